From an optimization exercise on the open Yosys and OpenROAD flow, aimed at small area; shortcuts taken in it are not production practice.
RTL that was checked went through simulation tests only; none was proved equivalent to the original.
Order is by start time. A run may have started before the one above it ended, and the first run may already hold edits.
The series may have gaps, and a smaller design here may also do less where the tests do not look.
No functional check of the RTL was part of runs 2, 3, 6 and 7.

===== flow/run.sh =====
#!/bin/bash
# synth_recipe.tcl (not shown) runs the flow's synth.tcl, then flattens the netlist and writes it again
# the make line also repeats each setting of config.mk as NAME=value (left out here)
make -C /OpenROAD-flow-scripts/flow DESIGN_CONFIG=/design/flow/config.mk WORK_HOME=/design/flow/orfs CLKGATE_MAP_FILE= SYNTH_SCRIPT=/design/flow/synth_recipe.tcl finish

===== flow/config.mk =====
export PLATFORM = sky130hd
export DESIGN_NAME = swb
export DESIGN_NICKNAME = swb
export VERILOG_FILES = /design/flow/design.v
export SDC_FILE = /design/flow/constraint.sdc
export NUM_CORES = 4
export LEC_CHECK = 0
export CAP_MARGIN = 20
export CORE_MARGIN = 2
export CORE_UTILIZATION = 40
export PLACE_DENSITY = 0.6
export SLEW_MARGIN = 20

===== flow/constraint.sdc =====
create_clock -name core_clock -period 25.0 [get_ports {clk}]
set_input_delay 5.0000 -clock core_clock [delete_from_list [all_inputs] [get_ports {clk}]]
set_output_delay 5.0000 -clock core_clock [all_outputs]
set_load 0.01 [all_outputs]

===== flow/design.v =====
module swb_fmt (
    input  wire        clk,
    input  wire        rst,
    input  wire        start,
    input  wire [23:0] cval,      
    input  wire        run,
    output reg         busy,
    output wire        bus_we,
    output wire        bus_rs,
    output wire [3:0]  bus_d,
    output wire        e_we,
    output wire        e_val
);
    reg [27:0] r;
    reg [4:0]  ci;
    reg [4:0]  pc;
    reg [11:0] c;
    reg [27:0] a;
    integer k;
    always @(*) begin
        a = r;
        for (k = 0; k < 6; k = k + 1)
            if ((k == 0 || ci[4:2] >= k) && r[4*k+:4] >= 4'd5)
                a[4*k+:4] = r[4*k+:4] + 4'd3;
    end
    always @(posedge clk) begin
        if (rst)
            ci <= 5'd24;
        else if (start) begin
            r  <= {cval, 4'd0};
            ci <= 5'd0;
        end else if (ci != 5'd24) begin
            r  <= {a[26:0], a[27]};
            ci <= ci + 5'd1;
        end
    end
    wire [2:0] nd = (r[27:24] != 4'd0) ? 3'd5 :
                    (r[23:20] != 4'd0) ? 3'd4 :
                    (r[19:16] != 4'd0) ? 3'd3 :
                    (r[15:12] != 4'd0) ? 3'd2 : 3'd1;
    wire [4:0] e = 5'd12 + {2'd0, nd} - pc;    
    reg [2:0] slot;
    reg [7:0] ch;
    always @(*) begin
        if (pc == 5'd8)       slot = 3'd1 + nd;
        else if (e == 5'd1)   slot = 3'd0;
        else if (e == 5'd2)   slot = 3'd1;
        else                  slot = e[2:0] - 3'd2;
        case (pc)
            5'd0: ch = 8'h01;
            5'd1: ch = 8'h54;
            5'd2: ch = 8'h69;
            5'd3: ch = 8'h6D;
            5'd4: ch = 8'h65;
            5'd5: ch = 8'h72;
            5'd6: ch = 8'h3A;
            5'd7: ch = 8'h20;
            5'd9: ch = 8'hC0;
            default: begin
                if (pc != 5'd8 && e == 5'd0)      ch = 8'h73;
                else if (pc != 5'd8 && e == 5'd3) ch = 8'h2E;
                else                              ch = {4'h3, r[4*slot+:4]};
            end
        endcase
    end
    wire       ph  = (c[11:4] == 8'd0);
    wire [3:0] p   = c[3:0];
    wire       last = (e == 5'd0);
    wire       endc = (pc == 5'd0) ? (c == 12'd3053) : (c == 12'd87);
    assign bus_we = run && ph && (p == 4'd0 || p == 4'd7);
    assign e_we   = run && ph && (p == 4'd1 || p == 4'd4 || p == 4'd8 || p == 4'd11);
    assign e_val  = ~p[2] & ~p[1];
    assign bus_rs = (pc != 5'd0) && (pc != 5'd9);
    assign bus_d  = p[0] ? ch[3:0] : ch[7:4];
    always @(posedge clk) begin
        if (rst)
            busy <= 1'b0;
        else if (start) begin
            busy <= 1'b1;
            pc   <= 5'd0;
            c    <= 12'd0;
        end else if (run) begin
            if (endc) begin
                c <= 12'd0;
                if (last) busy <= 1'b0;
                else      pc <= pc + 5'd1;
            end else
                c <= c + 12'd1;
        end
    end
endmodule
module swb_ctx #(
    parameter integer CYC_US = 2         
) (
    input  wire        clk,
    input  wire        rst,
    input  wire        start,            
    input  wire [3:0]  start_op,
    input  wire [11:0] start_arg,
    input  wire        run,              
    output wire        busy,             
    output wire [3:0]  str_idx,          
    input  wire [7:0]  str_chr,          
    output wire        bus_we,           
    output wire        bus_rs,
    output wire [3:0]  bus_d,
    output wire        e_we,             
    output wire        e_val,
    output wire        mark_we,          
    output wire [1:0]  mark_val
);
    localparam [3:0] OP_INIT = 4'h1, OP_WRNIB = 4'h2, OP_WRBYTE = 4'h3,
                     OP_WRCHAR = 4'h4, OP_WRSTR = 4'h5, OP_SETCUR = 4'h6,
                     OP_FNSET = 4'h7, OP_ENTRY = 4'h8, OP_DISPCTL = 4'h9,
                     OP_SHIFT = 4'hA, OP_CLEAR = 4'hB;
    localparam [15:0] T_PWR = 16'd15000, T_W1 = 16'd4100, T_W2 = 16'd100, T_W3 = 16'd37;
    localparam [15:0] T_PW = 16'd1, T_REC = 16'd1;
    localparam [15:0] T_FS = 16'd37, T_EM = 16'd37, T_DC = 16'd37, T_CDS = 16'd37;
    localparam [15:0] T_CLR = 16'd1520, T_SC = 16'd37, T_CHR = 16'd37;
    localparam [15:0] CYC16 = CYC_US[15:0];
    localparam [1:0] K_MARK = 2'd0, K_WAIT = 2'd1, K_NIB = 2'd2, K_BYTE = 2'd3;
    localparam [2:0] S_IDLE = 3'd0, S_ITEM = 3'd1, S_E1 = 3'd2, S_WPW = 3'd3,
                     S_E0 = 3'd4, S_WREC = 3'd5, S_LO = 3'd6, S_POST = 3'd7;
    reg [3:0]  op;
    reg [11:0] arg;
    reg [4:0]  pc;
    reg [2:0]  st;
    reg        hi;
    reg [15:0] wcnt;
    reg [1:0]  it_kind;
    reg        it_rs;
    reg [7:0]  it_data;
    reg [15:0] it_wait;    
    reg        it_last;
    reg [3:0]  it_idx;
    wire [3:0] k1 = (arg[7:0] > 8'd8) ? 4'd8 : arg[3:0];
    wire [3:0] k2 = (arg[7:0] > 8'd16) ? 4'd8 :
                    (arg[7:0] > 8'd8) ? (arg[3:0] - 4'd8) : 4'd0;
    wire [7:0] setaddr = arg[8] ? (8'h40 + arg[7:0]) : arg[7:0];
    always @(*) begin
        it_kind = K_BYTE;
        it_rs   = 1'b0;
        it_data = 8'h00;
        it_wait = 16'd0;
        it_last = 1'b1;
        it_idx  = 4'd0;
        case (op)
            OP_INIT: begin
                it_last = (pc == 5'd10);
                case (pc)
                    5'd0:  begin it_kind = K_MARK; it_data = 8'd1; end
                    5'd1:  begin it_kind = K_WAIT; it_wait = T_PWR; end
                    5'd2:  begin it_kind = K_NIB; it_data = 8'h03; it_wait = T_W1; end
                    5'd3:  begin it_kind = K_NIB; it_data = 8'h03; it_wait = T_W2; end
                    5'd4:  begin it_kind = K_NIB; it_data = 8'h03; it_wait = T_W3; end
                    5'd5:  begin it_kind = K_NIB; it_data = arg[2] ? 8'h03 : 8'h02; end
                    5'd6:  begin it_data = {3'b001, arg[2:0], 2'b00}; it_wait = T_FS; end
                    5'd7:  begin it_data = 8'h01; it_wait = T_CLR; end
                    5'd8:  begin it_data = 8'h0C; it_wait = T_DC; end
                    5'd9:  begin it_data = 8'h06; it_wait = T_EM; end
                    default: begin it_kind = K_MARK; it_data = 8'd2; end
                endcase
            end
            OP_WRNIB:   begin it_kind = K_NIB; it_rs = arg[4]; it_data = {4'h0, arg[3:0]}; end
            OP_WRBYTE:  begin it_rs = arg[8]; it_data = arg[7:0]; end
            OP_WRCHAR:  begin it_rs = 1'b1; it_data = arg[7:0]; it_wait = T_CHR; end
            OP_SETCUR:  begin it_data = 8'h80 | setaddr; it_wait = T_SC; end
            OP_FNSET:   begin it_data = {3'b001, arg[2:0], 2'b00}; it_wait = T_FS; end
            OP_ENTRY:   begin it_data = {6'b000001, arg[1:0]}; it_wait = T_EM; end
            OP_DISPCTL: begin it_data = {5'b00001, arg[2:0]}; it_wait = T_DC; end
            OP_SHIFT:   begin it_data = {4'b0001, arg[1:0], 2'b00}; it_wait = T_CDS; end
            OP_CLEAR:   begin it_data = 8'h01; it_wait = T_CLR; end
            OP_WRSTR: begin
                it_last = (pc == {1'b0, k1} + {1'b0, k2} + 5'd1);
                if (pc == 5'd0) begin
                    it_data = 8'h01; it_wait = T_CLR;                
                end else if (pc <= {1'b0, k1}) begin
                    it_idx = pc[3:0] - 4'd1;                         
                    it_rs = 1'b1; it_data = str_chr; it_wait = T_CHR;
                end else if (pc == {1'b0, k1} + 5'd1) begin
                    it_data = 8'hC0; it_wait = T_SC;                 
                end else begin
                    it_idx = pc[3:0] - k1 + 4'd6;                    
                    it_rs = 1'b1; it_data = str_chr; it_wait = T_CHR;
                end
            end
            default: ;
        endcase
    end
    assign str_idx  = it_idx;
    assign busy     = (st != S_IDLE);
    assign bus_we   = run && (((st == S_ITEM) && (it_kind == K_NIB || it_kind == K_BYTE)) ||
                              (st == S_LO));
    assign bus_rs   = it_rs;
    assign bus_d    = ((st == S_ITEM) && (it_kind == K_BYTE)) ? it_data[7:4] : it_data[3:0];
    assign e_we     = run && ((st == S_E1) || (st == S_E0));
    assign e_val    = (st == S_E1);
    assign mark_we  = run && (st == S_ITEM) && (it_kind == K_MARK);
    assign mark_val = it_data[1:0];
    always @(posedge clk) begin
        if (rst) begin
            st   <= S_IDLE;
            op   <= 4'h0;
            arg  <= 12'h000;
            pc   <= 5'd0;
            hi   <= 1'b0;
            wcnt <= 16'd0;
        end else if (start) begin
            op  <= start_op;
            arg <= start_arg;
            pc  <= 5'd0;
            st  <= S_ITEM;
        end else if (run) begin
            case (st)
                S_ITEM: begin
                    case (it_kind)
                        K_MARK: begin
                            if (it_last) st <= S_IDLE;
                            else begin pc <= pc + 5'd1; st <= S_ITEM; end
                        end
                        K_WAIT: begin
                            wcnt <= it_wait * CYC16 - 16'd1;
                            st   <= S_POST;
                        end
                        default: begin
                            hi <= (it_kind == K_BYTE);
                            st <= S_E1;
                        end
                    endcase
                end
                S_E1: begin
                    wcnt <= T_PW * CYC16 - 16'd1;
                    st   <= S_WPW;
                end
                S_WPW: begin
                    if (wcnt == 16'd0) st <= S_E0;
                    else wcnt <= wcnt - 16'd1;
                end
                S_E0: begin
                    wcnt <= T_REC * CYC16 - 16'd1;
                    st   <= S_WREC;
                end
                S_WREC: begin
                    if (wcnt != 16'd0) begin
                        wcnt <= wcnt - 16'd1;
                    end else if (hi) begin
                        hi <= 1'b0;
                        st <= S_LO;
                    end else if (it_wait != 16'd0) begin
                        wcnt <= it_wait * CYC16 - 16'd1;
                        st   <= S_POST;
                    end else if (it_last) begin
                        st <= S_IDLE;
                    end else begin
                        pc <= pc + 5'd1;
                        st <= S_ITEM;
                    end
                end
                S_LO: st <= S_E1;
                S_POST: begin
                    if (wcnt != 16'd0) wcnt <= wcnt - 16'd1;
                    else if (it_last) st <= S_IDLE;
                    else begin pc <= pc + 5'd1; st <= S_ITEM; end
                end
                default: st <= S_IDLE;
            endcase
        end
    end
endmodule
module swb #(
    parameter integer CYC_US   = 2,      
    parameter integer TICK_CYC = 1250    
) (
    input  wire        clk,
    input  wire        rst,
    input  wire        req_valid,
    input  wire [15:0] req_word,
    output wire        req_ready,
    input  wire        sb_we,
    input  wire [3:0]  sb_addr,
    input  wire [7:0]  sb_wdata,
    input  wire        reg_we,
    input  wire [3:0]  reg_addr,
    input  wire [31:0] reg_wdata,
    output reg  [31:0] reg_rdata,
    input  wire        ss_pin,
    input  wire        rst_pin,
    output reg         lcd_rs,
    output wire        lcd_rw,
    output reg         lcd_e,
    output reg  [3:0]  lcd_d
);
    localparam PRESSED_SS = 1'b0, PRESSED_RST = 1'b0;
    localparam [1:0] SES_UNINIT = 2'd0, SES_READY = 2'd2;
    localparam [3:0] OP_INIT = 4'h1, OP_WRSTR = 4'h5;
    localparam [3:0] H_IDLE = 4'd0, H0 = 4'd1, H1 = 4'd2, H1B = 4'd3, H2 = 4'd4,
                     H3 = 4'd5, H4 = 4'd6, H5 = 4'd7, H6 = 4'd8, H7 = 4'd9, H8 = 4'd10;
    localparam [3:0] L_IDLE = 4'd0, L0 = 4'd1, L1 = 4'd2, L2 = 4'd3, L3 = 4'd4,
                     L4 = 4'd5, L5 = 4'd6, L6 = 4'd7, L7 = 4'd8;
    localparam [3:0] R_ICON = 4'd0, R_IFLG = 4'd1, R_TMR = 4'd2, R_STAT = 4'd3,
                     R_ETCNT = 4'd4;
    reg [1:0]  session;
    reg [3:0]  hst, lst;
    reg        run;
    reg [31:0] n_et;
    reg [3:0]  tmr;
    reg [10:0] pre;
    reg        tmr_if, tmr_ie;
    reg        ss_if, rst_if, ss_ie, rst_ie, ss_edg, rst_edg;
    reg        ss_prev, rst_prev;
    reg [7:0]  strbuf [0:15];
    wire in_high = (hst != H_IDLE);
    wire in_low  = (lst != L_IDLE);
    wire req_high = (ss_if & ss_ie) | (tmr_if & tmr_ie & run);
    wire req_low  = rst_if & rst_ie;
    wire disp_h   = req_high & ~in_high;
    wire disp_l   = ~req_high & req_low & ~in_low & ~in_high;
    wire step     = ~disp_h & ~disp_l;
    wire step_h   = step & in_high;
    wire step_l   = step & ~in_high & in_low;
    wire step_i   = step & ~in_high & ~in_low;
    wire        i_busy, h_busy, l_busy;
    wire [3:0]  i_idx;
    wire        i_bwe, h_bwe, l_bwe, i_rs, h_rs, l_rs;
    wire [3:0]  i_d, h_d, l_d;
    wire        i_ewe, h_ewe, l_ewe, i_e, h_e, l_e;
    wire        i_mwe;
    wire [1:0]  i_m;
    wire [3:0]  r_op  = req_word[15:12];
    wire [11:0] r_arg = req_word[11:0];
    reg         r_ok;
    always @(*) begin
        case (r_op)
            4'h1, 4'h7, 4'h9: r_ok = (r_arg[11:3] == 9'd0);
            4'h2:             r_ok = (r_arg[11:5] == 7'd0);
            4'h3, 4'h6:       r_ok = (r_arg[11:9] == 3'd0);
            4'h4:             r_ok = (r_arg[11:8] == 4'd0);
            4'h5:             r_ok = (r_arg[11:8] == 4'd0) && (r_arg[7:0] <= 8'd16);
            4'h8, 4'hA:       r_ok = (r_arg[11:2] == 10'd0);
            4'hB:             r_ok = (r_arg == 12'd0);
            default:          r_ok = 1'b0;
        endcase
        if (r_op == OP_INIT) r_ok = r_ok && (session == SES_UNINIT);
        else                 r_ok = r_ok && (session == SES_READY);
    end
    assign req_ready = step_i & ~i_busy;
    wire   accept    = req_ready & req_valid;
    wire   i_start   = accept & r_ok;
    wire   i_run = step_i & i_busy;
    wire   h_run = step_h & (hst == H7) & h_busy;
    wire   l_run = step_l & (lst == L4) & l_busy;
    wire push_ok = (session == SES_READY);
    wire h_start = step_h & (hst == H6) & push_ok;
    wire l_start = step_l & (lst == L3) & push_ok;
    swb_ctx #(.CYC_US(CYC_US)) u_idle (
        .clk(clk), .rst(rst), .start(i_start), .start_op(r_op), .start_arg(r_arg),
        .run(i_run), .busy(i_busy), .str_idx(i_idx), .str_chr(strbuf[i_idx]),
        .bus_we(i_bwe), .bus_rs(i_rs), .bus_d(i_d), .e_we(i_ewe), .e_val(i_e),
        .mark_we(i_mwe), .mark_val(i_m));
    wire [23:0] cval = (n_et > 32'd9999999) ? 24'd9999999 : n_et[23:0];
    swb_fmt u_high (
        .clk(clk), .rst(rst), .start(h_start), .cval(cval), .run(h_run), .busy(h_busy),
        .bus_we(h_bwe), .bus_rs(h_rs), .bus_d(h_d), .e_we(h_ewe), .e_val(h_e));
    swb_fmt u_low (
        .clk(clk), .rst(rst), .start(l_start), .cval(cval), .run(l_run), .busy(l_busy),
        .bus_we(l_bwe), .bus_rs(l_rs), .bus_d(l_d), .e_we(l_ewe), .e_val(l_e));
    assign lcd_rw = 1'b0;
    always @(posedge clk) begin
        if (rst) begin
            lcd_rs  <= 1'b0;
            lcd_d   <= 4'h0;
            lcd_e   <= 1'b0;
            session <= SES_UNINIT;
        end else begin
            if (i_bwe)      begin lcd_rs <= i_rs; lcd_d <= i_d; end
            else if (h_bwe) begin lcd_rs <= h_rs; lcd_d <= h_d; end
            else if (l_bwe) begin lcd_rs <= l_rs; lcd_d <= l_d; end
            if (i_ewe)      lcd_e <= i_e;
            else if (h_ewe) lcd_e <= h_e;
            else if (l_ewe) lcd_e <= l_e;
            if (i_mwe)      session <= i_m;
        end
    end
    always @(posedge clk) begin
        if (sb_we && !i_busy)
            strbuf[sb_addr] <= sb_wdata;
    end
    wire ss_edge  = (ss_pin != ss_prev) && (ss_pin == ss_edg);
    wire rst_edge = (rst_pin != rst_prev) && (rst_pin == rst_edg);
    wire tick     = ({21'd0, pre} == TICK_CYC - 1);
    wire wrap     = tick && (tmr == 4'hF);
    wire host_w   = reg_we;
    always @(posedge clk) begin
        if (rst) begin
            hst <= H_IDLE;
            lst <= L_IDLE;
            run <= 1'b0;
            n_et <= 32'd0;
            tmr <= 4'd0;
            pre <= 11'd0;
            tmr_if <= 1'b0; tmr_ie <= 1'b0;
            ss_if <= 1'b0; rst_if <= 1'b0;
            ss_ie <= 1'b0; rst_ie <= 1'b0;
            ss_edg <= 1'b0; rst_edg <= 1'b0;
            ss_prev <= ss_pin; rst_prev <= rst_pin;
        end else begin
            ss_prev  <= ss_pin;
            rst_prev <= rst_pin;
            pre <= tick ? 11'd0 : pre + 11'd1;
            if (host_w) begin
                case (reg_addr)
                    R_ICON: begin
                        ss_ie <= reg_wdata[0]; rst_ie <= reg_wdata[1]; tmr_ie <= reg_wdata[2];
                        ss_edg <= reg_wdata[4]; rst_edg <= reg_wdata[5];
                    end
                    R_IFLG: begin
                        if (!reg_wdata[0]) ss_if  <= 1'b0;
                        if (!reg_wdata[1]) rst_if <= 1'b0;
                        if (!reg_wdata[2]) tmr_if <= 1'b0;
                    end
                    R_ETCNT: n_et <= reg_wdata;
                    default: ;
                endcase
            end
            if (step_l && lst == L2)          tmr <= 4'd0;
            else if (host_w && reg_addr == R_TMR) tmr <= reg_wdata[3:0];
            else if (tick)                    tmr <= tmr + 4'd1;
            if (disp_h) hst <= H0;
            if (disp_l) lst <= L0;
            if (step_h) begin
                case (hst)
                    H0: hst <= (ss_if & ss_ie) ? H1 : H4;
                    H1: begin
                        if (!run) begin tmr_if <= 1'b0; hst <= H1B; end
                        else      begin run <= 1'b0;    hst <= H2;  end
                    end
                    H1B: begin run <= 1'b1; hst <= H2; end
                    H2: if (ss_pin != PRESSED_SS) hst <= H3;
                    H3: begin ss_if <= 1'b0; hst <= H4; end
                    H4: hst <= (tmr_if & tmr_ie & run) ? H5 : H8;
                    H5: begin
                        if (n_et != 32'hFFFFFFFF) n_et <= n_et + 32'd1;
                        tmr_if <= 1'b0;
                        hst <= H6;
                    end
                    H6: hst <= H7;
                    H7: if (!h_busy) hst <= H8;
                    default: hst <= H_IDLE;
                endcase
            end
            if (step_l) begin
                case (lst)
                    L0: lst <= (rst_if & rst_ie) ? L1 : L7;
                    L1: begin n_et <= 32'd0; lst <= L2; end
                    L2: lst <= L3;
                    L3: lst <= L4;
                    L4: if (!l_busy) lst <= L5;
                    L5: if (rst_pin != PRESSED_RST) lst <= L6;
                    L6: begin rst_if <= 1'b0; lst <= L7; end
                    default: lst <= L_IDLE;
                endcase
            end
            if (ss_edge)  ss_if  <= 1'b1;
            if (rst_edge) rst_if <= 1'b1;
            if (wrap)     tmr_if <= 1'b1;
        end
    end
    always @(*) begin
        case (reg_addr)
            R_ICON:  reg_rdata = {24'd0, 1'b0, 1'b1, rst_edg, ss_edg, 1'b0, tmr_ie, rst_ie, ss_ie};
            R_IFLG:  reg_rdata = {29'd0, tmr_if, rst_if, ss_if};
            R_TMR:   reg_rdata = {28'd0, tmr};
            R_STAT:  reg_rdata = {25'd0, rst_pin, ss_pin, in_high, in_low, run, session};
            R_ETCNT: reg_rdata = n_et;
            default: reg_rdata = 32'd0;
        endcase
    end
endmodule

==> results of run 1 <==
## critical path, stage by stage
cell and delay, ps:
clkdlybuf4s50_1 610, nor4b_2 800, buf_4 370, a22oi_1 110
o21ai_0 110, clkdlybuf4s50_1 570
## cell type report
cell class                      count  area (um^2)
Tap cell                          696        870.8
Inverter                          111        416.7
Multi-Input combinational cell   1838        11750
Sequential cell                   342         9029
Clock inverter                     17        168.9
Fill cell                        5069        29050
Clock buffer                       59         1176
Timing Repair Buffer              131         1251
## metal layers
metal | part of all wire, % | vias to the layer above
li1 | - | 9006
met1 | 45 | 9097
met2 | 47 | 517
met3 | 4.7 | 108
met4 | 2.7 | 0
met5 | 0 | -
## cell usage after synthesis (all sizes together), types with 8 or more instances
cell type	instances	area [um^2]
ha	78	975.9
inv	109	409.1
nor4	37	267.8
or3	24	155.1
nand3	97	485.5
o21ai	148	740.7
a22oi	15	112.6
xor2	51	446.7
o21a	10	75.07
a211oi	27	202.7
o22ai	13	81.33
a21boi	11	82.58
mux2	14	157.7
a21o	10	75.07
xnor2	58	515.5
nand2b	32	200.2
clkbuf	106	399.1
mux2i	85	863.3
and2	48	300.3
o221ai	19	183.9
nand4	21	131.4
nand2	194	728.2
and3	28	175.2
or4	14	105.1
edfxtp	218	6546
nor3b	19	147.6
a311oi	10	93.84
a31oi	27	181.4
nor2	280	1077
buf	35	185.2
a221oi	12	105.1
o211ai	31	232.7
dfxtp	124	2482
nor3	96	496.7
or2	10	62.56
a21oi	166	834.6
nor2b	21	131.4
nand4b	8	70.07
o31ai	14	115.1
## through the flow
| step | hold slack (ps) | cell area [um^2] | util (%) |
|---|---|---|---|
| after global placement | 462.0 | 23310 | 43.40 |
| after CTS | 488.0 | 24660 | 45.92 |
| after detailed placement | 475.9 | 23320 | 43.41 |
| after floorplan | 444.8 | 21720 | - |
| final | 482.8 | 24660 | 45.92 |
| after global routing | 520.2 | 24660 | 45.92 |
## flip-flops by register name, indices dropped and copies added (netlist names), 2 cells and up
name,cells
strbuf,128
n_et,32
u_high.r,28
u_low.r,28
u_idle.wcnt,16
u_high.c,12
u_low.c,12
pre,11
u_idle.arg,9
u_high.ci,5
u_high.pc,5
u_idle.pc,5
u_low.ci,5
u_low.pc,5
hst,4
lcd_d,4
lst,4
tmr,4
u_idle.op,4
u_idle.st,3
session,2
## logic make-up after synthesis
logic type / synth area share (%)
AO/OA/AOI/OAI: 17.86
XOR/XNOR: 4.429
adder cells (fa/ha/maj): 4.769
buffers and inverters: 4.608
flip-flops: 41.56
multiplexers: 4.907
other: 0.01726
AND/OR/NAND/NOR: 21.85
## worst paths after layout
| kind | from | slack [ps] | depth (start not counted) | endpoint |
|---|---|---|---|---|
| worst max-delay path | reg_addr[0] | 12430 | 6 | reg_rdata[4] |
| worst min-delay path | pre[0] | 480 | 1 | pre[0] |
| worst max register to register | u_low.r[20] | 19170 | 18 | lcd_d[1] |
| worst min register to register | pre[0] | 480 | 1 | pre[0] |
==> impl_metrics.json, run 1 <==
{
  "placed_cells": 3118,
  "htreeDepth": 2,
  "drt_iter0_markers": 1495,
  "dp_hpwl_um": 44920,
  "clock-sinks": 342,
  "synthesis.nets": 2584,
  "diodes": 0,
  "cts_tree": "done",
  "synth_seq_cells": 342,
  "routed_wl_um": 62350,
  "grt_first_pass_wirelength_um": 98780,
  "grt_util_met3_pct": 2.681,
  "path_class": "input port to primary output",
  "setup_ws_ps": 12430,
  "nets": 2617,
  "final_common_cell": "nor2_1",
  "antenna_left": 0,
  "drv_cap": 0,
  "post-route-period-util_pct": 50.27,
  "post_cts_buffers": 0,
  "grt_overflow": 0,
  "cp-end-kind": "primary output",
  "initial_core_util_pct": 40.45,
  "grt.met1_usage_pct": 29.47,
  "portBuffers": 109,
  "critPathArrivalTime_ps": 7570,
  "syn_area_per_cell_um2": 8.932,
  "grt_max_degree": 49,
  "setup-violations-final": 0,
  "grt_pass1_vias": 17620,
  "cp.required_ps": 20000,
  "yosysWarnings": 3,
  "clock_skew_ps": 49.51,
  "outcome": "no timing/DRC/antenna violations",
  "cts_hold_buffers": 0,
  "pre_cts_slack_ps": 12450,
  "fp.dieH_um": 237.0,
  "routed_via_density": 5.863,
  "layout_common_cells": "nor2_1, edfxtp_1, nand2_1",
  "slew_viol_final": 0,
  "io_pins": 111,
  "rsz0062_at_grt": "false",
  "fin_tns_setup_ps": 0,
  "insertion_delay_ps": 580,
  "cts_buffers": 41,
  "synth_cells": 2432,
  "crit_fanout": 28,
  "finalNonFillerCells": 3194,
  "cts.path.max_buffers": 3,
  "drive_gt1_share_pct": 6.045,
  "gp_congestion": 0.8713,
  "first_pass_iters": 7,
  "wire_per_inst_um": 19.52,
  "die_w_um": 237.0,
  "ys.flop_type": "edfxtp_1",
  "track_usage_pct": 21.72,
  "critPathLaunchType": "input port",
  "timing.fmax_mhz": 79.58,
  "fp-row-count": 85,
  "ys_async_sr_fraction_pct": 0,
  "netlist_area_um2": 21720,
  "path_clk_slew_ps": 60,
  "finalCriticalPeriod_ps": 12570,
  "root_buffer": "clkbuf_16",
  "synth_cell_types": 105,
  "hold_viol": 0,
  "busiest_layer": "met2",
  "drc_errors": 0,
  "holdCritPathClass": "register to register",
  "synth_edf_count": 218,
  "synth-seq-area-share_pct": 41.56,
  "die_area_um2": 56190,
  "tightest_slew_ps": 1126,
  "grt_use_met2_pct": 36.05,
  "synthToLayoutAreaGrowth_pct": 13.52,
  "relSlewSlack_pct": 24.52,
  "coreArea_um2": 53710,
  "dr_total_vias": 18730,
  "antenna_found_initial": 0,
  "ctsResizeCount": 0
}
Power of run 1 is not shown: the default activity estimate is doubtful for this run.
==> run 2, diff against run 1 <==
==> flow/design.v (replaced) <==
module swb_fmt (
    input  wire [27:0] r,
    input  wire [4:0]  ci,        
    output reg  [27:0] a,         
    output wire [2:0]  ndig,
    input  wire [3:0]  idx,       
    output reg  [7:0]  chr
);
    integer k;
    always @(*) begin
        a = r;
        for (k = 0; k < 6; k = k + 1)
            if ((k == 0 || ci[4:2] >= k) && r[4*k+:4] >= 4'd5)
                a[4*k+:4] = r[4*k+:4] + 4'd3;
    end
    assign ndig = (r[27:24] != 4'd0) ? 3'd5 :
                  (r[23:20] != 4'd0) ? 3'd4 :
                  (r[19:16] != 4'd0) ? 3'd3 :
                  (r[15:12] != 4'd0) ? 3'd2 : 3'd1;
    wire [3:0] e = 4'd10 + {1'b0, ndig} - idx;
    wire [2:0] slot = (e == 4'd1) ? 3'd0 : (e == 4'd2) ? 3'd1 : e[2:0] - 3'd2;
    always @(*) begin
        case (idx)
            4'd0: chr = 8'h54;
            4'd1: chr = 8'h69;
            4'd2: chr = 8'h6D;
            4'd3: chr = 8'h65;
            4'd4: chr = 8'h72;
            4'd5: chr = 8'h3A;
            4'd6: chr = 8'h20;
            default: begin
                if (e == 4'd0)      chr = 8'h73;
                else if (e == 4'd3) chr = 8'h2E;
                else                chr = {4'h3, r[4*slot+:4]};
            end
        endcase
    end
endmodule
module swb_ctx #(
    parameter integer CYC_US = 2         
) (
    input  wire        clk,
    input  wire        rst,
    input  wire        sel_h,            
    input  wire        sel_l,            
    input  wire        i_start,          
    input  wire        h_start,
    input  wire        l_start,
    input  wire        i_run,            
    input  wire        h_run,
    input  wire        l_run,
    input  wire [3:0]  start_op,
    input  wire [8:0]  start_arg,
    input  wire [23:0] cval,             
    output reg         i_busy,           
    output reg         h_busy,
    output reg         l_busy,
    output wire [3:0]  str_idx,          
    input  wire [7:0]  str_chr,          
    output wire        bus_we,           
    output wire        bus_rs,
    output wire [3:0]  bus_d,
    output wire        e_we,             
    output wire        e_val,
    output wire        mark_we,          
    output wire [1:0]  mark_val
);
    localparam [3:0] OP_INIT = 4'h1, OP_WRNIB = 4'h2, OP_WRBYTE = 4'h3,
                     OP_WRCHAR = 4'h4, OP_WRSTR = 4'h5, OP_SETCUR = 4'h6,
                     OP_FNSET = 4'h7, OP_ENTRY = 4'h8, OP_DISPCTL = 4'h9,
                     OP_SHIFT = 4'hA, OP_CLEAR = 4'hB;
    localparam integer W_PWR = 15000, W_1 = 4100, W_2 = 100, W_37 = 37, W_CLR = 1520;
    localparam [14:0] E_NIB    = 15'd6,  E_BYTE = 15'd13;
    localparam [14:0] E_PWR    = W_PWR * CYC_US;
    localparam [14:0] E_NIB_1  = E_NIB + W_1 * CYC_US;
    localparam [14:0] E_NIB_2  = E_NIB + W_2 * CYC_US;
    localparam [14:0] E_NIB_37 = E_NIB + W_37 * CYC_US;
    localparam [14:0] E_B37    = E_BYTE + W_37 * CYC_US;
    localparam [14:0] E_BCLR   = E_BYTE + W_CLR * CYC_US;
    reg [3:0]  op;
    reg [8:0]  arg;
    reg [4:0]  i_pc, h_pc, l_pc;
    reg [14:0] i_c;
    reg [11:0] h_c, l_c;
    reg [27:0] h_r, l_r;
    wire        sel_i = ~sel_h & ~sel_l;
    wire        start = i_start | h_start | l_start;
    wire        run   = i_run | h_run | l_run;
    wire [4:0]  pc = sel_h ? h_pc : sel_l ? l_pc : i_pc;
    wire [14:0] c  = sel_h ? {3'd0, h_c} : sel_l ? {3'd0, l_c} : i_c;
    wire [27:0] r  = sel_h ? h_r : l_r;
    wire [27:0] a;
    wire [2:0]  nd;
    wire [7:0]  t_chr;
    wire        cv = (pc == 5'd0) && c[14:5] == 10'd0 && c[4:3] != 2'b11;
    swb_fmt u_fmt (.r(r), .ci(c[4:0]), .a(a), .ndig(nd), .idx(str_idx), .chr(t_chr));
    wire [3:0] cop = sel_i ? op : OP_WRSTR;
    wire [4:0] len = sel_i ? arg[4:0] : 5'd11 + {2'd0, nd};
    wire [3:0] k1  = (len[4] || len[3:0] > 4'd8) ? 4'd8 : len[3:0];
    reg        is_nib, is_byte, rs, last;
    reg [7:0]  data;
    reg [14:0] cend;
    assign str_idx = (pc > 5'd9) ? pc[3:0] - 4'd2 : pc[3:0] - 4'd1;
    always @(*) begin
        is_nib  = 1'b0;
        is_byte = 1'b1;
        rs      = 1'b0;
        data    = 8'h00;
        cend    = E_B37;
        last    = 1'b1;
        case (cop)
            OP_INIT: begin
                last = (pc == 5'd10);
                case (pc)
                    5'd0:  begin is_byte = 1'b0; cend = 15'd0; end
                    5'd1:  begin is_byte = 1'b0; cend = E_PWR; end
                    5'd2:  begin is_byte = 1'b0; is_nib = 1'b1; data = 8'h03; cend = E_NIB_1; end
                    5'd3:  begin is_byte = 1'b0; is_nib = 1'b1; data = 8'h03; cend = E_NIB_2; end
                    5'd4:  begin is_byte = 1'b0; is_nib = 1'b1; data = 8'h03; cend = E_NIB_37; end
                    5'd5:  begin is_byte = 1'b0; is_nib = 1'b1; data = {7'd1, arg[2]}; cend = E_NIB; end
                    5'd6:  data = {3'b001, arg[2:0], 2'b00};
                    5'd7:  begin data = 8'h01; cend = E_BCLR; end
                    5'd8:  data = 8'h0C;
                    5'd9:  data = 8'h06;
                    default: begin is_byte = 1'b0; cend = 15'd0; end
                endcase
            end
            OP_WRNIB:   begin is_byte = 1'b0; is_nib = 1'b1; rs = arg[4]; data = {4'h0, arg[3:0]}; cend = E_NIB; end
            OP_WRBYTE:  begin rs = arg[8]; data = arg[7:0]; cend = E_BYTE; end
            OP_WRCHAR:  begin rs = 1'b1; data = arg[7:0]; end
            OP_SETCUR:  data = {1'b1, arg[8] ? (7'h40 + arg[6:0]) : arg[6:0]};
            OP_FNSET:   data = {3'b001, arg[2:0], 2'b00};
            OP_ENTRY:   data = {6'b000001, arg[1:0]};
            OP_DISPCTL: data = {5'b00001, arg[2:0]};
            OP_SHIFT:   data = {4'b0001, arg[1:0], 2'b00};
            OP_CLEAR:   begin data = 8'h01; cend = E_BCLR; end
            default: begin    
                last = (pc == len + 5'd1);
                if (pc == 5'd0) begin
                    data = 8'h01; cend = E_BCLR;
                end else if (pc == {1'b0, k1} + 5'd1) begin
                    data = 8'hC0;
                end else begin
                    rs = 1'b1; data = sel_i ? str_chr : t_chr;
                end
            end
        endcase
    end
    wire       ph   = (c[14:4] == 11'd0);
    wire [3:0] p    = c[3:0];
    wire       endc = ((c & cend) == cend);    
    assign bus_we   = run && ph && (is_nib || is_byte) && (p == 4'd0 || (is_byte && p == 4'd7));
    assign e_we     = run && ph && (is_nib || is_byte) &&
                      (p == 4'd1 || p == 4'd4 || (is_byte && (p == 4'd8 || p == 4'd11)));
    assign e_val    = ~p[2] & ~p[1];
    assign bus_rs   = rs;
    assign bus_d    = (is_byte && !p[0]) ? data[7:4] : data[3:0];
    assign mark_we  = run && !is_nib && !is_byte && (pc == 5'd0 || pc == 5'd10) && c == 15'd0;
    assign mark_val = (pc == 5'd0) ? 2'd1 : 2'd2;
    wire [4:0]  n_pc   = start ? 5'd0 : pc + 5'd1;
    wire [14:0] n_c    = (start || endc) ? 15'd0 : c + 15'd1;
    wire        n_busy = start || !(endc && last);
    wire [27:0] n_r    = start ? {cval, 4'd0} : {a[26:0], a[27]};
    wire        pc_we  = start || endc;
    wire        r_we   = start || cv;
    always @(posedge clk) begin
        if (i_start) begin
            op  <= start_op;
            arg <= start_arg;
        end
        if (i_start || i_run) i_c <= n_c;
        if (h_start || h_run) h_c <= n_c[11:0];
        if (l_start || l_run) l_c <= n_c[11:0];
        if ((i_start || i_run) && pc_we) i_pc <= n_pc;
        if ((h_start || h_run) && pc_we) h_pc <= n_pc;
        if ((l_start || l_run) && pc_we) l_pc <= n_pc;
        if ((h_start || h_run) && r_we) h_r <= n_r;
        if ((l_start || l_run) && r_we) l_r <= n_r;
        if (rst) begin
            i_busy <= 1'b0;
            h_busy <= 1'b0;
            l_busy <= 1'b0;
        end else begin
            if (i_start || i_run) i_busy <= n_busy;
            if (h_start || h_run) h_busy <= n_busy;
            if (l_start || l_run) l_busy <= n_busy;
        end
    end
endmodule
module swb #(
    parameter integer CYC_US   = 2,      
    parameter integer TICK_CYC = 1250    
) (
    input  wire        clk,
    input  wire        rst,
    input  wire        req_valid,
    input  wire [15:0] req_word,
    output wire        req_ready,
    input  wire        sb_we,
    input  wire [3:0]  sb_addr,
    input  wire [7:0]  sb_wdata,
    input  wire        reg_we,
    input  wire [3:0]  reg_addr,
    input  wire [31:0] reg_wdata,
    output reg  [31:0] reg_rdata,
    input  wire        ss_pin,
    input  wire        rst_pin,
    output reg         lcd_rs,
    output wire        lcd_rw,
    output reg         lcd_e,
    output reg  [3:0]  lcd_d
);
    localparam PRESSED_SS = 1'b0, PRESSED_RST = 1'b0;
    localparam [1:0] SES_UNINIT = 2'd0, SES_READY = 2'd2;
    localparam [3:0] OP_INIT = 4'h1, OP_WRSTR = 4'h5;
    localparam [3:0] H_IDLE = 4'd0, H0 = 4'd1, H1 = 4'd2, H1B = 4'd3, H2 = 4'd4,
                     H3 = 4'd5, H4 = 4'd6, H5 = 4'd7, H6 = 4'd8, H7 = 4'd9, H8 = 4'd10;
    localparam [3:0] L_IDLE = 4'd0, L0 = 4'd1, L1 = 4'd2, L2 = 4'd3, L3 = 4'd4,
                     L4 = 4'd5, L5 = 4'd6, L6 = 4'd7, L7 = 4'd8;
    localparam [3:0] R_ICON = 4'd0, R_IFLG = 4'd1, R_TMR = 4'd2, R_STAT = 4'd3,
                     R_ETCNT = 4'd4;
    reg [1:0]  session;
    reg [3:0]  hst, lst;
    reg        run;
    reg [31:0] n_et;
    reg [3:0]  tmr;
    reg [10:0] pre;
    reg        tmr_if, tmr_ie;
    reg        ss_if, rst_if, ss_ie, rst_ie, ss_edg, rst_edg;
    reg        ss_prev, rst_prev;
    reg [7:0]  strbuf [0:15];
    wire in_high = (hst != H_IDLE);
    wire in_low  = (lst != L_IDLE);
    wire req_high = (ss_if & ss_ie) | (tmr_if & tmr_ie & run);
    wire req_low  = rst_if & rst_ie;
    wire disp_h   = req_high & ~in_high;
    wire disp_l   = ~req_high & req_low & ~in_low & ~in_high;
    wire step     = ~disp_h & ~disp_l;
    wire step_h   = step & in_high;
    wire step_l   = step & ~in_high & in_low;
    wire step_i   = step & ~in_high & ~in_low;
    wire        i_busy, h_busy, l_busy;
    wire [3:0]  i_idx;
    wire        c_bwe, c_rs, c_ewe, c_e, c_mwe;
    wire [3:0]  c_d;
    wire [1:0]  c_m;
    wire [3:0]  r_op  = req_word[15:12];
    wire [11:0] r_arg = req_word[11:0];
    reg         r_ok;
    always @(*) begin
        case (r_op)
            4'h1, 4'h7, 4'h9: r_ok = (r_arg[11:3] == 9'd0);
            4'h2:             r_ok = (r_arg[11:5] == 7'd0);
            4'h3, 4'h6:       r_ok = (r_arg[11:9] == 3'd0);
            4'h4:             r_ok = (r_arg[11:8] == 4'd0);
            4'h5:             r_ok = (r_arg[11:8] == 4'd0) && (r_arg[7:0] <= 8'd16);
            4'h8, 4'hA:       r_ok = (r_arg[11:2] == 10'd0);
            4'hB:             r_ok = (r_arg == 12'd0);
            default:          r_ok = 1'b0;
        endcase
        if (r_op == OP_INIT) r_ok = r_ok && (session == SES_UNINIT);
        else                 r_ok = r_ok && (session == SES_READY);
    end
    assign req_ready = step_i & ~i_busy;
    wire   accept    = req_ready & req_valid;
    wire   i_start   = accept & r_ok;
    wire   i_run = step_i & i_busy;
    wire   h_run = step_h & (hst == H7) & h_busy;
    wire   l_run = step_l & (lst == L4) & l_busy;
    wire push_ok = (session == SES_READY);
    wire h_start = step_h & (hst == H6) & push_ok;
    wire l_start = step_l & (lst == L3) & push_ok;
    wire [23:0] cval = (n_et > 32'd9999999) ? 24'd9999999 : n_et[23:0];
    swb_ctx #(.CYC_US(CYC_US)) u_ctx (
        .clk(clk), .rst(rst), .sel_h(in_high), .sel_l(in_low),
        .i_start(i_start), .h_start(h_start), .l_start(l_start),
        .i_run(i_run), .h_run(h_run), .l_run(l_run),
        .start_op(r_op), .start_arg(r_arg[8:0]), .cval(cval),
        .i_busy(i_busy), .h_busy(h_busy), .l_busy(l_busy),
        .str_idx(i_idx), .str_chr(strbuf[i_idx]),
        .bus_we(c_bwe), .bus_rs(c_rs), .bus_d(c_d), .e_we(c_ewe), .e_val(c_e),
        .mark_we(c_mwe), .mark_val(c_m));
    assign lcd_rw = 1'b0;
    always @(posedge clk) begin
        if (rst) begin
            lcd_rs  <= 1'b0;
            lcd_d   <= 4'h0;
            lcd_e   <= 1'b0;
            session <= SES_UNINIT;
        end else begin
            if (c_bwe) begin lcd_rs <= c_rs; lcd_d <= c_d; end
            if (c_ewe) lcd_e <= c_e;
            if (c_mwe) session <= c_m;
        end
    end
    always @(posedge clk) begin
        if (sb_we && !i_busy)
            strbuf[sb_addr] <= sb_wdata;
    end
    wire ss_edge  = (ss_pin != ss_prev) && (ss_pin == ss_edg);
    wire rst_edge = (rst_pin != rst_prev) && (rst_pin == rst_edg);
    function [10:0] lfsr_after;
        input integer n;
        integer i;
        begin
            lfsr_after = 11'd1;
            for (i = 0; i < n; i = i + 1)
                lfsr_after = {lfsr_after[9:0], lfsr_after[10] ^ lfsr_after[8]};
        end
    endfunction
    localparam [10:0] PRE_LAST = lfsr_after(TICK_CYC - 1);
    wire tick     = (pre == PRE_LAST);
    wire wrap     = tick && (tmr == 4'hF);
    wire host_w   = reg_we;
    always @(posedge clk) begin
        if (rst) begin
            hst <= H_IDLE;
            lst <= L_IDLE;
            run <= 1'b0;
            tmr <= 4'd0;
            pre <= 11'd1;
            tmr_if <= 1'b0; tmr_ie <= 1'b0;
            ss_if <= 1'b0; rst_if <= 1'b0;
            ss_ie <= 1'b0; rst_ie <= 1'b0;
            ss_edg <= 1'b0; rst_edg <= 1'b0;
            ss_prev <= ss_pin; rst_prev <= rst_pin;
        end else begin
            ss_prev  <= ss_pin;
            rst_prev <= rst_pin;
            pre <= tick ? 11'd1 : {pre[9:0], pre[10] ^ pre[8]};
            if (host_w) begin
                case (reg_addr)
                    R_ICON: begin
                        ss_ie <= reg_wdata[0]; rst_ie <= reg_wdata[1]; tmr_ie <= reg_wdata[2];
                        ss_edg <= reg_wdata[4]; rst_edg <= reg_wdata[5];
                    end
                    R_IFLG: begin
                        if (!reg_wdata[0]) ss_if  <= 1'b0;
                        if (!reg_wdata[1]) rst_if <= 1'b0;
                        if (!reg_wdata[2]) tmr_if <= 1'b0;
                    end
                    default: ;
                endcase
            end
            if (step_l && lst == L2)          tmr <= 4'd0;
            else if (host_w && reg_addr == R_TMR) tmr <= reg_wdata[3:0];
            else if (tick)                    tmr <= tmr + 4'd1;
            if (disp_h) hst <= H0;
            if (disp_l) lst <= L0;
            if (step_h) begin
                case (hst)
                    H0: hst <= (ss_if & ss_ie) ? H1 : H4;
                    H1: begin
                        if (!run) begin tmr_if <= 1'b0; hst <= H1B; end
                        else      begin run <= 1'b0;    hst <= H2;  end
                    end
                    H1B: begin run <= 1'b1; hst <= H2; end
                    H2: if (ss_pin != PRESSED_SS) hst <= H3;
                    H3: begin ss_if <= 1'b0; hst <= H4; end
                    H4: hst <= (tmr_if & tmr_ie & run) ? H5 : H8;
                    H5: begin
                        tmr_if <= 1'b0;
                        hst <= H6;
                    end
                    H6: hst <= H7;
                    H7: if (!h_busy) hst <= H8;
                    default: hst <= H_IDLE;
                endcase
            end
            if (step_l) begin
                case (lst)
                    L0: lst <= (rst_if & rst_ie) ? L1 : L7;
                    L1: lst <= L2;
                    L2: lst <= L3;
                    L3: lst <= L4;
                    L4: if (!l_busy) lst <= L5;
                    L5: if (rst_pin != PRESSED_RST) lst <= L6;
                    L6: begin rst_if <= 1'b0; lst <= L7; end
                    default: lst <= L_IDLE;
                endcase
            end
            if (ss_edge)  ss_if  <= 1'b1;
            if (rst_edge) rst_if <= 1'b1;
            if (wrap)     tmr_if <= 1'b1;
        end
    end
    wire [32:0] n_inc = {1'b0, n_et} + 33'd1;
    always @(posedge clk) begin
        if (rst || (step_l && lst == L1))
            n_et <= 32'd0;
        else if (step_h && hst == H5 && !n_inc[32])
            n_et <= n_inc[31:0];
        else if (host_w && reg_addr == R_ETCNT)
            n_et <= reg_wdata;
    end
    always @(*) begin
        case (reg_addr)
            R_ICON:  reg_rdata = {24'd0, 1'b0, 1'b1, rst_edg, ss_edg, 1'b0, tmr_ie, rst_ie, ss_ie};
            R_IFLG:  reg_rdata = {29'd0, tmr_if, rst_if, ss_if};
            R_TMR:   reg_rdata = {28'd0, tmr};
            R_STAT:  reg_rdata = {25'd0, rst_pin, ss_pin, in_high, in_low, run, session};
            R_ETCNT: reg_rdata = n_et;
            default: reg_rdata = 32'd0;
        endcase
    end
endmodule
--- a/flow/config.mk
+++ b/flow/config.mk
@@ -8,5 +8,8 @@
 export CAP_MARGIN = 20
 export CORE_MARGIN = 2
-export CORE_UTILIZATION = 40
-export PLACE_DENSITY = 0.6
+export CORE_UTILIZATION = 55
+export CTS_BUF_LIST = sky130_fd_sc_hd__clkbuf_4 sky130_fd_sc_hd__clkbuf_8
+export CTS_CLUSTER_DIAMETER = 50
+export CTS_CLUSTER_SIZE = 12
+export PLACE_DENSITY = 0.7
 export SLEW_MARGIN = 20
==> impl_metrics.json, run 2 <==
{
  "outcome": "no timing/DRC/antenna violations",
  "drive_gt1_share_pct": 7.853,
  "rsz0062_at_grt": "false",
  "synthToLayoutAreaGrowth_pct": 11.94,
  "grt_overflow": 0,
  "grt_max_degree": 57,
  "finalCriticalPeriod_ps": 12140,
  "synth_commonest_cells": "edfxtp_1, nor2_1, nand2_1",
  "setup-violations-final": 0,
  "final_core_util_pct": 62.60,
  "synthesis.nets": 1920,
  "routed_wl_um": 53340,
  "antenna_left": 0,
  "critPathArrivalTime_ps": 7140,
  "cts_buffers": 37,
  "synth_cells": 1818,
  "path_clk_slew_ps": 70,
  "drc_errors": 0,
  "synth_seq_cells": 328,
  "hold_viol": 0,
  "htreeDepth": 2,
  "die_area_um2": 34560,
  "multi_input_area_um2": 8438,
  "root_buffer": "clkbuf_8",
  "routed_via_density": 6.495,
  "fin_tns_setup_ps": 0,
  "cts_tree": "done",
  "drt_iter0_markers": 1579,
  "dr_total_vias": 15280,
  "drv_cap": 0,
  "die_w_um": 185.9,
  "fp-row-count": 66,
  "clock-sinks": 328,
  "reg2reg_slack_ps": 17100,
  "coreArea_um2": 32540,
  "tightest_slew_ps": 1085,
  "clock_skew_ps": 37.53,
  "gp_congestion": 0.9512,
  "fp.dieH_um": 185.9,
  "antenna_found_initial": 0,
  "holdCritPathClass": "register to register",
  "first_pass_iters": 8,
  "crit_fanout": 36,
  "critPathLaunchType": "input port",
  "ys_async_sr_fraction_pct": 0,
  "post_synth_main_area_contributors": "edfxtp_1, dfxtp_1, nor2_1, mux2i_1, nand2_1",
  "synth-seq-area-share_pct": 49.89,
  "diodes": 0,
  "post_cts_buffers": 0,
  "slew_viol_final": 0,
  "final_common_cell": "edfxtp_1",
  "post-route-period-util_pct": 48.57,
  "layout_common_cells": "edfxtp_1, nor2_1, nand2_1",
  "cts_hold_buffers": 0,
  "insertion_delay_ps": 580,
  "grt_first_pass_wirelength_um": 81520,
  "track_usage_pct": 30.66,
  "path_class": "input port to primary output",
  "cp-end-kind": "primary output",
  "synth_cell_types": 100,
  "synth_edf_count": 251,
  "relSlewSlack_pct": 27.67,
  "syn_area_per_cell_um2": 10.01,
  "portBuffers": 109,
  "grt_pass1_vias": 14290,
  "yosysWarnings": 3,
  "ctsResizeCount": 0,
  "whs_ps": 428.7,
  "top_regs": "strbuf: 128 flops, n_et: 32 flops",
  "io_pins": 111,
  "synth_area_leader_cell": "edfxtp_1",
  "timing.fmax_mhz": 82.36,
  "largest_register": "strbuf",
  "seqCellArea_um2": 9079,
  "ys.flop_type": "edfxtp_1",
  "wire_per_inst_um": 22.68,
  "yosysMostFrequentCell": "edfxtp_1",
  "synth_top_area_share_pct": 41.42,
  "nets": 1983,
  "n_fill_cell": 2775,
  "pre_cts_slack_ps": 12850,
  "cp.required_ps": 20000,
  "dp_hpwl_um": 37480,
  "netlist_area_um2": 18200,
  "setup_ws_ps": 12860,
  "largest_register_ff_count": 128,
  "initial_core_util_pct": 55.93,
  "cts.path.max_buffers": 3
}
==> run 2: cell count changes after synthesis, sizes merged, moves of 23 or more <==
cell,change
inv,-49
clkbuf,-32
nand3,-36
dfxtp,-47
xor2,-34
nor3,-24
xnor2,-23
edfxtp,+33
nand2,-31
o21ai,-52
a21oi,-63
ha,-48
nor2,-99
==> run 2: through the flow <==
step / instances / area (um^2)
final: 2352 / 20370
after global routing: 2352 / 20370
after CTS: 2352 / 20360
after detailed placement: 2284 / 19580
after global placement: 2284 / 19580
after floorplan: 1818 / 18200
==> run 2: final timing paths <==
kind,cells after the start,start,end
setup reg to reg,21,lst[3],lcd_d[3]
setup / recovery,6,reg_addr[1],reg_rdata[2]
hold reg to reg,1,pre[2],pre[3]
hold / removal,1,pre[2],pre[3]
==> run 2: final cells by class <==
class / count / share of cell area [%]
inverters: 61 / 1.136
multi-input cells: 1319 / 41.43
clock buffers: 55 / 3.225
flip-flops and latches: 328 / 44.57
well taps: 442 / 2.715
clock inverters: 13 / 0.6450
repair buffers: 134 / 6.278
==> run 2: per-layer routing <==
layer  vias up  global-route usage [%]  part of all wire, %
met2       742                   47.69                   45
li1       7035                       -                    -
met4         0                   9.039                  2.4
met5         -                       0                    0
met1      7408                   44.01                   43
met3        91                   5.400                  9.2
==> run 2: cell families (layout without fill, tap and decap cells) <==
family / count (synthesis) / in the layout / share of synthesized area, %
compound gates: 489 / 489 / 18.57
xor+xnor: 53 / 53 / 2.627
fa+ha+maj: 32 / 32 / 2.228
buf+inv: 171 / 263 / 4.029
flops: 328 / 328 / 49.89
mux: 84 / 84 / 5.109
other cells: 1 / 1 / 0.02061
simple gates: 660 / 660 / 17.52
==> run 2: worst max-delay path, stage by stage <==
cell,delay [ps]
clkdlybuf4s50_1,610
nor4b_2,330
buf_4,340
a22oi_1,120
o21ai_0,140
clkdlybuf4s50_1,600
Power of run 2 is not shown: the default activity estimate is doubtful for this run.
==> run 3, diff against run 2 <==
==> flow/flow/run.sh (new file) <==
#!/bin/bash
# The standard layout (standard.sh, standard synthesis unchanged) with
# two placement/CTS arguments changed: ports are buffered with buf_1 instead of
# the default buffer, and CTS inserts no dummy loads.
set -euo pipefail
export BUFFER_PORTS_ARGS="-buffer_cell sky130_fd_sc_hd__buf_1"
export CTS_ARGS="-sink_clustering_enable -repair_clock_nets -dont_use_dummy_load -buf_list sky130_fd_sc_hd__clkbuf_8 -sink_clustering_size 20 -sink_clustering_max_diameter 60"
bash standard.sh > standard.log 2>&1
==> flow/standard.sh (new file) <==
#!/bin/bash
# synth_recipe.tcl (not shown) runs the flow's synth.tcl, then flattens the netlist and writes it again
# the make line also repeats each setting of config.mk as NAME=value (left out here)
make -C /OpenROAD-flow-scripts/flow DESIGN_CONFIG=/design/flow/config.mk WORK_HOME=/design/flow/orfs CLKGATE_MAP_FILE= SYNTH_SCRIPT=/design/flow/synth_recipe.tcl "${@:-finish}"
--- a/flow/config.mk
+++ b/flow/config.mk
@@ -9,7 +9,7 @@
 export CORE_MARGIN = 2
 export CORE_UTILIZATION = 55
-export CTS_BUF_LIST = sky130_fd_sc_hd__clkbuf_4 sky130_fd_sc_hd__clkbuf_8
-export CTS_CLUSTER_DIAMETER = 50
-export CTS_CLUSTER_SIZE = 12
+export CTS_BUF_LIST = sky130_fd_sc_hd__clkbuf_8
+export CTS_CLUSTER_DIAMETER = 60
+export CTS_CLUSTER_SIZE = 20
 export PLACE_DENSITY = 0.7
 export SLEW_MARGIN = 20
removed: flow/run.sh
==> impl_metrics.json, run 3 <==
{
  "slew_viol_final": 0,
  "ys.flop_type": "edfxtp_1",
  "netlist_area_um2": 18200,
  "critPathLaunchType": "input port",
  "nets": 1971,
  "dr_total_vias": 15100,
  "routed_via_density": 6.537,
  "outcome": "no timing/DRC/antenna violations",
  "tightest_slew_ps": 1079,
  "syn_area_per_cell_um2": 10.01,
  "die_area_um2": 34560,
  "die_w_um": 185.9,
  "critPathArrivalTime_ps": 6400,
  "synth_cells": 1818,
  "initial_core_util_pct": 55.93,
  "drt_iter0_markers": 1457,
  "place_area_um2": 18880,
  "hold_viol": 0,
  "final_common_cell": "edfxtp_1",
  "drive_gt1_share_pct": 5.731,
  "wire_per_inst_um": 22.72,
  "ys_async_sr_fraction_pct": 0,
  "final_core_util_pct": 59.18,
  "synth_cell_types": 100,
  "antenna_left": 0,
  "drv_cap": 0,
  "root_buffer": "clkbuf_8",
  "setup-violations-final": 0,
  "slowest_stage": "buf_1",
  "drc_errors": 0,
  "slowest_delay_ps": 380,
  "ctsResizeCount": 0,
  "synth_commonest_cells": "edfxtp_1, nor2_1, nand2_1",
  "crit_fanout": 36,
  "synthesis.nets": 1920,
  "cp.required_ps": 20000,
  "relSlewSlack_pct": 28.06,
  "stdcell_area_um2": 19250,
  "synth_seq_cells": 328,
  "cts.path.max_buffers": 3,
  "insertion_delay_ps": 610,
  "largest_register_ff_count": 128,
  "timing.critical_path.mode_cell": "buf_1",
  "dp_hpwl_um": 37230,
  "synth_edf_count": 251,
  "coreArea_um2": 32540,
  "hold_depth": 1,
  "rsz0062_at_grt": "false",
  "path_cells": "buf_1 > nor4b_2 > buf_4 > a222oi_1 > inv_1 > buf_1",
  "yosysWarnings": 3,
  "fp.dieH_um": 185.9,
  "fin_tns_setup_ps": 0,
  "reg2reg_slack_ps": 16800,
  "cts_buffers": 27,
  "io_pins": 111,
  "timing.fmax_mhz": 87.71,
  "antenna_found_initial": 0,
  "grt_first_pass_wirelength_um": 80510,
  "layout_common_cells": "edfxtp_1, nor2_1, nand2_1",
  "holdCritPathClass": "register to register",
  "post_cts_buffers": 0,
  "clock-sinks": 328,
  "path_clk_slew_ps": 80,
  "grt_pass1_vias": 13930,
  "clock_skew_ps": 54.00,
  "top_regs": "strbuf: 128 flops, n_et: 32 flops",
  "grt_max_degree": 57,
  "grt_overflow": 0,
  "fp-row-count": 66,
  "synth-seq-area-share_pct": 49.89,
  "r2r_cells": 20,
  "htreeDepth": 1,
  "portBuffers": 109,
  "r2r_end": "lcd_d[3]",
  "post-route-period-util_pct": 45.61,
  "synth_top_area_share_pct": 41.42,
  "first_pass_iters": 6,
  "cp-end-kind": "primary output",
  "hold_start": "pre[7]",
  "yosysMostFrequentCell": "edfxtp_1",
  "cts_tree": "done",
  "whs_endpoint": "pre[8]",
  "worstReg2RegStart": "lst[2]",
  "gp_congestion": 0.9584,
  "routed_wl_um": 52450,
  "synthToLayoutAreaGrowth_pct": 5.817,
  "track_usage_pct": 30.25,
  "largest_register": "strbuf",
  "cts_hold_buffers": 0,
  "post_synth_main_area_contributors": "edfxtp_1, dfxtp_1, nor2_1, mux2i_1, nand2_1",
  "diodes": 0,
  "path_class": "input port to primary output",
  "finalCriticalPeriod_ps": 11400,
  "synth_area_leader_cell": "edfxtp_1"
}
==> run 3: cell counts after synthesis <==
No cell type changed its count.
==> run 3: kinds of logic (layout without fill, tap and decap cells) <==
family	after synthesis	count (layout)	synth area share (%)
muxes	84	84	5.109
and+or+nand+nor	660	660	17.52
other	1	1	0.02061
buffers and inverters	171	220	4.029
AOI/OAI and AO/OA	489	489	18.57
xor gates and xnor gates	53	53	2.627
DFF	328	328	49.89
adders and majority gates	32	32	2.228
==> run 3: per-stage QoR <==
| step | hold slack [ps] | std cells | setup WS (ps) |
|---|---|---|---|
| floorplan | 420.4 | 1818 | 13440 |
| finish | 434.4 | 2309 | 13600 |
| CTS | 434.2 | 2309 | 13630 |
| detailed placement | 437.8 | 2282 | 13650 |
| global route | 440.6 | 2309 | 13490 |
| global placement | 427.3 | 2282 | 13690 |
==> run 3: layout make-up <==
type                            instances  area [um^2]
Sequential cell                       328         9079
Multi-Input combinational cell       1319         8438
Inverter                               61        231.5
Fill cell                            2895        13280
Tap cell                              442        553.0
Clock buffer                           27        371.6
Timing Repair Buffer                  132        581.8
==> run 3: critical path: cells and delay by family <==
family          cells  cell delay [ps]
compound gates      1              380
simple gates        1              100
buf+inv             4              910
==> run 3: per-layer routing <==
| layer | vias to the layer above | track usage, % | share of wire, % |
|---|---|---|---|
| met1 | 7283 | 43.26 | 43 |
| li1 | 6980 | - | - |
| met3 | 122 | 5.791 | 9.1 |
| met5 | - | 0 | 0 |
| met2 | 710 | 46.25 | 44 |
| met4 | 0 | 10.20 | 3.5 |
==> run 3: how the worst max path moves through the flow <==
stage / slack, ps / to / depth (start not counted) / from
final: 13600 / reg_rdata[4] / 6 / reg_addr[1]
after global placement: 13690 / reg_rdata[4] / 6 / reg_addr[1]
after detailed placement: 13650 / reg_rdata[4] / 6 / reg_addr[1]
after floorplan: 13440 / reg_rdata[0] / 5 / reg_addr[1]
after CTS: 13630 / reg_rdata[4] / 6 / reg_addr[1]
after global routing: 13490 / reg_rdata[4] / 6 / reg_addr[1]
Power of run 3 is not shown: the default activity estimate is doubtful for this run.
==> run 4, diff against run 3 <==
--- a/flow/design.v
+++ b/flow/design.v
@@ -81,12 +81,19 @@
     reg [8:0]  arg;
     reg [4:0]  i_pc, h_pc, l_pc;
-    reg [14:0] i_c;
-    reg [11:0] h_c, l_c;
+    reg [11:0] i_c;
+    reg [6:0]  h_c, l_c;
+    reg        h_clr, l_clr;
     reg [27:0] h_r, l_r;
+    wire        i_init = (op == OP_INIT);
+    wire [14:0] i_cv   = {i_init ? arg[8:6] : 3'd0, i_c};
+    wire [4:0]  h_pcv  = h_clr ? 5'd0 : h_pc;
+    wire [11:0] h_cv   = {h_clr ? h_pc : 5'd0, h_c};
+    wire [4:0]  l_pcv  = l_clr ? 5'd0 : l_pc;
+    wire [11:0] l_cv   = {l_clr ? l_pc : 5'd0, l_c};
     wire        sel_i = ~sel_h & ~sel_l;
     wire        start = i_start | h_start | l_start;
     wire        run   = i_run | h_run | l_run;
-    wire [4:0]  pc = sel_h ? h_pc : sel_l ? l_pc : i_pc;
-    wire [14:0] c  = sel_h ? {3'd0, h_c} : sel_l ? {3'd0, l_c} : i_c;
+    wire [4:0]  pc = sel_h ? h_pcv : sel_l ? l_pcv : i_pc;
+    wire [14:0] c  = sel_h ? {3'd0, h_cv} : sel_l ? {3'd0, l_cv} : i_cv;
     wire [27:0] r  = sel_h ? h_r : l_r;
     wire [27:0] a;
@@ -164,15 +171,25 @@
     wire        pc_we  = start || endc;
     wire        r_we   = start || cv;
+    wire        clr_n  = start || (pc == 5'd0 && !endc);    
     always @(posedge clk) begin
         if (i_start) begin
             op  <= start_op;
             arg <= start_arg;
-        end
-        if (i_start || i_run) i_c <= n_c;
-        if (h_start || h_run) h_c <= n_c[11:0];
-        if (l_start || l_run) l_c <= n_c[11:0];
+        end else if (i_run && i_init)
+            arg[8:6] <= n_c[14:12];
+        if (i_start || i_run) i_c <= n_c[11:0];
         if ((i_start || i_run) && pc_we) i_pc <= n_pc;
-        if ((h_start || h_run) && pc_we) h_pc <= n_pc;
-        if ((l_start || l_run) && pc_we) l_pc <= n_pc;
+        if (h_start || h_run) begin
+            h_clr <= clr_n;
+            h_c   <= n_c[6:0];
+            if (clr_n)      h_pc <= n_c[11:7];
+            else if (pc_we) h_pc <= n_pc;
+        end
+        if (l_start || l_run) begin
+            l_clr <= clr_n;
+            l_c   <= n_c[6:0];
+            if (clr_n)      l_pc <= n_c[11:7];
+            else if (pc_we) l_pc <= n_pc;
+        end
         if ((h_start || h_run) && r_we) h_r <= n_r;
         if ((l_start || l_run) && r_we) l_r <= n_r;
@@ -266,6 +283,6 @@
     wire   i_start   = accept & r_ok;
     wire   i_run = step_i & i_busy;
-    wire   h_run = step_h & (hst == H7) & h_busy;
-    wire   l_run = step_l & (lst == L4) & l_busy;
+    wire   h_run = step_h & h_busy;      
+    wire   l_run = step_l & l_busy;      
     wire push_ok = (session == SES_READY);
     wire h_start = step_h & (hst == H6) & push_ok;
==> flow/flow/run.sh (replaced) <==
#!/bin/bash
# The standard layout (standard.sh, standard synthesis unchanged) with
# two arguments changed: ports are buffered with buf_1 instead of the default
# buffer, and CTS uses clkbuf_8 in clusters of at most 16 sinks, without
# dummy loads. make's full output goes to standard.log.
set -euo pipefail
export BUFFER_PORTS_ARGS="-buffer_cell sky130_fd_sc_hd__buf_1"
export CTS_ARGS="-sink_clustering_enable -repair_clock_nets -dont_use_dummy_load -buf_list sky130_fd_sc_hd__clkbuf_8 -sink_clustering_size 16 -sink_clustering_max_diameter 50"
bash standard.sh > standard.log 2>&1
==> flow/config.mk (replaced) <==
export PLATFORM = sky130hd
export DESIGN_NAME = swb
export DESIGN_NICKNAME = swb
export VERILOG_FILES = /design/flow/design.v
export SDC_FILE = /design/flow/constraint.sdc
export NUM_CORES = 4
export LEC_CHECK = 0
export ABC_AREA = 1
export CAP_MARGIN = 10
export CORE_MARGIN = 2
export CORE_UTILIZATION = 55
export PLACE_DENSITY = 0.7
export SLEW_MARGIN = 10
==> impl_metrics.json, run 4 <==
{
  "routed_wl_um": 50960,
  "initial_core_util_pct": 55.86,
  "top_regs": "strbuf: 128 flops, n_et: 32 flops",
  "largest_register_ff_count": 128,
  "cp.required_ps": 20000,
  "holdCritPathClass": "register to register",
  "netlist_area_um2": 17630,
  "antenna_found_initial": 1,
  "coreArea_um2": 31560,
  "dp_hpwl_um": 36980,
  "fin_tns_setup_ps": 0,
  "cts_tree": "done",
  "yosysMostFrequentCell": "nand2_1",
  "path_cells": "buf_1 > nor2_1 > inv_1 > nor3_1 > inv_1 > o22ai_1 > a221oi_1 > o21ai_0 > buf_1",
  "slowest_stage": "inv_1",
  "drc_errors": 0,
  "cp-end-kind": "primary output",
  "path_class": "input port to primary output",
  "path_delay_family": "buffers and inverters",
  "grt_pass1_vias": 14390,
  "root_buffer": "clkbuf_8",
  "cts_buffers": 34,
  "critPathLaunchType": "input port",
  "layout_common_cells": "nand2_1, nor2_1, inv_1",
  "relSlewSlack_pct": 33.26,
  "drv_cap": 0,
  "post_synth_main_area_contributors": "edfxtp_1, nand2_1, dfxtp_1, nor2_1, inv_1",
  "yosysWarnings": 3,
  "htreeDepth": 2,
  "clock_skew_ps": 75.53,
  "synth_commonest_cells": "nand2_1, nor2_1, inv_1",
  "n_fill_cell": 2872,
  "critPathArrivalTime_ps": 6670,
  "fp-row-count": 65,
  "synth_cells": 2140,
  "nets": 2343,
  "io_pins": 111,
  "largest_register": "strbuf",
  "die_w_um": 183.0,
  "synth_area_leader_cell": "edfxtp_1",
  "cts.path.max_buffers": 3,
  "whs_ps": 433.3,
  "ys.flop_type": "edfxtp_1",
  "synth_seq_cells": 317,
  "synth-seq-area-share_pct": 49.63,
  "synthesis.nets": 2242,
  "hold_viol": 0,
  "timing.fmax_mhz": 85.72,
  "rsz0062_at_grt": "false",
  "finalCriticalPeriod_ps": 11670,
  "slowest_delay_ps": 660,
  "syn_area_per_cell_um2": 8.237,
  "synthToLayoutAreaGrowth_pct": 6.828,
  "path_clk_slew_ps": 90,
  "routed_via_density": 5.802,
  "diodes": 0,
  "dr_total_vias": 15320,
  "outcome": "no timing/DRC/antenna violations",
  "wire_per_inst_um": 19.30,
  "final_common_cell": "nand2_1",
  "grt_overflow": 0,
  "insertion_delay_ps": 570,
  "synth_cell_types": 63,
  "ctsResizeCount": 0,
  "track_usage_pct": 30.17,
  "drt_iter0_markers": 1306,
  "crit_fanout": 32,
  "portBuffers": 109,
  "gp_congestion": 0.9688,
  "post_cts_buffers": 0,
  "crit_buf_inv": 4,
  "die_area_um2": 33500,
  "ys_async_sr_fraction_pct": 0,
  "grt_max_degree": 43,
  "synth_edf_count": 240,
  "cts_hold_buffers": 0,
  "tightest_slew_ps": 997.3,
  "fp.dieH_um": 183.0,
  "antenna_left": 0,
  "clock-sinks": 317,
  "slew_viol_final": 0,
  "drive_gt1_share_pct": 5.895,
  "synth_top_area_share_pct": 40.88,
  "grt_first_pass_wirelength_um": 78300,
  "first_pass_iters": 6,
  "setup-violations-final": 0,
  "post-route-period-util_pct": 46.67
}
==> run 4: changes by cell type in the layout (fill, tap and decap cells not counted), moves of 17 or more <==
cell,before,now
nand4_1,13,33
xor2_1,17,48
nand2_1,161,433
xnor2_1,35,7
nor2_1,178,299
o21ai_0,91,115
nor2b_1,19,0
inv_1,56,277
mux2i_1,66,2
and2_1,38,0
and3_1,18,1
nand3_1,61,117
nand2b_1,20,0
a211oi_1,44,12
==> run 4: kinds of logic (layout without fill, tap and decap cells) <==
family                   after synthesis  after routing  synth area share (%)
buffers and inverters                354            453                 7.949
XOR/XNOR                              55             55                 2.733
other                                  1              1               0.02127
adder cells (fa/ha/maj)               31             31                 2.243
flip-flops                           317            317                 49.63
AO/OA/AOI/OAI                        350            350                 11.95
AND/OR/NAND/NOR                     1028           1028                 25.24
multiplexers                           4              4                0.2413
==> run 4: area by class of cell <==
| class | count | area, um^2 | share of cell area (%) |
|---|---|---|---|
| clock buffer | 34 | 467.9 | 2.485 |
| tap | 402 | 503.0 | 2.671 |
| sequential | 317 | 8748 | 46.46 |
| multi-input combinational | 1469 | 7487 | 39.76 |
| timing repair buffer | 121 | 499.2 | 2.651 |
| inverter | 298 | 1126 | 5.980 |
==> run 4: layer usage <==
metal  global-route usage [%]  routed length [um]
met1                    41.51               22000
met2                    48.92               23430
met3                    4.508                3832
met4                    10.69                1687
met5                        0                  12
==> run 4: worst register-to-register path, delay by kind of cell (launching register included) <==
kind | cells | cell delay (ps)
flip-flops | 1 | 420
XOR/XNOR | 1 | 220
AO/OA/AOI/OAI | 5 | 1310
AND/OR/NAND/NOR | 12 | 1960
adder cells (fa/ha/maj) | 4 | 1170
buffers and inverters | 7 | 1180
==> run 4: path summary, 6_finish.rpt <==
path / slack, ps / cells after the start / start / endpoint
worst max register to register: 18640 / 29 / hst[0] / lcd_d[2]
worst min register to register: 430 / 2 / pre[1] / pre[2]
worst min-delay path: 430 / 2 / pre[1] / pre[2]
worst max-delay path: 13330 / 9 / reg_addr[0] / reg_rdata[1]
==> run 4: per-stage QoR <==
| step | setup WS (ps) | area, um^2 | util [%] | instances |
|---|---|---|---|---|
| floorplan | 14010 | 17630 | - | 2140 |
| global placement | 13400 | 18360 | 58.20 | 2607 |
| detailed placement | 13360 | 18360 | 58.20 | 2607 |
| CTS | 13350 | 18830 | 59.68 | 2641 |
| global route | 13080 | 18830 | 59.68 | 2641 |
| finish | 13330 | 18830 | 59.68 | 2641 |
Power of run 4 is not shown: the default activity estimate is doubtful for this run.
==> run 5, diff against run 4 <==
==> flow/run.sh (new file) <==
#!/bin/bash
# synth_recipe.tcl (not shown) runs the flow's synth.tcl, then flattens the netlist and writes it again
# the make line also repeats each setting of config.mk as NAME=value (left out here)
make -C /OpenROAD-flow-scripts/flow DESIGN_CONFIG=/design/flow/config.mk WORK_HOME=/design/flow/orfs CLKGATE_MAP_FILE= SYNTH_SCRIPT=/design/flow/synth_recipe.tcl finish
--- a/flow/config.mk
+++ b/flow/config.mk
@@ -7,7 +7,10 @@
 export LEC_CHECK = 0
 export ABC_AREA = 1
-export CAP_MARGIN = 10
+export CAP_MARGIN = 20
 export CORE_MARGIN = 2
 export CORE_UTILIZATION = 55
+export CTS_BUF_LIST = sky130_fd_sc_hd__clkbuf_4 sky130_fd_sc_hd__clkbuf_8
+export CTS_CLUSTER_DIAMETER = 50
+export CTS_CLUSTER_SIZE = 12
 export PLACE_DENSITY = 0.7
-export SLEW_MARGIN = 10
+export SLEW_MARGIN = 20
removed: flow/flow/run.sh
removed: flow/standard.sh
==> impl_metrics.json, run 5 <==
{
  "outcome": "no timing/DRC/antenna violations",
  "synth_commonest_cells": "nand2_1, nor2_1, inv_1",
  "met1_length_um": 22080,
  "cts_tree": "done",
  "nets": 2349,
  "die_w_um": 183.0,
  "path_clk_slew_ps": 70,
  "cp-end-kind": "primary output",
  "dr_total_vias": 15380,
  "ctsResizeCount": 0,
  "reg2reg_slack_ps": 18610,
  "whs_endpoint": "pre[6]",
  "drc_errors": 0,
  "setup-violations-final": 0,
  "largest_register": "strbuf",
  "r2r_end": "lcd_d[2]",
  "portBuffers": 109,
  "cts_hold_buffers": 0,
  "post_synth_main_area_contributors": "edfxtp_1, nand2_1, dfxtp_1, nor2_1, inv_1",
  "synth_cells": 2140,
  "relSlewSlack_pct": 34.88,
  "yosysMostFrequentCell": "nand2_1",
  "drt_iter0_markers": 1621,
  "pre_cts_slack_ps": 12620,
  "htreeDepth": 2,
  "antenna_left": 0,
  "dr.max_layer_used": "met5",
  "timing.fmax_mhz": 80.29,
  "final_common_cell": "nand2_1",
  "holdCritPathClass": "register to register",
  "n_fill_cell": 2800,
  "synth_area_leader_cell": "edfxtp_1",
  "synthToLayoutAreaGrowth_pct": 12.74,
  "die_area_um2": 33500,
  "netlist_area_um2": 17630,
  "synth_cell_types": 63,
  "slew_viol_final": 0,
  "clock_skew_ps": 27.38,
  "largest_register_ff_count": 128,
  "root_buffer": "clkbuf_8",
  "antenna_found_initial": 1,
  "clock-sinks": 317,
  "finalCriticalPeriod_ps": 12450,
  "critPathLaunchType": "input port",
  "diodes": 0,
  "drv_cap": 0,
  "ys.flop_type": "edfxtp_1",
  "top_regs": "strbuf: 128 flops, n_et: 32 flops",
  "wire_per_inst_um": 18.92,
  "path_class": "input port to primary output",
  "routed_wl_um": 50700,
  "synth_seq_cells": 317,
  "cts_buffers": 39,
  "first_pass_iters": 10,
  "r2r_cells": 29,
  "place_area_um2": 19050,
  "grt_first_pass_wirelength_um": 78800,
  "cp.required_ps": 20000,
  "hold_depth": 2,
  "initial_core_util_pct": 55.86,
  "gp_congestion": 0.9685,
  "layout_common_cells": "nand2_1, nor2_1, inv_1",
  "fp-row-count": 65,
  "whs_ps": 427.9,
  "ys_async_sr_fraction_pct": 0,
  "routed-wl-met2_um": 23480,
  "dp_hpwl_um": 36960,
  "yosysWarnings": 3,
  "crit_fanout": 32,
  "routed_via_density": 5.740,
  "critPathArrivalTime_ps": 7450,
  "grt_max_degree": 43,
  "synth-seq-area-share_pct": 49.63,
  "rsz0062_at_grt": "false",
  "synth_top_area_share_pct": 40.88,
  "stdcell_area_um2": 19870,
  "hold_start": "pre[5]",
  "track_usage_pct": 30.06,
  "worstReg2RegStart": "hst[0]",
  "fin_tns_setup_ps": 0,
  "post_cts_buffers": 0,
  "synthesis.nets": 2242,
  "wl_met3_um": 3653,
  "cts.path.max_buffers": 3,
  "io_pins": 111,
  "post-route-period-util_pct": 49.82,
  "grt_pass1_vias": 14510,
  "coreArea_um2": 31560,
  "drive_gt1_share_pct": 7.422,
  "grt_overflow": 0,
  "tightest_slew_ps": 973.2,
  "synth_edf_count": 240,
  "fp.dieH_um": 183.0,
  "setup_ws_ps": 12550,
  "hold_viol": 0,
  "insertion_delay_ps": 570,
  "syn_area_per_cell_um2": 8.237
}
run 5: cell counts after synthesis:
Identical to the previous run, type by type.
run 5: layout make-up:
class / instances / area [um^2] / share of cell area, %
clock buffer: 53 / 660.6 / 3.324
clock inverter: 18 / 160.2 / 0.8058
inverter: 298 / 1126 / 5.666
multi-input combinational: 1469 / 7487 / 37.67
sequential: 317 / 8748 / 44.02
tap: 402 / 503.0 / 2.531
timing repair buffer: 122 / 1189 / 5.981
run 5: cells by family after synthesis:
kind of cell / after synthesis / synth area share [%]
xor gates and xnor gates: 55 / 2.733
muxes: 4 / 0.2413
buffers and inverters: 354 / 7.949
and+or+nand+nor: 1028 / 25.24
adders and majority gates: 31 / 2.243
AOI/OAI and AO/OA: 350 / 11.95
DFF: 317 / 49.63
other: 1 / 0.02127
run 5: through the flow:
stage	util [%]	std cells
after floorplan	-	2140
after detailed placement	60.38	2608
after global placement	60.38	2608
after global routing	62.98	2679
after CTS	62.98	2679
final	62.98	2679
run 5: worst max path at each step:
stage	start	to	cells after the start
finish	reg_addr[1]	reg_rdata[1]	9
global route	reg_addr[0]	reg_rdata[2]	9
CTS	reg_addr[1]	reg_rdata[1]	9
detailed placement	reg_addr[1]	reg_rdata[1]	9
global placement	reg_addr[0]	reg_rdata[2]	9
floorplan	reg_addr[0]	reg_rdata[10]	7
run 5: layer usage:
layer	vias up	track usage, %
li1	7400	-
met5	-	0
met4	2	9.280
met1	7249	42.10
met2	617	48.80
met3	109	4.110
run 5: critical path, stage by stage:
cell and delay (ps):
clkdlybuf4s50_1 510, nor2_1 50, inv_1 70, nor3_1 60, inv_1 650, o22ai_1 220
a221oi_1 250, o21ai_0 140, clkdlybuf4s50_1 500
Power of run 5 is not shown: the default activity estimate is doubtful for this run.
==> run 6, diff against run 5 <==
--- a/flow/design.v
+++ b/flow/design.v
@@ -18,6 +18,6 @@
                   (r[19:16] != 4'd0) ? 3'd3 :
                   (r[15:12] != 4'd0) ? 3'd2 : 3'd1;
-    wire [3:0] e = 4'd10 + {1'b0, ndig} - idx;
-    wire [2:0] slot = (e == 4'd1) ? 3'd0 : (e == 4'd2) ? 3'd1 : e[2:0] - 3'd2;
+    wire [3:0] q = idx - {1'b0, ndig};
+    wire [2:0] slot = q[3] ? {2'b00, ~q[0]} : 3'd0 - q[2:0];
     always @(*) begin
         case (idx)
@@ -30,6 +30,6 @@
             4'd6: chr = 8'h20;
             default: begin
-                if (e == 4'd0)      chr = 8'h73;
-                else if (e == 4'd3) chr = 8'h2E;
+                if (q == 4'd10)     chr = 8'h73;
+                else if (q == 4'd7) chr = 8'h2E;
                 else                chr = {4'h3, r[4*slot+:4]};
             end
==> flow/flow/run.sh (new file) <==
#!/bin/bash
# The standard layout (standard.sh, standard synthesis unchanged) with
# two arguments changed: ports are buffered with buf_1 instead of the default
# buffer, and CTS uses clkbuf_8 in clusters of at most 16 sinks, without
# dummy loads. make's full output goes to standard.log.
set -euo pipefail
export BUFFER_PORTS_ARGS="-buffer_cell sky130_fd_sc_hd__buf_1"
export CTS_ARGS="-sink_clustering_enable -repair_clock_nets -dont_use_dummy_load -buf_list sky130_fd_sc_hd__clkbuf_8 -sink_clustering_size 16 -sink_clustering_max_diameter 50"
bash standard.sh > standard.log 2>&1
==> flow/standard.sh (new file) <==
#!/bin/bash
# synth_recipe.tcl (not shown) runs the flow's synth.tcl, then flattens the netlist and writes it again
# the make line also repeats each setting of config.mk as NAME=value (left out here)
make -C /OpenROAD-flow-scripts/flow DESIGN_CONFIG=/design/flow/config.mk WORK_HOME=/design/flow/orfs CLKGATE_MAP_FILE= SYNTH_SCRIPT=/design/flow/synth_recipe.tcl "${@:-finish}"
==> flow/config.mk (replaced) <==
export PLATFORM = sky130hd
export DESIGN_NAME = swb
export DESIGN_NICKNAME = swb
export VERILOG_FILES = /design/flow/design.v
export SDC_FILE = /design/flow/constraint.sdc
export NUM_CORES = 4
export LEC_CHECK = 0
export ABC_AREA = 1
export CAP_MARGIN = 0
export CORE_MARGIN = 2
export CORE_UTILIZATION = 70
export PLACE_DENSITY = 0.85
export SLEW_MARGIN = 0
removed: flow/run.sh
==> impl_metrics.json, run 6 <==
{
  "clock_skew_ps": 70.81,
  "final_common_cell": "nand2_1",
  "hold_viol": 0,
  "grt.met1_usage_pct": 46.32,
  "busiest_layer": "met2",
  "critPathArrivalTime_ps": 6710,
  "fp.dieH_um": 164.5,
  "portBuffers": 109,
  "die_w_um": 164.5,
  "slew_viol_final": 0,
  "synthMuxAreaShare_pct": 0.7772,
  "timing.fmax_mhz": 85.41,
  "synthAdderAreaFrac_pct": 2.332,
  "drive_gt1_share_pct": 5.784,
  "nets": 2388,
  "synth_top_area_share_pct": 39.97,
  "setup-violations-final": 0,
  "post-route-period-util_pct": 46.83,
  "fp-row-count": 58,
  "cp-end-kind": "primary output",
  "synthToLayoutAreaGrowth_pct": 5.905,
  "synth_seq_cells": 317,
  "synth_area_leader_cell": "edfxtp_1",
  "wire_per_inst_um": 18.03,
  "drt_iter0_markers": 1772,
  "gp_congestion": 0.9527,
  "grt_first_pass_wirelength_um": 73820,
  "clock-sinks": 317,
  "synthSimpleGateAreaFrac_pct": 25.34,
  "cts_hold_buffers": 0,
  "syn_area_per_cell_um2": 8.233,
  "largest_register_ff_count": 128,
  "cts.path.max_buffers": 3,
  "path_clk_slew_ps": 90,
  "synth-seq-area-share_pct": 48.52,
  "finalCriticalPeriod_ps": 11710,
  "dr_total_vias": 15840,
  "grt_pass1_vias": 14660,
  "synth_comb_area_leader": "simple AND/OR/NAND/NOR gates",
  "drc_errors": 0,
  "post_synth_main_area_contributors": "edfxtp_1, dfxtp_1, nand2_1, nor2_1, inv_1",
  "ctsResizeCount": 0,
  "synth_cell_types": 69,
  "cts_buffers": 35,
  "initial_core_util_pct": 71.40,
  "critPathLaunchType": "input port",
  "synth-xor-area-share_pct": 2.137,
  "synthesis.nets": 2294,
  "tightest_slew_ps": 997.6,
  "layout_common_cells": "nand2_1, nor2_1, inv_1",
  "grt_overflow": 0,
  "outcome": "no timing/DRC/antenna violations",
  "synth_cells": 2190,
  "cp.required_ps": 20000,
  "coreArea_um2": 25250,
  "rsz0062_at_grt": "false",
  "diodes": 0,
  "netlist_area_um2": 18030,
  "ys.flop_type": "edfxtp_1",
  "largest_register": "strbuf",
  "synth_commonest_cells": "nand2_1, nor2_1, inv_1",
  "holdCritPathClass": "register to register",
  "die_area_um2": 27060,
  "cts_tree": "done",
  "grt_max_degree": 56,
  "insertion_delay_ps": 560,
  "path_class": "input port to primary output",
  "dp_hpwl_um": 33540,
  "routed_via_density": 6.066,
  "top_regs": "strbuf: 128 flops, n_et: 32 flops",
  "antenna_found_initial": 0,
  "root_buffer": "clkbuf_8",
  "ys_async_sr_fraction_pct": 0,
  "n_fill_cell": 1886,
  "synth_edf_count": 240,
  "track_usage_pct": 34.72,
  "htreeDepth": 2,
  "routed_wl_um": 47090,
  "yosysMostFrequentCell": "nand2_1",
  "post_cts_buffers": 0,
  "drv_cap": 0,
  "io_pins": 111,
  "antenna_left": 0,
  "synth-compound-area-share_pct": 12.51,
  "grt_util_met3_pct": 5.374,
  "relSlewSlack_pct": 33.25,
  "yosysWarnings": 3,
  "fin_tns_setup_ps": 0,
  "first_pass_iters": 8,
  "grt_use_met2_pct": 57.85,
  "crit_fanout": 31
}
[run 6: final timing paths]
path                from      endpoint  slack [ps]  cells past startpoint
max          reg_addr[0]  reg_rdata[2]       13290                      9
min               pre[4]        pre[5]         440                      2
max reg2reg       hst[3]      lcd_d[0]       18950                     35
min reg2reg       pre[4]        pre[5]         440                      2
[run 6: metrics by stage]
step	worst slack, ps	hold slack, ps	utilization, %	instances	instance area [um^2]
6_report	13290	435.1	75.61	2612	19100
5_1_grt	13110	458.7	75.61	2612	19100
4_1_cts	13300	438.7	75.61	2612	19100
3_5_place_dp	13300	423.3	73.71	2577	18610
3_3_place_gp	13360	416.3	73.71	2577	18610
2_1_floorplan	13960	408.3	-	2190	18030
[run 6: per-layer routing]
metal	wire length (um)	vias to the layer above	share of wire, %
met5	0	-	0
met3	4212	109	8.9
met4	1557	0	3.3
li1	-	7564	-
met2	22300	829	47
met1	19020	7342	40
[run 6: cell families (layout without fill, tap and decap cells)]
family / after synthesis / after routing
multiplexers: 14 / 14
buffers and inverters: 374 / 466
AO/OA/AOI/OAI: 377 / 377
other: 1 / 1
adder cells (fa/ha/maj): 33 / 33
XOR/XNOR: 44 / 44
AND/OR/NAND/NOR: 1030 / 1030
flip-flops: 317 / 317
[run 6: layout make-up]
type | instances | area (um^2) | share of cell area [%]
Sequential cell | 317 | 8748 | 45.81
Tap cell | 330 | 412.9 | 2.162
Clock buffer | 35 | 481.7 | 2.523
Inverter | 309 | 1162 | 6.087
Timing Repair Buffer | 122 | 506.7 | 2.654
Multi-Input combinational cell | 1499 | 7784 | 40.76
[run 6: worst max-delay path: stages]
cell      delay (ps)
buf_1            120
nor2_1            60
inv_1             70
nor3_1            60
inv_1            680
o22ai_1          170
a221oi_1         250
o21ai_0          140
buf_1            150
Power of run 6 is not shown: the default activity estimate is doubtful for this run.
==> run 7, diff against run 6 <==
==> flow/flow/run.sh (replaced) <==
#!/bin/bash
# The standard layout (standard.sh, standard synthesis unchanged) with
# two arguments changed: ports are buffered with buf_1 instead of the default
# buffer, and CTS uses clkbuf_4 and clkbuf_8 in clusters of at most 10 sinks, without
# dummy loads. make's full output goes to standard.log.
set -euo pipefail
export BUFFER_PORTS_ARGS="-buffer_cell sky130_fd_sc_hd__buf_1"
export CTS_ARGS="-sink_clustering_enable -repair_clock_nets -dont_use_dummy_load -buf_list {sky130_fd_sc_hd__clkbuf_4 sky130_fd_sc_hd__clkbuf_8} -sink_clustering_size 10 -sink_clustering_max_diameter 40"
bash standard.sh > standard.log 2>&1
--- a/flow/config.mk
+++ b/flow/config.mk
@@ -7,7 +7,7 @@
 export LEC_CHECK = 0
 export ABC_AREA = 1
-export CAP_MARGIN = 0
+export CAP_MARGIN = 10
 export CORE_MARGIN = 2
-export CORE_UTILIZATION = 70
-export PLACE_DENSITY = 0.85
-export SLEW_MARGIN = 0
+export CORE_UTILIZATION = 55
+export PLACE_DENSITY = 0.7
+export SLEW_MARGIN = 10
==> impl_metrics.json, run 7 <==
{
  "busiest_layer": "met2",
  "root_buffer": "clkbuf_8",
  "nets": 2399,
  "diodes": 0,
  "setup_ws_ps": 13310,
  "grt.met1_usage_pct": 37.07,
  "pre_cts_slack_ps": 13330,
  "first_pass_iters": 6,
  "track_usage_pct": 28.14,
  "ys_async_sr_fraction_pct": 0,
  "rsz0062_at_grt": "false",
  "placed_cells": 2689,
  "dp_hpwl_um": 34470,
  "drc_errors": 0,
  "grt_max_degree": 56,
  "wire_per_inst_um": 17.66,
  "insertion_delay_ps": 610,
  "slew_viol_final": 0,
  "htreeDepth": 2,
  "synth_edf_count": 240,
  "clock_skew_ps": 75.29,
  "drt_iter0_markers": 1405,
  "yosysWarnings": 3,
  "synth_area_leader_cell": "edfxtp_1",
  "grt_use_met2_pct": 47.07,
  "coreArea_um2": 32370,
  "synth_top_area_share_pct": 39.97,
  "outcome": "no timing/DRC/antenna violations",
  "synth_cell_types": 69,
  "grt_first_pass_wirelength_um": 75470,
  "finalNonFillerCells": 2735,
  "io_pins": 111,
  "crit_fanout": 31,
  "clock-sinks": 317,
  "cts_tree": "done",
  "gp_congestion": 0.9269,
  "cts.path.max_buffers": 3,
  "holdCritPathClass": "register to register",
  "routed_wl_um": 48300,
  "cts_buffers": 46,
  "timing.fmax_mhz": 85.57,
  "cts_hold_buffers": 0,
  "routed_via_density": 5.711,
  "yosysMostFrequentCell": "nand2_1",
  "ys.flop_type": "edfxtp_1",
  "relSlewSlack_pct": 33.90,
  "die_w_um": 185.1,
  "tightest_slew_ps": 991.4,
  "largest_register_ff_count": 128,
  "synth_cells": 2190,
  "fp.dieH_um": 185.1,
  "path_clk_slew_ps": 70,
  "drv_cap": 0,
  "grt_pass1_vias": 14630,
  "portBuffers": 109,
  "critPathArrivalTime_ps": 6690,
  "top_regs": "strbuf: 128 flops, n_et: 32 flops",
  "layout_common_cells": "nand2_1, nor2_1, inv_1",
  "initial_core_util_pct": 55.70,
  "antenna_left": 0,
  "ctsResizeCount": 0,
  "whs_ps": 432.5,
  "setup-violations-final": 0,
  "synthesis.nets": 2294,
  "drive_gt1_share_pct": 6.236,
  "largest_register": "strbuf",
  "grt_util_met3_pct": 4.247,
  "synth-seq-area-share_pct": 48.52,
  "n_fill_cell": 2985,
  "cp-end-kind": "primary output",
  "post_cts_buffers": 0,
  "synth_seq_cells": 317,
  "synthToLayoutAreaGrowth_pct": 7.522,
  "post-route-period-util_pct": 46.75,
  "antenna_found_initial": 1,
  "critPathLaunchType": "input port",
  "fin_tns_setup_ps": 0,
  "dr_total_vias": 15620,
  "cp.required_ps": 20000,
  "fp-row-count": 66,
  "post_synth_main_area_contributors": "edfxtp_1, dfxtp_1, nand2_1, nor2_1, inv_1",
  "grt_overflow": 0,
  "final_common_cell": "nand2_1",
  "synth_commonest_cells": "nand2_1, nor2_1, inv_1",
  "path_class": "input port to primary output",
  "netlist_area_um2": 18030,
  "syn_area_per_cell_um2": 8.233,
  "finalCriticalPeriod_ps": 11690,
  "die_area_um2": 34250,
  "hold_viol": 0
}
-- run 7: cell counts after synthesis --
Identical to the previous run, type by type.
-- run 7: critical path, stage by stage --
cell and delay, ps:
buf_1 120, nor2_1 60, inv_1 70, nor3_1 60, inv_1 670, o22ai_1 150, a221oi_1 260, o21ai_0 130
buf_1 140
-- run 7: through the flow --
stage / area, um^2 / utilization (%)
5_1_grt: 19390 / 59.89
2_1_floorplan: 18030 / -
3_3_place_gp: 18750 / 57.94
6_report: 19390 / 59.89
4_1_cts: 19390 / 59.89
3_5_place_dp: 18750 / 57.94
-- run 7: layer usage --
layer | vias up | wire (um)
li1 | 7596 | -
met1 | 7401 | 20890
met2 | 516 | 22910
met3 | 106 | 2864
met4 | 0 | 1635
met5 | - | 0
-- run 7: final timing paths --
path | from | end | slack (ps) | depth (start not counted)
max | reg_addr[0] | reg_rdata[2] | 13310 | 9
min | pre[5] | pre[6] | 430 | 2
max reg2reg | hst[0] | lcd_d[1] | 19020 | 36
min reg2reg | pre[5] | pre[6] | 430 | 2
-- run 7: cell type report --
class / instances / area (um^2) / share of cell area [%]
Sequential cell: 317 / 8748 / 45.12
Multi-Input combinational cell: 1499 / 7784 / 40.15
Inverter: 309 / 1162 / 5.995
Clock buffer: 46 / 633.1 / 3.266
Tap cell: 442 / 553.0 / 2.853
Timing Repair Buffer: 122 / 506.7 / 2.614
-- run 7: logic make-up after synthesis --
kind of cell | Yosys count | synth area share, %
DFF | 317 | 48.52
and+or+nand+nor | 1030 | 25.34
muxes | 14 | 0.7772
adders and majority gates | 33 | 2.332
xor gates and xnor gates | 44 | 2.137
other | 1 | 0.02080
AOI/OAI and AO/OA | 377 | 12.51
buffers and inverters | 374 | 8.362
Power of run 7 is not shown: the default activity estimate is doubtful for this run.
==> run 8, diff against run 7 <==
--- a/flow/design.v
+++ b/flow/design.v
@@ -18,6 +18,6 @@
                   (r[19:16] != 4'd0) ? 3'd3 :
                   (r[15:12] != 4'd0) ? 3'd2 : 3'd1;
-    wire [3:0] q = idx - {1'b0, ndig};
-    wire [2:0] slot = q[3] ? {2'b00, ~q[0]} : 3'd0 - q[2:0];
+    wire [3:0] e = 4'd10 + {1'b0, ndig} - idx;
+    wire [2:0] slot = (e == 4'd1) ? 3'd0 : (e == 4'd2) ? 3'd1 : e[2:0] - 3'd2;
     always @(*) begin
         case (idx)
@@ -30,6 +30,6 @@
             4'd6: chr = 8'h20;
             default: begin
-                if (q == 4'd10)     chr = 8'h73;
-                else if (q == 4'd7) chr = 8'h2E;
+                if (e == 4'd0)      chr = 8'h73;
+                else if (e == 4'd3) chr = 8'h2E;
                 else                chr = {4'h3, r[4*slot+:4]};
             end
@@ -402,12 +402,13 @@
         end
     end
-    wire [32:0] n_inc = {1'b0, n_et} + 33'd1;
+    wire        n_inc_en = step_h && hst == H5;
+    wire [32:0] n_sum    = {1'b0, n_et} + {32'd0, n_inc_en};
     always @(posedge clk) begin
         if (rst || (step_l && lst == L1))
             n_et <= 32'd0;
-        else if (step_h && hst == H5 && !n_inc[32])
-            n_et <= n_inc[31:0];
-        else if (host_w && reg_addr == R_ETCNT)
+        else if (host_w && reg_addr == R_ETCNT && (!n_inc_en || n_sum[32]))
             n_et <= reg_wdata;
+        else
+            n_et <= n_sum[31:0] | {32{n_sum[32]}};
     end
     always @(*) begin
==> flow/flow/run.sh (replaced) <==
#!/bin/bash
# The standard layout (standard.sh, standard synthesis unchanged) with
# two arguments changed: ports are buffered with buf_1 instead of the default
# buffer, and CTS uses clkbuf_8 in clusters of at most 16 sinks, without
# dummy loads. make's full output goes to standard.log.
set -euo pipefail
export BUFFER_PORTS_ARGS="-buffer_cell sky130_fd_sc_hd__buf_1"
export CTS_ARGS="-sink_clustering_enable -repair_clock_nets -dont_use_dummy_load -buf_list sky130_fd_sc_hd__clkbuf_8 -sink_clustering_size 16 -sink_clustering_max_diameter 50"
bash standard.sh > standard.log 2>&1
==> impl_metrics.json, run 8 <==
{
  "synthMuxAreaShare_pct": 1.469,
  "initial_core_util_pct": 56.08,
  "synthSimpleGateAreaFrac_pct": 22.76,
  "grt_first_pass_wirelength_um": 75090,
  "first_pass_iters": 6,
  "track_usage_pct": 29.00,
  "critPathLaunchType": "input port",
  "syn_area_per_cell_um2": 8.652,
  "whs_endpoint": "pre[6]",
  "synth_cell_types": 70,
  "synth-seq-area-share_pct": 50.86,
  "relSlewSlack_pct": 29.12,
  "ys.flop_type": "edfxtp_1",
  "diodes": 0,
  "drv_cap": 0,
  "crit_fanout": 29,
  "antenna_left": 0,
  "slowest_delay_ps": 490,
  "synthToLayoutAreaGrowth_pct": 7.180,
  "cts_tree": "done",
  "finalCriticalPeriod_ps": 11810,
  "path_delay_family": "buffers and inverters",
  "slew_viol_final": 0,
  "tightest_slew_ps": 1062,
  "cts_hold_buffers": 0,
  "nets": 2198,
  "r2r_end": "lcd_d[1]",
  "coreArea_um2": 30670,
  "io_pins": 111,
  "holdCritPathClass": "register to register",
  "fp.dieH_um": 180.8,
  "portBuffers": 109,
  "n_fill_cell": 2762,
  "hold_start": "pre[5]",
  "dp_hpwl_um": 34640,
  "drc_errors": 0,
  "top_regs": "strbuf: 128 flops, n_et: 32 flops",
  "cts.path.max_buffers": 3,
  "timing.fmax_mhz": 84.68,
  "die_area_um2": 32700,
  "ys_async_sr_fraction_pct": 0,
  "grt_pass1_vias": 13860,
  "path_cells": "buf_1 > nor2_1 > inv_1 > nor3_1 > inv_1 > o22ai_1 > a221oi_1 > o21ai_0 > buf_1",
  "hold_viol": 0,
  "fp-row-count": 64,
  "reg2reg_slack_ps": 18040,
  "synthAdderAreaFrac_pct": 2.371,
  "cp.required_ps": 20000,
  "post_cts_buffers": 0,
  "synth-compound-area-share_pct": 12.29,
  "clock_skew_ps": 58.41,
  "routed_via_density": 5.802,
  "post-route-period-util_pct": 47.24,
  "drt_iter0_markers": 1606,
  "hold_depth": 2,
  "rsz0062_at_grt": "false",
  "wire_per_inst_um": 19.18,
  "root_buffer": "clkbuf_8",
  "ctsResizeCount": 0,
  "slowest_stage": "inv_1",
  "largest_register_ff_count": 128,
  "synth_comb_area_leader": "simple AND/OR/NAND/NOR gates",
  "drive_gt1_share_pct": 5.733,
  "gp_congestion": 0.9804,
  "cts_buffers": 36,
  "post_synth_main_area_contributors": "edfxtp_1, dfxtp_1, nand2_1, inv_1, nor2_1",
  "dr_total_vias": 14440,
  "antenna_found_initial": 1,
  "final_common_cell": "nand2_1",
  "synth_seq_cells": 317,
  "synth_area_leader_cell": "edfxtp_1",
  "worstReg2RegStart": "hst[0]",
  "setup-violations-final": 0,
  "routed_wl_um": 47730,
  "layout_common_cells": "nand2_1, inv_1, nor2_1",
  "grt_overflow": 0,
  "largest_register": "strbuf",
  "insertion_delay_ps": 580,
  "synth_commonest_cells": "nand2_1, inv_1, nor2_1",
  "fin_tns_setup_ps": 0,
  "critPathArrivalTime_ps": 6810,
  "r2r_cells": 35,
  "outcome": "no timing/DRC/antenna violations",
  "path_clk_slew_ps": 80,
  "clock-sinks": 317,
  "grt_max_degree": 49,
  "yosysWarnings": 3,
  "cp-end-kind": "primary output",
  "synth_top_area_share_pct": 41.90,
  "die_w_um": 180.8,
  "synth_cells": 1988,
  "synth_edf_count": 240,
  "netlist_area_um2": 17200,
  "synth-xor-area-share_pct": 2.546,
  "synthesis.nets": 2091,
  "htreeDepth": 2,
  "yosysMostFrequentCell": "nand2_1",
  "crit_buf_inv": 4,
  "path_class": "input port to primary output"
}
[run 8: changes by cell type after synthesis, moves of 13 or more]
| cell | before | now |
|---|---|---|
| a21oi_1 | 98 | 75 |
| buf_2 | 21 | 8 |
| inv_1 | 289 | 268 |
| nand2_1 | 406 | 349 |
| nand3_1 | 156 | 105 |
| nor2_1 | 300 | 264 |
| nor3_1 | 46 | 67 |
| o21ai_0 | 131 | 115 |
| o21ai_1 | 34 | 10 |
[run 8: routing by layer]
layer,track usage [%],wire (um)
met2,46.57,22090
met4,9.839,1463
met5,0,13
met3,5.785,3622
met1,39.46,20540
[run 8: cell families after synthesis]
family	count (synthesis)
compound gates	339
xor+xnor	50
fa+ha+maj	32
buf+inv	332
flops	317
mux	25
other cells	1
simple gates	892
[run 8: how the worst max path moves through the flow]
stage	from	to	slack, ps	depth (start not counted)
floorplan	reg_addr[0]	reg_rdata[10]	13880	7
global placement	reg_addr[0]	reg_rdata[2]	13280	9
detailed placement	reg_addr[0]	reg_rdata[2]	13190	9
CTS	reg_addr[0]	reg_rdata[2]	13180	9
global route	reg_addr[0]	reg_rdata[2]	12930	9
finish	reg_addr[0]	reg_rdata[2]	13190	9
[run 8: layout make-up]
cell class	instances	area [um^2]	area share [%]
flip-flops and latches	317	8748	47.45
multi-input cells	1339	7142	38.74
inverters	281	1062	5.762
clock buffers	36	495.5	2.688
well taps	396	495.5	2.688
repair buffers	120	491.7	2.667
[run 8: worst reg2reg max path: cells and delay by family, from the launching register on]
kind	cells	cell delay [ps]
simple gates	21	2860
buf+inv	6	1370
fa+ha+maj	3	1020
compound gates	4	960
flops	1	410
xor+xnor	1	230
[run 8: through the flow]
| stage | cells | cell area, um^2 | hold WS (ps) | worst slack (ps) | util (%) |
|---|---|---|---|---|---|
| after floorplan | 1988 | 17200 | 408.3 | 13880 | - |
| after global placement | 2453 | 17940 | 417.8 | 13280 | 58.49 |
| after detailed placement | 2453 | 17940 | 418.2 | 13190 | 58.49 |
| after CTS | 2489 | 18440 | 425.9 | 13180 | 60.11 |
| after global routing | 2489 | 18440 | 455.0 | 12930 | 60.11 |
| final | 2489 | 18440 | 426.1 | 13190 | 60.11 |
Power of run 8 is not shown: the default activity estimate is doubtful for this run.
==> run 9, diff against run 8 <==
==> flow/flow/run.sh (replaced) <==
#!/bin/bash
# The standard layout (standard.sh, standard synthesis unchanged) with
# two arguments changed: ports are buffered with buf_1 instead of the default
# buffer, and CTS uses clkbuf_8 in clusters of at most 22 sinks, without
# dummy loads. make's full output goes to standard.log.
set -euo pipefail
export BUFFER_PORTS_ARGS="-buffer_cell sky130_fd_sc_hd__buf_1"
export CTS_ARGS="-sink_clustering_enable -repair_clock_nets -dont_use_dummy_load -buf_list sky130_fd_sc_hd__clkbuf_8 -sink_clustering_size 22 -sink_clustering_max_diameter 45"
bash standard.sh > standard.log 2>&1
==> impl_metrics.json, run 9 <==
{
  "outcome": "no timing/DRC/antenna violations",
  "grt_pass1_vias": 13890,
  "portBuffers": 109,
  "antenna_found_initial": 1,
  "synthesis.nets": 2091,
  "synth_seq_cells": 317,
  "finalCriticalPeriod_ps": 11820,
  "gp_congestion": 0.9804,
  "setup-violations-final": 0,
  "ys_async_sr_fraction_pct": 0,
  "relSlewSlack_pct": 29.37,
  "routed_via_density": 5.833,
  "grt_max_degree": 49,
  "synthAdderAreaFrac_pct": 2.371,
  "synth-compound-area-share_pct": 12.29,
  "track_usage_pct": 28.94,
  "post_synth_main_area_contributors": "edfxtp_1, dfxtp_1, nand2_1, inv_1, nor2_1",
  "fp-row-count": 64,
  "cts.path.max_buffers": 3,
  "synthSimpleGateAreaFrac_pct": 22.76,
  "place_area_um2": 17940,
  "slew_viol_final": 0,
  "cts_tree": "done",
  "post-route-period-util_pct": 47.29,
  "cp-end-kind": "primary output",
  "drc_errors": 0,
  "initial_core_util_pct": 56.08,
  "clock-sinks": 317,
  "wire_per_inst_um": 19.22,
  "largest_register_ff_count": 128,
  "drive_gt1_share_pct": 5.823,
  "insertion_delay_ps": 580,
  "synth_edf_count": 240,
  "synth_cell_types": 70,
  "post_cts_buffers": 0,
  "final_common_cell": "nand2_1",
  "timing.fmax_mhz": 84.58,
  "syn_area_per_cell_um2": 8.652,
  "htreeDepth": 2,
  "critPathArrivalTime_ps": 6820,
  "yosysWarnings": 3,
  "ys.flop_type": "edfxtp_1",
  "nets": 2200,
  "synth_area_leader_cell": "edfxtp_1",
  "coreArea_um2": 30670,
  "tightest_slew_ps": 1058,
  "drt_iter0_markers": 1576,
  "layout_common_cells": "nand2_1, inv_1, nor2_1",
  "largest_register": "strbuf",
  "ctsResizeCount": 0,
  "synthToLayoutAreaGrowth_pct": 7.340,
  "grt_overflow": 0,
  "hold_viol": 0,
  "first_pass_iters": 6,
  "die_area_um2": 32700,
  "rsz0062_at_grt": "false",
  "clock_skew_ps": 82.20,
  "yosysMostFrequentCell": "nand2_1",
  "die_w_um": 180.8,
  "cts_buffers": 38,
  "synth-seq-area-share_pct": 50.86,
  "path_class": "input port to primary output",
  "dr_total_vias": 14530,
  "n_fill_cell": 2780,
  "antenna_left": 0,
  "fin_tns_setup_ps": 0,
  "cts_hold_buffers": 0,
  "synth-xor-area-share_pct": 2.546,
  "stdcell_area_um2": 18460,
  "top_regs": "strbuf: 128 flops, n_et: 32 flops",
  "critPathLaunchType": "input port",
  "io_pins": 111,
  "synth_cells": 1988,
  "holdCritPathClass": "register to register",
  "whs_ps": 426.4,
  "fp.dieH_um": 180.8,
  "cp.required_ps": 20000,
  "dp_hpwl_um": 34640,
  "synth_top_area_share_pct": 41.90,
  "netlist_area_um2": 17200,
  "synth_commonest_cells": "nand2_1, inv_1, nor2_1",
  "root_buffer": "clkbuf_8",
  "synthMuxAreaShare_pct": 1.469,
  "synth_comb_area_leader": "simple AND/OR/NAND/NOR gates",
  "drv_cap": 0,
  "diodes": 0,
  "crit_fanout": 29,
  "routed_wl_um": 47880,
  "final_core_util_pct": 60.20,
  "grt_first_pass_wirelength_um": 75110,
  "path_clk_slew_ps": 90
}
==> run 9: critical path: stages <==
cell	delay [ps]
buf_1	100
nor2_1	110
inv_1	60
nor3_1	400
inv_1	500
o22ai_1	310
a221oi_1	70
o21ai_0	100
buf_1	170
==> run 9: kinds of logic (layout without fill, tap and decap cells) <==
family	Yosys count	count (layout)
simple gates	892	892
compound gates	339	339
buf+inv	332	439
flops	317	317
xor+xnor	50	50
fa+ha+maj	32	32
mux	25	25
other cells	1	1
==> run 9: worst paths after layout <==
path	slack, ps	cells after the start	start	to
max reg2reg	18140	35	hst[3]	lcd_d[1]
min	430	2	pre[5]	pre[6]
max	13180	9	reg_addr[0]	reg_rdata[2]
min reg2reg	430	2	pre[5]	pre[6]
==> run 9: stage by stage <==
stage,worst slack [ps],std cells
6_report,13180,2491
5_1_grt,12930,2491
4_1_cts,13180,2491
3_5_place_dp,13190,2453
3_3_place_gp,13280,2453
2_1_floorplan,13880,1988
==> run 9: layout make-up <==
type	count	area, um^2	share of cell area (%)
multi-input combinational	1339	7142	38.68
tap	396	495.5	2.684
inverter	281	1062	5.754
clock buffer	38	523.0	2.833
sequential	317	8748	47.38
timing repair buffer	120	491.7	2.663
==> run 9: routing by layer <==
| metal | part of all wire (%) | vias to the layer above | wire length (um) | global-route usage (%) |
|---|---|---|---|---|
| met5 | 0.027 | - | 13 | 0 |
| met4 | 3.1 | 2 | 1481 | 9.613 |
| met3 | 7.6 | 116 | 3634 | 5.080 |
| met2 | 47 | 594 | 22310 | 46.98 |
| met1 | 43 | 6845 | 20440 | 39.47 |
| li1 | - | 6973 | - | - |
Power of run 9 is not shown: the default activity estimate is doubtful for this run.
==> run 10, diff against run 9 <==
==> flow/flow/run.sh (replaced) <==
#!/bin/bash
# The standard layout (standard.sh, standard synthesis unchanged) with
# two arguments changed: ports are buffered with buf_1 instead of the default
# buffer, and CTS uses clkbuf_16 in clusters of at most 20 sinks, without
# dummy loads. make's full output goes to standard.log.
set -euo pipefail
export BUFFER_PORTS_ARGS="-buffer_cell sky130_fd_sc_hd__buf_1"
export CTS_ARGS="-sink_clustering_enable -repair_clock_nets -dont_use_dummy_load -buf_list sky130_fd_sc_hd__clkbuf_16 -sink_clustering_size 20 -sink_clustering_max_diameter 100"
bash standard.sh > standard.log 2>&1
==> impl_metrics.json, run 10 <==
{
  "grt_overflow": 0,
  "post_cts_buffers": 0,
  "cts_tree": "done",
  "ys.flop_type": "edfxtp_1",
  "outcome": "no timing/DRC/antenna violations",
  "dr_total_vias": 14410,
  "nets": 2181,
  "path_class": "input port to primary output",
  "insertion_delay_ps": 530,
  "hold_viol": 0,
  "dp_hpwl_um": 34640,
  "coreArea_um2": 30670,
  "synth_area_leader_cell": "edfxtp_1",
  "synth_commonest_cells": "nand2_1, inv_1, nor2_1",
  "synth_top_area_share_pct": 41.90,
  "multi_input_area_um2": 7142,
  "synthToLayoutAreaGrowth_pct": 7.064,
  "cp.required_ps": 20000,
  "root_buffer": "clkbuf_16",
  "cts_hold_buffers": 0,
  "clock_skew_ps": 31.27,
  "drc_errors": 0,
  "cp-end-kind": "primary output",
  "drv_cap": 0,
  "yosysMostFrequentCell": "nand2_1",
  "diodes": 0,
  "clock-sinks": 317,
  "grt_first_pass_wirelength_um": 74360,
  "drive_gt1_share_pct": 4.961,
  "synth_cells": 1988,
  "fp-row-count": 64,
  "drt_iter0_markers": 1553,
  "wire_per_inst_um": 19.22,
  "htreeDepth": 1,
  "setup-violations-final": 0,
  "post-route-period-util_pct": 47.32,
  "synth_seq_cells": 317,
  "io_pins": 111,
  "synth_cell_types": 70,
  "routed_via_density": 5.827,
  "tightest_slew_ps": 1049,
  "die_w_um": 180.8,
  "synth_edf_count": 240,
  "seqCellArea_um2": 8748,
  "timing.fmax_mhz": 84.53,
  "relSlewSlack_pct": 29.97,
  "cts_buffers": 19,
  "finalCriticalPeriod_ps": 11830,
  "critPathLaunchType": "input port",
  "largest_register_ff_count": 128,
  "syn_area_per_cell_um2": 8.652,
  "antenna_found_initial": 2,
  "first_pass_iters": 6,
  "slew_viol_final": 0,
  "grt_max_degree": 49,
  "critPathArrivalTime_ps": 6830,
  "portBuffers": 109,
  "synth-seq-area-share_pct": 50.86,
  "path_clk_slew_ps": 80,
  "top_regs": "strbuf: 128 flops, n_et: 32 flops",
  "cts.path.max_buffers": 3,
  "crit_fanout": 29,
  "n_fill_cell": 2770,
  "ctsResizeCount": 0,
  "ys_async_sr_fraction_pct": 0,
  "post_synth_main_area_contributors": "edfxtp_1, dfxtp_1, nand2_1, inv_1, nor2_1",
  "yosysWarnings": 3,
  "layout_common_cells": "nand2_1, inv_1, nor2_1",
  "track_usage_pct": 28.57,
  "largest_register": "strbuf",
  "initial_core_util_pct": 56.08,
  "grt_pass1_vias": 13720,
  "fin_tns_setup_ps": 0,
  "die_area_um2": 32700,
  "final_common_cell": "nand2_1",
  "routed_wl_um": 47510,
  "antenna_left": 0,
  "fp.dieH_um": 180.8,
  "rsz0062_at_grt": "false",
  "gp_congestion": 0.9804,
  "synthesis.nets": 2091,
  "netlist_area_um2": 17200,
  "holdCritPathClass": "register to register"
}
==> run 10: worst max-delay path: stages <==
cell,delay [ps]
buf_1,100
nor2_1,100
inv_1,60
nor3_1,410
inv_1,500
o22ai_1,310
a221oi_1,70
o21ai_0,100
buf_1,170
==> run 10: final timing paths <==
check / start / end / slack [ps] / depth (start not counted)
max: reg_addr[0] / reg_rdata[2] / 13170 / 9
min: pre[9] / pre[10] / 420 / 2
max reg2reg: hst[0] / lcd_d[1] / 18110 / 35
min reg2reg: pre[9] / pre[10] / 420 / 2
==> run 10: cell families after synthesis <==
| kind of cell | count (synthesis) | synth area share [%] |
|---|---|---|
| compound gates | 339 | 12.29 |
| xor+xnor | 50 | 2.546 |
| fa+ha+maj | 32 | 2.371 |
| buf+inv | 332 | 7.674 |
| flops | 317 | 50.86 |
| mux | 25 | 1.469 |
| other cells | 1 | 0.02180 |
| simple gates | 892 | 22.76 |
==> run 10: final cells by class <==
cell class | instances | share of cell area [%]
sequential | 317 | 47.51
multi-input combinational | 1339 | 38.78
inverter | 281 | 5.768
tap | 396 | 2.691
timing repair buffer | 120 | 2.670
clock buffer | 19 | 2.582
==> run 10: through the flow <==
step                      setup WS, ps  cell area, um^2  hold WS [ps]  util [%]  std cells
final                            13170            18420         422.2     60.04       2472
after global routing             12930            18420         447.8     60.04       2472
after CTS                        13180            18420         421.2     60.04       2472
after detailed placement         13190            17940         418.2     58.49       2453
after global placement           13280            17940         417.8     58.49       2453
after floorplan                  13880            17200         408.3         -       1988
==> run 10: layer usage <==
| layer | vias to the layer above | track usage (%) | share of wire, % |
|---|---|---|---|
| met5 | - | 0 | 0.057 |
| met4 | 4 | 9.419 | 3.1 |
| met3 | 94 | 4.132 | 6.8 |
| met2 | 552 | 46.24 | 46 |
| met1 | 6819 | 39.69 | 44 |
| li1 | 6936 | - | - |
Power of run 10 is not shown: the default activity estimate is doubtful for this run.
==> run 11, diff against run 10 <==
==> flow/flow/run.sh (replaced) <==
#!/bin/bash
# The standard layout (standard.sh, standard synthesis unchanged) with
# two arguments changed: ports are buffered with buf_1 instead of the default
# buffer, and CTS uses clkbuf_8 in clusters of at most 18 sinks, without
# dummy loads. make's full output goes to standard.log.
set -euo pipefail
export BUFFER_PORTS_ARGS="-buffer_cell sky130_fd_sc_hd__buf_1"
export CTS_ARGS="-sink_clustering_enable -repair_clock_nets -dont_use_dummy_load -buf_list sky130_fd_sc_hd__clkbuf_8 -sink_clustering_size 18 -sink_clustering_max_diameter 70"
bash standard.sh > standard.log 2>&1
==> impl_metrics.json, run 11 <==
{
  "root_buffer": "clkbuf_8",
  "slowest_delay_ps": 510,
  "synth_edf_count": 240,
  "post-route-period-util_pct": 47.43,
  "seqCellArea_um2": 8748,
  "antenna_found_initial": 1,
  "die_area_um2": 32700,
  "syn_area_per_cell_um2": 8.652,
  "synth_seq_cells": 317,
  "yosysWarnings": 3,
  "setup_ws_ps": 13140,
  "slowest_stage": "inv_1",
  "synth_top_area_share_pct": 41.90,
  "top_regs": "strbuf: 128 flops, n_et: 32 flops",
  "synth_cell_types": 70,
  "crit_fanout": 29,
  "io_pins": 111,
  "hold_start": "pre[5]",
  "synth-seq-area-share_pct": 50.86,
  "post_cts_buffers": 0,
  "clock_skew_ps": 78.86,
  "drt_iter0_markers": 1552,
  "whs_ps": 428.3,
  "diodes": 0,
  "path_class": "input port to primary output",
  "hold_viol": 0,
  "wire_per_inst_um": 19.17,
  "fp.dieH_um": 180.8,
  "final_common_cell": "nand2_1",
  "path_clk_slew_ps": 100,
  "track_usage_pct": 28.61,
  "dp_hpwl_um": 34640,
  "grt_max_degree": 49,
  "htreeDepth": 1,
  "tightest_slew_ps": 1037,
  "startpoint": "reg_addr[0]",
  "drive_gt1_share_pct": 5.190,
  "setup-violations-final": 0,
  "coreArea_um2": 30670,
  "drc_errors": 0,
  "yosysMostFrequentCell": "nand2_1",
  "initial_core_util_pct": 56.08,
  "nets": 2186,
  "antenna_left": 0,
  "largest_register": "strbuf",
  "largest_register_ff_count": 128,
  "layout_common_cells": "nand2_1, inv_1, nor2_1",
  "cts_tree": "done",
  "path_cells": "buf_1 > nor2_1 > inv_1 > nor3_1 > inv_1 > o22ai_1 > a221oi_1 > o21ai_0 > buf_1",
  "clock-sinks": 317,
  "synth_cells": 1988,
  "cp.required_ps": 20000,
  "crit_buf_inv": 4,
  "fin_tns_setup_ps": 0,
  "portBuffers": 109,
  "synthToLayoutAreaGrowth_pct": 6.219,
  "ys.flop_type": "edfxtp_1",
  "die_w_um": 180.8,
  "timing.fmax_mhz": 84.34,
  "slew_viol_final": 0,
  "dr_total_vias": 14390,
  "routed_via_density": 5.810,
  "finalCriticalPeriod_ps": 11860,
  "holdCritPathClass": "register to register",
  "drv_cap": 0,
  "ys_async_sr_fraction_pct": 0,
  "worstReg2RegStart": "hst[0]",
  "netlist_area_um2": 17200,
  "rsz0062_at_grt": "false",
  "pre_cts_slack_ps": 13190,
  "outcome": "no timing/DRC/antenna violations",
  "grt_pass1_vias": 13720,
  "cp-end-kind": "primary output",
  "synth_area_leader_cell": "edfxtp_1",
  "synthesis.nets": 2091,
  "cts_buffers": 24,
  "cts.path.max_buffers": 3,
  "grt_first_pass_wirelength_um": 74350,
  "path_delay_family": "buffers and inverters",
  "critPathArrivalTime_ps": 6860,
  "cts_hold_buffers": 0,
  "multi_input_area_um2": 7142,
  "post_synth_main_area_contributors": "edfxtp_1, dfxtp_1, nand2_1, inv_1, nor2_1",
  "critPathLaunchType": "input port",
  "grt_overflow": 0,
  "n_fill_cell": 2785,
  "first_pass_iters": 6,
  "insertion_delay_ps": 620,
  "fp-row-count": 64,
  "relSlewSlack_pct": 30.82,
  "synth_commonest_cells": "nand2_1, inv_1, nor2_1",
  "ctsResizeCount": 0,
  "gp_congestion": 0.9804,
  "routed_wl_um": 47480
}
run 11: stage by stage:
stage / std cells / area [um^2] / utilization (%)
finish: 2477 / 18270 / 59.57
global route: 2477 / 18270 / 59.57
CTS: 2477 / 18270 / 59.57
detailed placement: 2453 / 17940 / 58.49
global placement: 2453 / 17940 / 58.49
floorplan: 1988 / 17200 / -
run 11: final timing paths:
kind                   to  slack [ps]  cells after the start
max          reg_rdata[2]       13140                      9
min                pre[6]         430                      2
max reg2reg      lcd_d[1]       18100                     35
min reg2reg        pre[6]         430                      2
run 11: layout make-up:
cell class                 count  area share [%]
tap                          396           2.712
multi-input combinational   1339           39.09
timing repair buffer         120           2.691
inverter                     281           5.814
clock buffer                  24           1.808
sequential                   317           47.88
run 11: cell families after synthesis:
family | after synthesis | synth area share (%)
compound gates | 339 | 12.29
xor+xnor | 50 | 2.546
fa+ha+maj | 32 | 2.371
buf+inv | 332 | 7.674
flops | 317 | 50.86
mux | 25 | 1.469
other cells | 1 | 0.02180
simple gates | 892 | 22.76
run 11: worst register-to-register path, delay by kind of cell (launching register included):
family          cells  cell delay (ps)
flops               1              420
xor+xnor            1              240
buf+inv             6             1360
simple gates       21             2790
fa+ha+maj           3             1020
compound gates      4              950
run 11: metal layers:
metal / GRT usage (%) / vias up / routed length [um]
li1: - / 6935 / -
met1: 39.59 / 6771 / 20330
met2: 46.21 / 575 / 22010
met3: 4.253 / 109 / 3502
met4: 9.871 / 2 / 1623
met5: 0 / - / 13
Power of run 11 is not shown: the default activity estimate is doubtful for this run.

==> separate check: timing with driven ports <==
How much do the figures lean on ideal ports? The routed layouts below were timed once more, with nothing changed but the port constraints. Step 1 (the two cells are an assumption about what drives the block):
set clk [get_ports {clk}]
set_driving_cell -lib_cell sky130_fd_sc_hd__clkbuf_16 $clk
set_driving_cell -lib_cell sky130_fd_sc_hd__buf_2 [delete_from_list [all_inputs] $clk]
Step 2 adds t to the input delays and takes it off the output delays; t is the mean of the earliest and latest rising clock arrival at the registers after step 1. Input paths then give back, and output paths get back, about the clock's delay inside the block. a / b / c = ideal / step 1 / step 2; a / b = the first two.
| run | shift t [ns] | setup slack, ns | worst hold slack (ns) | worst data-port slew with drivers (ns) |
|---|---|---|---|---|
| run 1 | 0.620 | 12.434 / 12.403 / 12.403 | 0.483 / 0.483 / 0.483 | 0.06 |
| run 2 | 0.619 | 12.858 / 12.835 / 12.835 | 0.429 / 0.429 / 0.429 | 0.07 |
| run 3 | 0.641 | 13.599 / 13.576 / 13.576 | 0.434 / 0.434 / 0.434 | 0.06 |
| run 4 | 0.584 | 13.334 / 13.311 / 13.311 | 0.433 / 0.433 / 0.433 | 0.07 |
| run 5 | 0.611 | 12.545 / 12.521 / 12.521 | 0.428 / 0.428 / 0.428 | 0.08 |
| run 6 | 0.574 | 13.292 / 13.267 / 13.267 | 0.435 / 0.435 / 0.435 | 0.04 |
| run 7 | 0.627 | 13.313 / 13.281 / 13.281 | 0.433 / 0.433 / 0.433 | 0.05 |
| run 8 | 0.596 | 13.191 / 13.169 / 13.169 | 0.426 / 0.426 / 0.426 | 0.06 |
| run 9 | 0.590 | 13.177 / 13.156 / 13.156 | 0.426 / 0.426 / 0.426 | 0.06 |
| run 10 | 0.566 | 13.170 / 13.149 / 13.149 | 0.422 / 0.422 / 0.422 | 0.07 |
| run 11 | 0.626 | 13.143 / 13.122 / 13.122 | 0.428 / 0.428 / 0.428 | 0.06 |
After both steps setup and hold are still met in every run listed. For run 7, which loses most, drivers alone change the setup slack by -0.032 ns; drivers and shift together by -0.032 ns.
